What follows belongs to an exercise in optimizing a design on an open flow for small area, a short achievable clock period and few clock cycles; a production flow would make more cautious choices. In this exercise RTL edits were held to simulation tests only and were not proved equivalent to the original. The runs stand in the order in which they began. Some may have run side by side, so a run need not build on the results above it, and the first need not be the original design. Not every run is shown, and edits may drop behaviour that the tests do not exercise. Power figures rest on the tool's default switching activity, not on a simulated workload.

--- config.mk ---
export PLATFORM = sky130hd
export DESIGN_NAME = luma12
export DESIGN_NICKNAME = luma12
export VERILOG_FILES = /design/flow/design.v
export SDC_FILE = /design/flow/constraint.sdc
export NUM_CORES = 4
export LEC_CHECK = 0
export ABC_AREA = 0
export CAP_MARGIN = 20
export CORE_MARGIN = 2
export CORE_UTILIZATION = 40
export SLEW_MARGIN = 20
--- constraint.sdc ---
create_clock -name core_clock -period 18.0 [get_ports {clk}]
set_input_delay 3.6000 -clock core_clock [delete_from_list [all_inputs] [get_ports {clk}]]
set_output_delay 3.6000 -clock core_clock [all_outputs]
set_load 0.01 [all_outputs]
--- design.v ---
module luma12 #(
    parameter integer P_MAX = 64
) (
    input  wire        clk,
    input  wire        rst_n,
    input  wire [25:0] paddr,
    input  wire        psel,
    input  wire        penable,
    input  wire        pwrite,
    input  wire [31:0] pwdata,
    input  wire [3:0]  pstrb,
    output wire [31:0] prdata,
    output wire        pready,
    output wire        pslverr,
    output wire        irq
);
    localparam integer IB_BYTES = 3 * P_MAX;
    localparam integer OB_BYTES = 2 * P_MAX;
    reg [31:0] ibw [0:IB_BYTES/4-1];    
    reg [31:0] obw [0:OB_BYTES/4-1];    
    reg        irq_en, meta_copy;
    reg        done, err, cmd_err;
    reg [1:0]  err_code;
    reg [7:0]  src_fmt;
    reg [15:0] width, height;
    reg [31:0] src_len, in_seq, in_sec, in_nsec;
    reg [15:0] out_w, out_h;
    reg [6:0]  out_n;
    reg [31:0] out_seq, out_sec, out_nsec;
    reg [31:0] frame_count, err_count;
    reg [33:0] hm_acc;
    reg [6:0]  hm_n;
    reg [4:0]  hm_cnt;
    wire       hm_done = hm_cnt[4];
    reg        eng_act;      
    reg [6:0]  eng_rp;       
    reg [5:0]  eng_ew;       
    reg [23:0] eng_hold;     
    reg [6:0]  eng_np;       
    reg [23:0] eng_pix;      
    reg [5:0]  eng_p1;
    reg        eng_v1;
    reg [17:0] eng_n;        
    reg [5:0]  eng_p2;
    reg        eng_v2;       
    wire        aligned = (paddr[1:0] == 2'b00);
    wire [1:0]  region  = paddr[25:24];
    wire [9:0]  reg_idx = paddr[11:2];
    wire reg_sel = (region == 2'b00) && (paddr[23:12] == 12'd0) && (reg_idx <= 10'd22);
    wire ib_sel  = (region == 2'b01) && (paddr[23:8] == 16'd0) && (paddr[7:0] < IB_BYTES);
    wire ob_sel  = (region == 2'b10) && (paddr[23:7] == 17'd0);
    wire bus_err = !aligned
                 | !(reg_sel | ib_sel | ob_sel)
                 | (reg_sel & pwrite & (pstrb != 4'hF));
    wire [4:0] ob_k = paddr[6:2];
    reg [31:0] rd_q;
    reg        err_q, rdy_q, acc_q;
    reg        wib_q, wob_q, wreg_q;
    reg [5:0]  a_q;
    reg [2:0]  c_q;        
    reg [3:0]  s_q;
    reg [1:0]  chk_q;      
    reg        go_q;       
    wire fire     = acc_q & rdy_q;
    wire eng_go   = fire & go_q;
    wire eng_used = eng_act | eng_go;
    wire ob_pending = eng_act & ({ob_k, 1'b1} >= eng_p2);
    wire is_cmd     = reg_sel & (reg_idx[4:0] == 5'd3);
    wire conflict   = (eng_act & (pwrite | ib_sel))
                    | (ob_sel & ob_pending)
                    | (pwrite & is_cmd & !hm_done);
    wire [5:0]  ib_sel_w = eng_used ? eng_ew : paddr[7:2];
    reg  [31:0] ib_word;
    integer ri;
    always @(*) begin
        ib_word = 32'd0;
        for (ri = 0; ri < IB_BYTES/4; ri = ri + 1)
            ib_word = ib_word | ({32{ib_sel_w == ri}} & ibw[ri]);
    end
    wire [4:0] ri5 = reg_idx[4:0];
    wire [31:0] reg_rd =
          ({32{ri5 == 5'd0}}  & 32'h4C554D41)
        | ({32{ri5 == 5'd1}}  & 32'h00010000)
        | ({32{ri5 == 5'd2}}  & {30'd0, meta_copy, irq_en})
        | ({32{ri5 == 5'd4}}  & {20'd0, 2'b00, err_code, 4'd0, cmd_err, err, done, 1'b0})
        | ({32{ri5 == 5'd5}}  & {24'd0, src_fmt})
        | ({32{ri5 == 5'd6}}  & {16'd0, width})
        | ({32{ri5 == 5'd7}}  & {16'd0, height})
        | ({32{ri5 == 5'd8}}  & src_len)
        | ({32{ri5 == 5'd9}}  & in_seq)
        | ({32{ri5 == 5'd10}} & in_sec)
        | ({32{ri5 == 5'd11}} & in_nsec)
        | ({32{ri5 == 5'd12}} & 32'h00000010)
        | ({32{ri5 == 5'd13}} & {16'd0, out_w})
        | ({32{ri5 == 5'd14}} & {16'd0, out_h})
        | ({32{ri5 == 5'd15}} & {15'd0, out_w, 1'b0})
        | ({32{ri5 == 5'd16}} & {24'd0, out_n, 1'b0})
        | ({32{ri5 == 5'd17}} & out_seq)
        | ({32{ri5 == 5'd18}} & out_sec)
        | ({32{ri5 == 5'd19}} & out_nsec)
        | ({32{ri5 == 5'd20}} & frame_count)
        | ({32{ri5 == 5'd21}} & err_count)
        | ({32{ri5 == 5'd22}} & P_MAX);
    wire [31:0] ib_rd = ib_word;
    reg  [31:0] ob_rd;
    always @(*) begin
        ob_rd = 32'd0;
        for (ri = 0; ri < OB_BYTES/4; ri = ri + 1)
            ob_rd = ob_rd | ({32{ob_k == ri}} & obw[ri]);
    end
    wire [31:0] rd_next = (pwrite | bus_err) ? 32'd0 :
                          reg_sel ? reg_rd :
                          ib_sel  ? ib_rd  : ob_rd;
    wire bad_fmt = (src_fmt != 8'h01);
    wire bad_len = ({2'b00, src_len} != hm_acc);
    wire bad_cap = (hm_acc > 34'd192);    
    wire [1:0] chk = bad_fmt ? 2'd1 : bad_len ? 2'd2 : bad_cap ? 2'd3 : 2'd0;
    always @(posedge clk) begin
        rd_q   <= rd_next;
        err_q  <= bus_err;
        rdy_q  <= !conflict;
        wib_q  <= pwrite & ib_sel & !bus_err;
        wob_q  <= pwrite & ob_sel & !bus_err;
        wreg_q <= pwrite & reg_sel & !bus_err;
        a_q    <= paddr[7:2];
        c_q    <= {pwdata > 32'd3, pwdata == 32'd2, pwdata == 32'd1};
        s_q    <= pstrb;
        chk_q  <= chk;
        go_q   <= pwrite & is_cmd & !bus_err & (pwdata == 32'd1) & (chk == 2'd0) & (hm_n != 7'd0);
        if (!rst_n) acc_q <= 1'b0;
        else        acc_q <= psel & (!penable | !rdy_q);
    end
    assign prdata  = rd_q;
    assign pslverr = err_q;
    assign pready  = rdy_q;
    wire reg_wr = fire & wreg_q;
    wire ib_wr  = fire & wib_q;
    wire ob_wr  = fire & wob_q;
    wire cmd_wr = reg_wr & (a_q[4:0] == 5'd3);
    wire cmd_start = cmd_wr & c_q[0];
    wire cmd_clear = cmd_wr & c_q[1];
    wire cmd_ill   = cmd_wr & c_q[2];
    wire [31:0] d_q = pwdata;
    function [17:0] wsum;        
        input [23:0] p;
        reg [7:0] b, g, r;
        begin
            b = p[7:0];
            g = p[15:8];
            r = p[23:16];
            wsum = {b, 6'd0} + {b, 5'd0} + {b, 4'd0} + {b, 1'd0}
                 + {g, 9'd0} + {g, 6'd0} + {g, 3'd0} + {g, 1'd0} + g
                 + {r, 8'd0} + {r, 5'd0} + {r, 3'd0} + {r, 1'd0} + r
                 + 18'd500;
        end
    endfunction
    function [7:0] div1000;      
        input [17:0] n;
        reg [35:0] q;
        begin
            q = {n, 16'd0} + {n, 10'd0} + {n, 9'd0} + {n, 5'd0} + {n, 2'd0} + n;
            div1000 = q[33:26];
        end
    endfunction
    wire [7:0] y = div1000(eng_n);
    wire [4:0]  wb_word = eng_act ? eng_p2[5:1] : a_q[4:0];
    wire [31:0] wb_data = eng_act ? {2{4'd0, y, 4'd0}} : d_q;
    wire [3:0]  wb_be   = eng_act ? ({4{eng_v2}} & (eng_p2[0] ? 4'b1100 : 4'b0011))
                                  : ({4{ob_wr}} & s_q);
    integer j;
    always @(posedge clk) begin
        for (j = 0; j < 4; j = j + 1) begin
            if (ib_wr && s_q[j]) ibw[a_q][8*j +: 8] <= d_q[8*j +: 8];
            if (wb_be[j])        obw[wb_word][8*j +: 8] <= wb_data[8*j +: 8];
        end
    end
    reg [23:0] pix_sel;
    always @(*) begin
        case (eng_rp[1:0])
            2'd0: pix_sel = ib_word[23:0];
            2'd1: pix_sel = {ib_word[15:0], eng_hold[23:16]};
            2'd2: pix_sel = {ib_word[7:0], eng_hold[23:8]};
            default: pix_sel = eng_hold;
        endcase
    end
    always @(posedge clk) begin
        eng_pix <= eng_used ? pix_sel : ibw[0][23:0];
        eng_p1  <= eng_used ? eng_rp[5:0] : 6'd0;
        if (!eng_used)
            eng_hold <= ibw[0][31:8];
        else if (eng_rp[1:0] != 2'd3)
            eng_hold <= ib_word[31:8];
        eng_n   <= wsum(eng_pix);
        eng_p2  <= eng_p1;
    end
    wire fetch = eng_used & (eng_go ? (hm_n != 7'd1) : (eng_rp != eng_np));
    always @(posedge clk) begin
        if (!rst_n) begin
            irq_en      <= 1'b0;
            meta_copy   <= 1'b1;
            done        <= 1'b0;
            err         <= 1'b0;
            cmd_err     <= 1'b0;
            err_code    <= 2'd0;
            src_fmt     <= 8'd0;
            width       <= 16'd0;
            height      <= 16'd0;
            src_len     <= 32'd0;
            in_seq      <= 32'd0;
            in_sec      <= 32'd0;
            in_nsec     <= 32'd0;
            out_w       <= 16'd0;
            out_h       <= 16'd0;
            out_n       <= 7'd0;
            out_seq     <= 32'd0;
            out_sec     <= 32'd0;
            out_nsec    <= 32'd0;
            frame_count <= 32'd0;
            err_count   <= 32'd0;
            hm_acc      <= 34'd0;
            hm_n        <= 7'd0;
            hm_cnt      <= 5'd16;
            eng_act     <= 1'b0;
            eng_rp      <= 7'd1;
            eng_ew      <= 6'd1;
            eng_np      <= 7'd0;
            eng_v1      <= 1'b0;
            eng_v2      <= 1'b0;
        end else begin
            if (reg_wr) begin
                case (a_q[4:0])
                    5'd2:  begin irq_en <= d_q[0]; meta_copy <= d_q[1]; end
                    5'd5:  src_fmt <= d_q[7:0];
                    5'd6:  width   <= d_q[15:0];
                    5'd7:  height  <= d_q[15:0];
                    5'd8:  src_len <= d_q;
                    5'd9:  in_seq  <= d_q;
                    5'd10: in_sec  <= d_q;
                    5'd11: in_nsec <= d_q;
                    default: ;
                endcase
            end
            if (reg_wr && (a_q[4:0] == 5'd6 || a_q[4:0] == 5'd7)) begin
                hm_cnt <= 5'd0;
                hm_acc <= 34'd0;
                hm_n   <= 7'd0;
            end else if (!hm_done) begin
                hm_cnt <= hm_cnt + 5'd1;
                hm_acc <= {hm_acc[32:0], 1'b0} + (height[~hm_cnt[3:0]] ? ({18'd0, width} + {17'd0, width, 1'b0}) : 34'd0);
                hm_n   <= {hm_n[5:0], 1'b0} + (height[~hm_cnt[3:0]] ? width[6:0] : 7'd0);
            end
            if (cmd_start) begin
                done     <= 1'b0;
                err      <= 1'b0;
                err_code <= 2'd0;
                if (chk_q != 2'd0) begin
                    err       <= 1'b1;
                    err_code  <= chk_q;
                    err_count <= err_count + 32'd1;
                end else begin
                    done        <= 1'b1;
                    out_w       <= width;
                    out_h       <= height;
                    out_n       <= hm_n;
                    out_seq     <= meta_copy ? in_seq  : 32'd0;
                    out_sec     <= meta_copy ? in_sec  : 32'd0;
                    out_nsec    <= meta_copy ? in_nsec : 32'd0;
                    frame_count <= frame_count + 32'd1;
                end
            end
            if (cmd_clear) begin
                done     <= 1'b0;
                err      <= 1'b0;
                err_code <= 2'd0;
                cmd_err  <= 1'b0;
            end
            if (cmd_ill) begin
                cmd_err <= 1'b1;
            end
            eng_v1 <= fetch;
            eng_v2 <= eng_v1 | eng_go;
            if (eng_go) begin
                eng_act <= 1'b1;
                eng_np  <= hm_n;
            end else if (eng_act && !fetch && !eng_v1) begin
                eng_act <= 1'b0;
            end
            if (fetch) begin
                eng_rp <= eng_rp + 7'd1;
                if (eng_rp[1:0] != 2'd3) eng_ew <= eng_ew + 6'd1;
            end else if (eng_act && !eng_v1) begin
                eng_rp <= 7'd1;
                eng_ew <= 6'd1;
            end
        end
    end
    assign irq = irq_en & (done | err);
endmodule
--- run.sh ---
#!/bin/bash
# synth_recipe.tcl (not shown) runs the flow's synth.tcl, then flattens the netlist and writes it again
# the make line also repeats each setting of config.mk as NAME=value (left out here)
make -C /OpenROAD-flow-scripts/flow DESIGN_CONFIG=/design/flow/config.mk WORK_HOME=/design/flow/orfs CLKGATE_MAP_FILE= SYNTH_SCRIPT=/design/flow/synth_recipe.tcl finish
==> run_results.csv, run 1 <==
group,metric,value,unit
run_status,status,"timing/DRC/antenna clean",
finish,area_delta_synth_final,15.78,%
global_routing,grt.total_usage,0.3246,
sta,fin_crit_sh,0.5002,
sta,setup_tns,0,ns
yosys,synth.avg_cell_area,13.98,um2
critical_path,cp_data_required_time,18.74,ns
floorplanning,die_h,565.2,um
critical_path,worstReg2RegStart,"eng_act",
yosys,syn_area,126000,um2
sta,slew_viol_final,0,
placement,hpwl,345100,um
min_path,hold_end,"eng_p2[0]",
finish,fill_cells,27098,
yosys,synth_edf_count,2584,
critical_path,worstRegToRegCells,11,
sta,relSlewSlack,0.1380,
critical_path,reg2reg_slack,11.30,ns
sta,clock_skew,0.09241,ns
critical_path,worst-setup-path-type,"in -> reg",
clocking,cts_tree,"done",
yosys,synth_seq_cells,3134,
critical_path,timing.rr.end,"rd_q[6]",
route,ant_nets,0,
job,maxCapViolations,0,
sta,rsz0062_at_grt,"no",
floorplanning,core,314200,um2
placement,io_buffers,101,
finish,final-seq-area,88610,um2
power,power_leakage,46.74,nW
clocking,clock-sinks,3134,
sta,hold_viol,0,
global_routing,antenna_found_initial,35,
clocking,postCtsResizedCells,0,
yosys,synth_cells,9012,
power,vdd_drop_max,86.04,uV
sta,finalSetupViolCount,0,
floorplanning,die_w,565.2,um
clocking,cts_setup_buffers,0,
min_path,min_path_type,"reg -> reg",
power,p_per_area,105.1,nW/um2
finish,final_core_util,0.4642,
global_routing,overflow,0,
sta,tightest_slew,1.292,ns
finish,fin_nets,9715,
power,pwr-share-comb,0.040,
global_routing,grt_max_degree,233,
route,routed_wl,531200,um
route,drc,0,
power,power_frac_seq,0.511,
min_path,min_from,"eng_p1[0]",
clocking,path_clk_slew,0.06,ns
global_routing,grt_pass1_wl,716200,um
floorplanning,initial_core_util,0.4009,
sta,min_period,9.004,ns
power,power,15.32,mW
power,p_sw,3.489,mW
critical_path,start_kind,"input port",
yosys,ys.flop_type,"edfxtp_1",
floorplanning,rows,206,
placement,globalplace.congestion,1.044,
route,vias,92566,
sta,fmax,111.1,MHz
route,drt_iter0_markers,17937,
floorplanning,io_pins,102,
global_routing,grt_pass1_vias,86007,
clocking,ctsHoldBuffers,0,
yosys,ys_warn_count,1,
route,drtPass1Iterations,10,
yosys,synth_cell_type_count,91,
route,wl_per_cell,38.48,um
route,vias_per_cell,6.705,
clocking,root_buffer,"clkbuf_16",
power,clkPwrFrac,0.448,
clocking,cts.htree.levels,5,
critical_path,worstPathMaxFanout,41,
min_path,min_path_cells,0,
clocking,clock_latency,0.99,ns
finish,multi_input_area,35680,um2
floorplanning,dieArea,319400,um2
clocking,cts_buffers,327,
finish,layout-drive-gt1-share,0.1371,
yosys,synth-seq-area-share,0.7034,
clocking,cts_buffer_depth,4,
yosys,ys_async_sr_fraction,0,
power,p_int,11.83,mW
critical_path,cp-end-kind,"register",
critical_path,crit_arrival,9.74,ns
yosys,syn-num-nets,9370,
power,power_switching_share,0.2277,
flip-flops by register name (all words and copies together) (netlist names), 18 cells and up:
name / cells
in_seq: 32
hm_acc: 34
in_sec: 32
src_len: 32
eng_pix: 24
err_count: 32
eng_n: 18
out_seq: 32
obw: 1024
out_nsec: 32
out_sec: 32
ibw: 1536
in_nsec: 32
eng_hold: 24
rd_q: 32
frame_count: 32
logic make-up (layout without fill, tap and decap cells):
family                     count (synthesis)  count (layout)  synth area share
xor gates and xnor gates                 151             151           0.01050
buffers and inverters                    796            1404           0.02439
muxes                                     58              58          0.005374
other                                      0              25                 0
DFF                                     3134            3134            0.7034
and+or+nand+nor                         2240            2240           0.08315
adders and majority gates                291             291           0.03671
AOI/OAI and AO/OA                       2342            2342            0.1365
per-layer routing:
layer	up-vias	global-route usage	routed length, um
met5	-	0.003423	329
met4	23	0.2130	43340
met3	1818	0.1155	82330
met2	8391	0.4672	222000
met1	46199	0.4123	183200
li1	36135	-	-
layout make-up:
| cell class | instances | share of cell area |
|---|---|---|
| flip-flops and latches | 3134 | 0.6076 |
| multi-input cells | 5082 | 0.2446 |
| clock buffers | 405 | 0.05908 |
| well taps | 4160 | 0.03569 |
| repair buffers | 611 | 0.03281 |
| clock inverters | 187 | 0.01455 |
| inverters | 201 | 0.005224 |
| diodes | 25 | 0.0004289 |
how the worst max path moves through the flow:
stage / from / end / cells after the start
floorplan: paddr[3] / rd_q[3] / 10
global placement: paddr[6] / eng_hold[15] / 10
detailed placement: paddr[6] / rd_q[15] / 13
CTS: paddr[6] / rd_q[15] / 13
global route: paddr[6] / rd_q[6] / 12
finish: paddr[6] / rd_q[6] / 12
per-stage QoR:
stage,hold slack [ns],setup slack (ns),instances,area [um2]
2_1_floorplan,0.3096,11.55,9012,126000
5_1_grt,0.3335,9.267,13785,145800
6_report,0.3288,8.996,13805,145800
3_3_place_gp,0.3161,7.760,13175,134600
3_5_place_dp,0.3135,8.479,13185,135000
4_1_cts,0.3284,9.418,13777,145700
critical path, cell delays in order:
cell and delay (ns):
clkdlybuf4s50_1 1.29, nor2_1 0.25, mux2i_4 0.63, buf_4 0.77
nor4_2 0.15, buf_4 0.33, a32o_1 0.26, a221oi_1 0.27
o2111ai_1 0.24, or4_1 0.77, nor2_1 0.85, a211oi_1 0.27
cells in the final DEF (no fill, tap or decap), types with 39 or more instances in the layout:
| cell | count |
|---|---|
| o21ai_0 | 79 |
| o22ai_1 | 70 |
| dfxtp_1 | 548 |
| clkbuf_1 | 65 |
| edfxtp_1 | 2584 |
| clkinv_2 | 60 |
| inv_1 | 199 |
| nand4_1 | 209 |
| a22oi_1 | 679 |
| nand2_1 | 726 |
| a221oi_1 | 309 |
| nor2_1 | 386 |
| clkdlybuf4s50_1 | 67 |
| xor2_1 | 63 |
| nor2_2 | 78 |
| ha_1 | 160 |
| a222oi_1 | 49 |
| a22o_1 | 306 |
| a32o_1 | 39 |
| a21oi_1 | 508 |
| xnor2_1 | 88 |
| clkinv_1 | 53 |
| fa_1 | 131 |
| clkbuf_16 | 328 |
| and3_1 | 45 |
| nor3_1 | 169 |
| buf_4 | 496 |
| nand3_1 | 277 |
cells in the mapped netlist, drive strengths merged, types with 14 or more instances:
cell	instances	area, um2
edfxtp	2584	77590
nand2	734	2755
a22oi	679	5097
dfxtp	550	11010
a21oi	513	2567
nor2	497	1866
clkbuf	471	1768
a221oi	309	2706
a22o	306	2680
nand3	277	1386
nand4	209	1308
nor3	209	1051
inv	200	750.7
ha	160	2002
fa	131	2623
buf	124	550.5
o21ai	96	480.5
xnor2	88	770.7
nor4	79	513.0
o22ai	70	437.9
xor2	63	551.8
a222oi	49	490.5
and3	46	287.8
a32o	39	390.4
a31oi	36	240.2
and2	34	212.7
nor2b	31	193.9
mux2i	29	301.5
mux2	25	285.3
or4	25	191.4
or3	24	150.1
o21a	23	172.7
a21o	22	165.2
nand2b	22	137.6
a211oi	18	135.1
a221o	17	170.2
a2111oi	16	140.1
a32oi	15	131.4
nand3b	14	105.1
power by group through the flow:
stage	sequential, mW	clock (mW)	combinational, mW
floorplan	7.99	0	0.206
global placement	7.99	0	0.567
detailed placement	7.99	0	0.578
CTS	7.84	6.86	0.579
global route	7.83	7.14	0.607
finish	7.84	6.87	0.616
Testbench counts, summed over its fixed seeds: cycles 12,698.
==> run 2, diff against run 1 <==
--- a/design.v
+++ b/design.v
@@ -36,7 +36,7 @@
     reg [6:0]  eng_rp;       
     reg [5:0]  eng_ew;       
-    reg [23:0] eng_hold;     
+    reg [31:0] eng_w;        
+    reg [31:16] eng_hold;    
     reg [6:0]  eng_np;       
-    reg [23:0] eng_pix;      
     reg [5:0]  eng_p1;
     reg        eng_v1;
@@ -54,5 +54,6 @@
                  | (reg_sel & pwrite & (pstrb != 4'hF));
     wire [4:0] ob_k = paddr[6:2];
-    reg [31:0] rd_q;
+    reg [31:0] rd1_q, rd2_q;
+    reg        rv_q;       
     reg        err_q, rdy_q, acc_q;
     reg        wib_q, wob_q, wreg_q;
@@ -71,11 +72,15 @@
                     | (pwrite & is_cmd & !hm_done);
     wire [5:0]  ib_sel_w = eng_used ? eng_ew : paddr[7:2];
-    reg  [31:0] ib_word;
+    reg  [31:0] ib_lo, ib_hi;            
     integer ri;
     always @(*) begin
-        ib_word = 32'd0;
-        for (ri = 0; ri < IB_BYTES/4; ri = ri + 1)
-            ib_word = ib_word | ({32{ib_sel_w == ri}} & ibw[ri]);
+        ib_lo = 32'd0;
+        ib_hi = 32'd0;
+        for (ri = 0; ri < IB_BYTES/8; ri = ri + 1) begin
+            ib_lo = ib_lo | ({32{ib_sel_w == ri}} & ibw[ri]);
+            ib_hi = ib_hi | ({32{ib_sel_w == ri + IB_BYTES/8}} & ibw[ri + IB_BYTES/8]);
+        end
     end
+    wire [31:0] ib_word = ib_lo | ib_hi;
     wire [4:0] ri5 = reg_idx[4:0];
     wire [31:0] reg_rd =
@@ -102,5 +107,4 @@
         | ({32{ri5 == 5'd21}} & err_count)
         | ({32{ri5 == 5'd22}} & P_MAX);
-    wire [31:0] ib_rd = ib_word;
     reg  [31:0] ob_rd;
     always @(*) begin
@@ -109,7 +113,9 @@
             ob_rd = ob_rd | ({32{ob_k == ri}} & obw[ri]);
     end
-    wire [31:0] rd_next = (pwrite | bus_err) ? 32'd0 :
-                          reg_sel ? reg_rd :
-                          ib_sel  ? ib_rd  : ob_rd;
+    wire        r_ib  = (region == 2'b01) & !eng_used;
+    wire        r_reg = (region == 2'b00);
+    wire        r_ob  = (region == 2'b10);
+    wire [31:0] rd_p1 = ({32{r_ib}} & ib_lo) | ({32{r_reg}} & reg_rd);
+    wire [31:0] rd_p2 = ({32{r_ib}} & ib_hi) | ({32{r_ob}} & ob_rd);
     wire bad_fmt = (src_fmt != 8'h01);
     wire bad_len = ({2'b00, src_len} != hm_acc);
@@ -117,5 +123,7 @@
     wire [1:0] chk = bad_fmt ? 2'd1 : bad_len ? 2'd2 : bad_cap ? 2'd3 : 2'd0;
     always @(posedge clk) begin
-        rd_q   <= rd_next;
+        rd1_q  <= rd_p1;
+        rd2_q  <= rd_p2;
+        rv_q   <= !pwrite & !bus_err;
         err_q  <= bus_err;
         rdy_q  <= !conflict;
@@ -131,5 +139,5 @@
         else        acc_q <= psel & (!penable | !rdy_q);
     end
-    assign prdata  = rd_q;
+    assign prdata  = {32{rv_q}} & (rd1_q | rd2_q);
     assign pslverr = err_q;
     assign pready  = rdy_q;
@@ -175,20 +183,21 @@
         end
     end
-    reg [23:0] pix_sel;
+    reg [23:0] eng_pix;
     always @(*) begin
-        case (eng_rp[1:0])
-            2'd0: pix_sel = ib_word[23:0];
-            2'd1: pix_sel = {ib_word[15:0], eng_hold[23:16]};
-            2'd2: pix_sel = {ib_word[7:0], eng_hold[23:8]};
-            default: pix_sel = eng_hold;
+        case (eng_p1[1:0])
+            2'd0: eng_pix = eng_w[23:0];
+            2'd1: eng_pix = {eng_w[15:0], eng_hold[31:24]};
+            2'd2: eng_pix = {eng_w[7:0], eng_hold[31:16]};
+            default: eng_pix = eng_w[31:8];
         endcase
     end
     always @(posedge clk) begin
-        eng_pix <= eng_used ? pix_sel : ibw[0][23:0];
+        if (!eng_used) begin
+            eng_w <= ibw[0];
+        end else if (eng_rp[1:0] != 2'd3) begin
+            eng_w    <= ib_word;
+            eng_hold <= eng_w[31:16];
+        end
         eng_p1  <= eng_used ? eng_rp[5:0] : 6'd0;
-        if (!eng_used)
-            eng_hold <= ibw[0][31:8];
-        else if (eng_rp[1:0] != 2'd3)
-            eng_hold <= ib_word[31:8];
         eng_n   <= wsum(eng_pix);
         eng_p2  <= eng_p1;
--- a/config.mk
+++ b/config.mk
@@ -7,6 +7,6 @@
 export LEC_CHECK = 0
 export ABC_AREA = 0
-export CAP_MARGIN = 20
+export CAP_MARGIN = 50
 export CORE_MARGIN = 2
-export CORE_UTILIZATION = 40
-export SLEW_MARGIN = 20
+export CORE_UTILIZATION = 50
+export SLEW_MARGIN = 50
==> run_results.csv, run 2 <==
group,metric,value,unit
yosys,synth_cell_type_count,85,
yosys,ys_warn_count,1,
floorplanning,initial_core_util,0.5025,
yosys,syn_area,126200,um2
power,p_sw,3.360,mW
yosys,synth_seq_cells,3167,
route,ant_nets,0,
finish,regMostFlops,"ibw",
global_routing,grt_pass1_vias,83969,
critical_path,worstReg2RegStart,"eng_p1[1]",
global_routing,antenna_found_initial,41,
yosys,yosysTopAreaCellShare,0.6204,
critical_path,crit_arrival,8.39,ns
yosys,ys_async_sr_fraction,0,
sta,holdWs,0.3122,ns
clocking,cts_setup_buffers,0,
critical_path,critical_path_buf_inv_count,4,
clocking,root_buffer,"clkbuf_16",
yosys,yosysMostFrequentCell,"edfxtp_1",
floorplanning,io_pins,102,
floorplanning,dieArea,256500,um2
critical_path,reg2reg_slack,11.85,ns
finish,multi_input_area,36150,um2
clocking,cts_buffer_depth,4,
sta,clock_skew,0.1153,ns
finish,largest_registers,"ibw x1536, obw x1024, hm_acc x34",
global_routing,grt.total_usage,0.3800,
route,drtPass1Iterations,10,
yosys,synth.avg_cell_area,14.11,um2
placement,dp_cells,12325,
yosys,synth-seq-area-share,0.7091,
yosys,syn-num-nets,9298,
power,p_int,12.01,mW
critical_path,worst-setup-path-type,"in -> reg",
yosys,synthTopCellsByArea,"edfxtp_1 62%, dfxtp_1 8.9%, a22oi_1 5.1%",
route,drc,0,
critical_path,worstPathMaxFanout,19,
clocking,cts_buffers,340,
placement,globalplace.congestion,0.9776,
sta,hold_viol,0,
placement,pre_cts_ws,9.605,ns
route,wl_per_cell,38.32,um
finish,fin_nets,9686,
finish,final_common_cell,"edfxtp_1",
clocking,path_clk_slew,0.06,ns
critical_path,cp_data_required_time,18.69,ns
sta,min_period,7.703,ns
global_routing,overflow,0,
run_status,status,"timing/DRC/antenna clean",
clocking,ctsHoldBuffers,0,
critical_path,cp_common_cell,"buf_4",
sta,slew_viol_final,0,
finish,final_cells,12950,
power,vdd_drop_max,110.3,uV
sta,fin_crit_sh,0.4279,
critical_path,worstRegToRegCells,18,
critical_path,crit_chain,"clkdlybuf4s50_1 -> nand2b_1 -> nor2_1 -> nor2_4 -> buf_4 -> buf_4 -> nor2_4 -> buf_4 -> a22oi_1 -> nand3_1 -> or4_2 -> o22a_1",
sta,rsz0062_at_grt,"no",
floorplanning,die_w,506.4,um
finish,largest_reg_flops,1536,
critical_path,cp_slowest_cell,"or4_2",
power,power_leakage,47.59,nW
min_path,hold_end,"eng_p2[5]",
placement,io_buffers,101,
route,vias,89628,
clocking,clock_latency,0.99,ns
sta,setup_slack,10.30,ns
power,clkPwrFrac,0.445,
finish,fill_cells,19402,
job,maxCapViolations,0,
yosys,ys.flop_type,"edfxtp_1",
floorplanning,die_h,506.4,um
clocking,cts.htree.levels,5,
yosys,ys_top_cells_by_count,"2608 x edfxtp_1, 857 x a22oi_1, 748 x nand2_1",
finish,area_delta_synth_final,15.97,%
critical_path,start_kind,"input port",
power,power_frac_seq,0.516,
yosys,synth_cells,8943,
floorplanning,core,251200,um2
min_path,min_from,"eng_p1[5]",
yosys,synth_top_area_cell,"edfxtp_1",
floorplanning,rows,184,
clocking,cts_tree,"done",
clocking,clock-sinks,3167,
route,vias_per_cell,6.921,
finish,final-seq-area,89520,um2
clocking,postCtsResizedCells,0,
finish,final_cell_mix,"2608 x edfxtp_1, 857 x a22oi_1, 736 x nand2_1, 555 x dfxtp_1, 431 x a21oi_1",
critical_path,timing.rr.end,"eng_n[16]",
route,drt_iter0_markers,16705,
global_routing,grt_max_degree,164,
sta,finalSetupViolCount,0,
power,power_switching_share,0.2185,
placement,hpwl,321100,um
critical_path,cp-end-kind,"register",
power,p_per_area,105.0,nW/um2
sta,setup_tns,0,ns
power,pwr-share-comb,0.038,
finish,layout-drive-gt1-share,0.1552,
critical_path,max_stage_delay,0.96,ns
yosys,synth_edf_count,2608,
min_path,min_path_cells,0,
sta,relSlewSlack,0.4216,
sta,fmax,129.8,MHz
sta,tightest_slew,0.8676,ns
min_path,min_path_type,"reg -> reg",
global_routing,grt_pass1_wl,678000,um
route,routed_wl,496200,um
critical_path,critPathTopFamily,"buffers and inverters",
-- run 2: cell types whose count changed after synthesis, moves of 36 or more --
| cell | previous run | this run |
|---|---|---|
| a22oi_1 | 679 | 857 |
| a22o_1 | 306 | 203 |
| clkbuf_1 | 471 | 425 |
| buf_2 | 38 | 75 |
| a21oi_1 | 513 | 439 |
| and3_1 | 46 | 87 |
| a32o_1 | 39 | 0 |
| buf_1 | 80 | 44 |
| nor2_1 | 497 | 540 |
| a221oi_1 | 309 | 203 |
-- run 2: stage by stage --
step	util	power (mW)	cell area [um2]
detailed placement	0.5389	8.645	135400
CTS	0.5814	15.34	146000
global route	0.5827	15.66	146400
global placement	0.5315	8.618	133500
floorplan	-	8.268	126200
finish	0.5828	15.37	146400
-- run 2: layout make-up --
type | count | area share
flip-flops and latches | 3167 | 0.6115
multi-input cells | 5011 | 0.2470
clock buffers | 451 | 0.06335
repair buffers | 604 | 0.03427
well taps | 3348 | 0.02862
clock inverters | 146 | 0.009616
inverters | 207 | 0.005393
diodes | 16 | 0.0002735
-- run 2: worst max path at each step --
stage | startpoint | end | slack [ns] | cells after the start
after floorplan | eng_p1[1] | eng_n[15] | 11.84 | 20
after global placement | paddr[6] | eng_w[3] | 8.95 | 11
after detailed placement | paddr[7] | eng_w[14] | 9.61 | 12
after CTS | paddr[7] | eng_w[14] | 10.57 | 12
after global routing | paddr[7] | eng_w[14] | 10.42 | 12
final | paddr[7] | eng_w[14] | 10.30 | 12
-- run 2: power by group through the flow --
stage               clock, mW  combinational (mW)  sequential (mW)
CTS                      6.85               0.555             7.94
global placement            0               0.526             8.09
global route             7.14               0.587             7.93
floorplan                   0               0.182             8.09
finish                   6.85               0.591             7.94
detailed placement          0               0.554             8.09
-- run 2: logic make-up after synthesis --
| group | synth area share |
|---|---|
| flops | 0.7091 |
| buf+inv | 0.02389 |
| mux | 0.009010 |
| simple gates | 0.08486 |
| fa+ha+maj | 0.03634 |
| xor+xnor | 0.01089 |
| compound gates | 0.1259 |
-- run 2: routing by layer --
| metal | track usage | vias to the layer above | routed length, um |
|---|---|---|---|
| met2 | 0.5483 | 7373 | 210800 |
| met1 | 0.5065 | 44950 | 176500 |
| li1 | - | 35778 | - |
| met3 | 0.1154 | 1491 | 71440 |
| met4 | 0.2311 | 36 | 37270 |
| met5 | 0 | - | 255 |
Testbench counts for the RTL of run 2, summed over its fixed seeds: cycles 12,698.
==> run 3, diff against run 2 <==
==> flow/run.sh (new file) <==
#!/bin/bash
set -euo pipefail
bash standard.sh SETUP_SLACK_MARGIN=11 TNS_END_PERCENT=10 finish > standard_flow.log 2>&1
==> standard.sh (new file) <==
#!/bin/bash
# synth_recipe.tcl (not shown) runs the flow's synth.tcl, then flattens the netlist and writes it again
# the make line also repeats each setting of config.mk as NAME=value (left out here)
make -C /OpenROAD-flow-scripts/flow DESIGN_CONFIG=/design/flow/config.mk WORK_HOME=/design/flow/orfs CLKGATE_MAP_FILE= SYNTH_SCRIPT=/design/flow/synth_recipe.tcl "${@:-finish}"
--- a/config.mk
+++ b/config.mk
@@ -7,6 +7,6 @@
 export LEC_CHECK = 0
 export ABC_AREA = 0
-export CAP_MARGIN = 50
+export CAP_MARGIN = 20
 export CORE_MARGIN = 2
-export CORE_UTILIZATION = 50
-export SLEW_MARGIN = 50
+export CORE_UTILIZATION = 40
+export SLEW_MARGIN = 20
removed: run.sh
==> run_results.csv, run 3 <==
group,metric,value,unit
power,p_int,12.00,mW
finish,fill_cells,27179,
sta,fmax,138.1,MHz
critical_path,cp_data_required_time,18.63,ns
floorplanning,io_pins,102,
yosys,yosysTopAreaCellShare,0.6204,
critical_path,crit_arrival,7.87,ns
critical_path,reg2reg_slack,11.58,ns
yosys,ys_async_sr_fraction,0,
sta,rsz0062_at_grt,"yes",
critical_path,cp-end-kind,"register",
clocking,cts_tree,"done",
sta,min_period,7.240,ns
power,power_leakage,46.98,nW
yosys,synth_cells,8943,
sta,slew_viol_final,0,
sta,fin_crit_sh,0.4022,
sta,relSlewSlack,0.07649,
floorplanning,die_h,565.8,um
yosys,synth_cell_type_count,85,
global_routing,grt.total_usage,0.3031,
yosys,synthTopCellsByArea,"edfxtp_1 62%, dfxtp_1 8.9%, a22oi_1 5.1%",
power,power_frac_seq,0.514,
global_routing,antenna_found_initial,38,
route,drc,0,
critical_path,worst-setup-path-type,"in -> reg",
floorplanning,rows,206,
clocking,path_clk_slew,0.06,ns
sta,tightest_slew,1.374,ns
route,drt_iter0_markers,15018,
run_status,status,"timing/DRC/antenna clean",
yosys,synth_edf_count,2608,
clocking,clock-sinks,3167,
floorplanning,initial_core_util,0.4014,
critical_path,worstRegToRegCells,17,
finish,final_core_util,0.4642,
route,wl_per_cell,36.24,um
route,routed_wl,497400,um
critical_path,worstPathMaxFanout,27,
finish,regMostFlops,"ibw",
yosys,synth.avg_cell_area,14.11,um2
power,p_per_area,105.8,nW/um2
sta,finalSetupViolCount,0,
route,vias,89236,
finish,multi_input_area,35180,um2
floorplanning,die_w,565.8,um
finish,fin_nets,9630,
clocking,clock_latency,0.95,ns
finish,final-seq-area,89520,um2
route,vias_per_cell,6.502,
placement,globalplace.congestion,0.9578,
critical_path,worstReg2RegStart,"eng_p1[0]",
global_routing,grt_max_degree,192,
floorplanning,core,314500,um2
finish,largest_registers,"ibw x1536, obw x1024, hm_acc x34",
placement,hpwl,320900,um
finish,final_common_cell,"edfxtp_1",
yosys,synth_seq_cells,3167,
clocking,cts_buffers,329,
clocking,cts_buffer_depth,4,
yosys,ys.flop_type,"edfxtp_1",
yosys,synth_top_area_cell,"edfxtp_1",
global_routing,overflow,0,
finish,final_cell_mix,"2608 x edfxtp_1, 857 x a22oi_1, 742 x nand2_1, 555 x dfxtp_1, 444 x buf_4",
sta,hold_viol,0,
finish,layout-drive-gt1-share,0.1374,
min_path,min_path_type,"reg -> reg",
yosys,syn-num-nets,9298,
route,drtPass1Iterations,8,
sta,clock_skew,0.07206,ns
power,power_switching_share,0.2228,
global_routing,grt_pass1_vias,84063,
power,p_sw,3.441,mW
clocking,cts.htree.levels,5,
clocking,root_buffer,"clkbuf_16",
critical_path,start_kind,"input port",
yosys,ys_top_cells_by_count,"2608 x edfxtp_1, 857 x a22oi_1, 748 x nand2_1",
finish,area_delta_synth_final,15.64,%
route,ant_nets,0,
job,maxCapViolations,0,
power,clkPwrFrac,0.449,
finish,largest_reg_flops,1536,
sta,setup_tns,0,ns
yosys,ys_warn_count,1,
power,vdd_drop_max,78.62,uV
placement,io_buffers,101,
global_routing,grt_pass1_wl,677200,um
critical_path,endpoint,"eng_w[27]",
critical_path,timing.rr.end,"eng_n[16]",
yosys,yosysMostFrequentCell,"edfxtp_1",
yosys,synth-seq-area-share,0.7091,
yosys,syn_area,126200,um2
floorplanning,dieArea,320100,um2
critical_path,crit_start,"paddr[6]",
power,pwr-share-comb,0.037,
[run 3: stage by stage]
step	setup slack [ns]	std cells	hold slack [ns]	area, um2	power (mW)
after floorplan	11.84	8943	0.3096	126200	8.268
after global placement	9.141	13072	0.3125	134300	8.616
after detailed placement	9.830	13080	0.3135	134600	8.626
after CTS	10.89	13677	0.3280	145500	15.41
after global routing	10.80	13714	0.3321	145900	15.71
final	10.76	13725	0.3233	146000	15.45
[run 3: area by class of cell]
| cell class | instances | area share |
|---|---|---|
| timing repair buffer | 557 | 0.02997 |
| sequential | 3167 | 0.6132 |
| clock inverter | 183 | 0.01347 |
| multi-input combinational | 5013 | 0.2410 |
| inverter | 207 | 0.005374 |
| tap | 4160 | 0.03566 |
| clock buffer | 414 | 0.06091 |
| antenna | 24 | 0.0004114 |
[run 3: cells by family after synthesis]
kind of cell,synth area share
buffers and inverters,0.02389
XOR/XNOR,0.01089
AND/OR/NAND/NOR,0.08486
multiplexers,0.009010
AO/OA/AOI/OAI,0.1259
adder cells (fa/ha/maj),0.03634
flip-flops,0.7091
[run 3: worst max-delay path, stage by stage]
cell and delay (ns):
buf_2 0.08, buf_4 0.33, inv_1 0.26, a31oi_4 0.18, buf_4 0.41, buf_4 0.54
nor2_2 0.23, buf_4 0.31, a22oi_1 0.27, nand2_1 0.17, nor4_2 1.18, a31oi_1 0.19
[run 3: worst min-delay path by stage]
stage | startpoint | end | slack (ns) | cells past startpoint
global route | eng_p1[4] | eng_p2[4] | 0.33 | 0
finish | eng_p1[5] | eng_p2[5] | 0.32 | 0
detailed placement | eng_p1[4] | eng_p2[4] | 0.31 | 0
CTS | eng_p1[2] | eng_p2[2] | 0.33 | 0
global placement | eng_p1[5] | eng_p2[5] | 0.31 | 0
floorplan | eng_p1[2] | eng_p2[2] | 0.31 | 0
[run 3: power by group through the flow]
| stage | registers, mW | logic (mW) | clock network [mW] |
|---|---|---|---|
| after CTS | 7.93 | 0.538 | 6.93 |
| final | 7.93 | 0.574 | 6.94 |
| after floorplan | 8.09 | 0.182 | 0 |
| after global routing | 7.93 | 0.571 | 7.21 |
| after global placement | 8.09 | 0.526 | 0 |
| after detailed placement | 8.09 | 0.536 | 0 |
[run 3: timing repair]
| action | 4_1_cts | 5_1_grt |
|---|---|---|
| hold buffers | 0 | 0 |
| setup buffers | 0 | 17 |
| gates cloned | 0 | 2 |
| endpoints found under the setup margin | 14 | 68 |
| resized for setup | 2 | 4 |
| pin swaps | 0 | 5 |
[run 3: routing by layer]
metal | up-vias | wire length, um | GRT usage | part of all wire
li1 | 35669 | - | - | -
met1 | 44774 | 174300 | 0.3865 | 0.35
met2 | 7176 | 216100 | 0.4561 | 0.43
met3 | 1597 | 65690 | 0.07884 | 0.13
met4 | 20 | 41230 | 0.2016 | 0.083
met5 | - | 126 | 0 | 0.00025
==> run 4, diff against run 3 <==
--- a/design.v
+++ b/design.v
@@ -64,11 +64,11 @@
     reg        go_q;       
     wire fire     = acc_q & rdy_q;
-    wire eng_go   = fire & go_q;
+    wire eng_go   = go_q;
     wire eng_used = eng_act | eng_go;
     wire ob_pending = eng_act & ({ob_k, 1'b1} >= eng_p2);
     wire is_cmd     = reg_sel & (reg_idx[4:0] == 5'd3);
-    wire conflict   = (eng_act & (pwrite | ib_sel))
-                    | (ob_sel & ob_pending)
-                    | (pwrite & is_cmd & !hm_done);
+    wire conflict   = (eng_act & (pwrite | (region == 2'b01)))
+                    | ((region == 2'b10) & ob_pending)
+                    | (pwrite & (region == 2'b00) & (paddr[6:2] == 5'd3) & !hm_done);
     wire [5:0]  ib_sel_w = eng_used ? eng_ew : paddr[7:2];
     reg  [31:0] ib_lo, ib_hi;            
@@ -135,5 +135,6 @@
         s_q    <= pstrb;
         chk_q  <= chk;
-        go_q   <= pwrite & is_cmd & !bus_err & (pwdata == 32'd1) & (chk == 2'd0) & (hm_n != 7'd0);
+        go_q   <= rst_n & psel & (!penable | !rdy_q) & !conflict
+                & pwrite & is_cmd & !bus_err & (pwdata == 32'd1) & (chk == 2'd0) & (hm_n != 7'd0);
         if (!rst_n) acc_q <= 1'b0;
         else        acc_q <= psel & (!penable | !rdy_q);
==> flow/run.sh (replaced) <==
#!/bin/bash
set -euo pipefail
bash standard.sh SETUP_SLACK_MARGIN=11.5 TNS_END_PERCENT=100 MATCH_CELL_FOOTPRINT=0 finish > standard_flow.log 2>&1
==> run_results.csv, run 4 <==
group,metric,value,unit
power,power,15.19,mW
critical_path,worstReg2RegStart,"eng_p1[1]",
placement,pre_cts_ws,9.425,ns
sta,finalSetupViolCount,0,
clocking,cts_buffer_depth,4,
yosys,yosysTopAreaCellShare,0.6152,
yosys,synth_seq_cells,3167,
route,drtPass1Iterations,7,
floorplanning,die_h,568.1,um
yosys,synthTopCellsByArea,"edfxtp_1 62%, dfxtp_1 8.8%, a22oi_1 6.8%",
power,power_leakage,48.01,nW
clocking,path_clk_slew,0.06,ns
finish,final_cell_mix,"2608 x edfxtp_1, 1146 x a22oi_1, 991 x nand2_1, 556 x dfxtp_1, 444 x buf_4",
clocking,cts.htree.levels,5,
placement,io_buffers,101,
critical_path,worst-setup-path-type,"in -> reg",
clocking,clock_latency,0.93,ns
global_routing,grt.total_usage,0.3020,
yosys,syn-num-nets,9563,
sta,fmax,151.1,MHz
sta,rsz0062_at_grt,"yes",
floorplanning,die_w,568.1,um
sta,hold_viol,0,
floorplanning,io_pins,102,
critical_path,start_kind,"input port",
yosys,yosysMostFrequentCell,"edfxtp_1",
sta,slew_viol_final,0,
yosys,synth.avg_cell_area,13.82,um2
finish,largest_registers,"ibw x1536, obw x1024, hm_acc x34",
yosys,ys_async_sr_fraction,0,
yosys,synth_top_area_cell,"edfxtp_1",
global_routing,grt_pass1_wl,683800,um
route,drt_iter0_markers,15172,
finish,layout-drive-gt1-share,0.1356,
sta,holdWs,0.3337,ns
clocking,cts_buffers,325,
global_routing,grt_max_degree,108,
global_routing,grt_pass1_vias,85321,
critical_path,crit_arrival,7.36,ns
global_routing,overflow,0,
finish,area_delta_synth_final,15.09,%
job,maxCapViolations,0,
global_routing,antenna_found_initial,43,
route,routed_wl,502500,um
yosys,ys.flop_type,"edfxtp_1",
finish,fill_cells,27515,
run_status,status,"timing/DRC/antenna clean",
critical_path,worstRegToRegCells,18,
power,vdd_drop_max,78.21,uV
sta,clock_skew,0.04505,ns
sta,fin_crit_sh,0.3676,
route,wl_per_cell,35.96,um
sta,setup_slack,11.38,ns
sta,min_period,6.616,ns
yosys,synth-seq-area-share,0.7031,
critical_path,worstPathMaxFanout,33,
floorplanning,core,317300,um2
sta,relSlewSlack,0.04249,
placement,globalplace.congestion,0.9501,
floorplanning,rows,207,
yosys,synth_cells,9208,
critical_path,cp_data_required_time,18.75,ns
route,drc,0,
floorplanning,initial_core_util,0.4012,
route,vias,90736,
finish,fin_nets,9872,
floorplanning,dieArea,322800,um2
min_path,min_path_type,"reg -> reg",
finish,largest_reg_flops,1536,
yosys,synth_cell_type_count,92,
critical_path,timing.rr.end,"eng_n[17]",
critical_path,cp-end-kind,"register",
min_path,min_path_cells,0,
yosys,ys_top_cells_by_count,"2608 x edfxtp_1, 1146 x a22oi_1, 1003 x nand2_1",
yosys,synth_edf_count,2608,
min_path,hold_end,"eng_p2[2]",
finish,regMostFlops,"ibw",
finish,final_common_cell,"edfxtp_1",
clocking,clock-sinks,3167,
sta,tightest_slew,1.421,ns
route,ant_nets,0,
sta,setup_tns,0,ns
power,p_per_area,103.7,nW/um2
min_path,min_from,"eng_p1[2]",
route,vias_per_cell,6.492,
yosys,ys_warn_count,1,
yosys,syn_area,127300,um2
clocking,root_buffer,"clkbuf_16",
placement,hpwl,313100,um
clocking,cts_tree,"done",
critical_path,reg2reg_slack,11.84,ns
run 4: per-layer routing:
layer,up-vias,GRT usage,part of all wire
li1,36380,-,-
met1,45524,0.3751,0.34
met2,7198,0.4569,0.44
met3,1604,0.08819,0.14
met4,30,0.2030,0.080
met5,-,0,0.00047
run 4: where the power goes:
part,switching [mW],internal [mW]
logic,0.465,0.107
clock network,2.90,3.77
registers,0.0209,7.92
run 4: worst max path at each step:
stage                   start         to  cells past startpoint  slack [ns]
finish               paddr[6]  rd2_q[10]                     11       11.38
global route         paddr[6]  eng_w[27]                     10       11.49
CTS                  paddr[6]   eng_w[1]                     10       11.46
detailed placement   paddr[3]  eng_w[30]                      9        9.43
global placement     paddr[3]  eng_w[16]                      9        9.06
floorplan           eng_p1[1]  eng_n[17]                     20       11.85
run 4: cell type report:
| cell class | instances | area, um2 | area share |
|---|---|---|---|
| Sequential cell | 3167 | 89520 | 0.6110 |
| Multi-Input combinational cell | 5264 | 36270 | 0.2476 |
| Clock buffer | 417 | 8796 | 0.06004 |
| Tap cell | 4180 | 5230 | 0.03570 |
| Timing Repair Buffer | 557 | 4370 | 0.02983 |
| Clock inverter | 167 | 1496 | 0.01021 |
| Inverter | 202 | 769.5 | 0.005252 |
| Antenna cell | 23 | 57.56 | 0.0003929 |
run 4: worst max-delay path: stages:
cell             delay (ns)
clkdlybuf4s50_1        0.45
buf_4                  0.31
or3b_2                 0.34
nor2_4                 0.04
buf_4                  0.31
buf_4                  0.43
a22oi_1                0.28
nand4_1                0.12
nor3_1                 0.54
a21o_1                 0.64
o21ai_0                0.18
run 4: cells by family after synthesis:
family	count (synthesis)	share of synthesized area
AOI/OAI and AO/OA	2205	0.1239
and+or+nand+nor	2560	0.09486
muxes	60	0.007568
xor gates and xnor gates	150	0.01032
adders and majority gates	288	0.03603
DFF	3167	0.7031
buffers and inverters	778	0.02416
run 4: timing repair:
action | in CTS | in global routing
cloned | 1 | 0
setup buffers | 10 | 5
endpoints found under the setup margin | 128 | 32
gates resized for setup | 51 | 12
pin swaps | 1 | 1
hold buffers | 0 | 0
run 4: metrics by stage:
step	utilization	cell area, um2	cells
after CTS	0.4609	146200	13943
after floorplan	-	127300	9208
final	0.4618	146500	13977
after detailed placement	0.4274	135600	13348
after global placement	0.4263	135300	13340
after global routing	0.4616	146500	13961
Testbench counts for the RTL of run 4, summed over its fixed seeds: cycles 12,698.
==> run 5, diff against run 4 <==
--- a/design.v
+++ b/design.v
@@ -40,4 +40,5 @@
     reg [6:0]  eng_np;       
     reg [5:0]  eng_p1;
+    reg        eng_idle1;    
     reg        eng_v1;
     reg [17:0] eng_n;        
@@ -56,12 +57,13 @@
     reg [31:0] rd1_q, rd2_q;
     reg        rv_q;       
-    reg        err_q, rdy_q, acc_q;
-    reg        wib_q, wob_q, wreg_q;
+    reg        err_q, rdy_q;
+    reg        wib_q, wob_q;
+    reg        w_ctrl_q, w_fmt_q, w_wid_q, w_hgt_q, w_len_q, w_seq_q, w_sec_q, w_nsec_q;
+    reg        st_ok_q, st_err_q, clr_q, ill_q;
     reg [5:0]  a_q;
-    reg [2:0]  c_q;        
     reg [3:0]  s_q;
     reg [1:0]  chk_q;      
     reg        go_q;       
-    wire fire     = acc_q & rdy_q;
+    wire fq;
     wire eng_go   = go_q;
     wire eng_used = eng_act | eng_go;
@@ -71,4 +73,7 @@
                     | ((region == 2'b10) & ob_pending)
                     | (pwrite & (region == 2'b00) & (paddr[6:2] == 5'd3) & !hm_done);
+    assign fq = rst_n & psel & (!penable | !rdy_q) & !conflict;
+    wire reg_w = pwrite & reg_sel & !bus_err;
+    wire cmd_w = reg_w & (reg_idx[4:0] == 5'd3);
     wire [5:0]  ib_sel_w = eng_used ? eng_ew : paddr[7:2];
     reg  [31:0] ib_lo, ib_hi;            
@@ -128,26 +133,28 @@
         err_q  <= bus_err;
         rdy_q  <= !conflict;
-        wib_q  <= pwrite & ib_sel & !bus_err;
-        wob_q  <= pwrite & ob_sel & !bus_err;
-        wreg_q <= pwrite & reg_sel & !bus_err;
+        wib_q  <= fq & pwrite & ib_sel & !bus_err;
+        wob_q  <= fq & pwrite & ob_sel & !bus_err;
+        w_ctrl_q <= fq & reg_w & (reg_idx[4:0] == 5'd2);
+        w_fmt_q  <= fq & reg_w & (reg_idx[4:0] == 5'd5);
+        w_wid_q  <= fq & reg_w & (reg_idx[4:0] == 5'd6);
+        w_hgt_q  <= fq & reg_w & (reg_idx[4:0] == 5'd7);
+        w_len_q  <= fq & reg_w & (reg_idx[4:0] == 5'd8);
+        w_seq_q  <= fq & reg_w & (reg_idx[4:0] == 5'd9);
+        w_sec_q  <= fq & reg_w & (reg_idx[4:0] == 5'd10);
+        w_nsec_q <= fq & reg_w & (reg_idx[4:0] == 5'd11);
+        st_ok_q  <= fq & cmd_w & (pwdata == 32'd1) & (chk == 2'd0);
+        st_err_q <= fq & cmd_w & (pwdata == 32'd1) & (chk != 2'd0);
+        clr_q    <= fq & cmd_w & (pwdata == 32'd2);
+        ill_q    <= fq & cmd_w & (pwdata > 32'd3);
         a_q    <= paddr[7:2];
-        c_q    <= {pwdata > 32'd3, pwdata == 32'd2, pwdata == 32'd1};
         s_q    <= pstrb;
         chk_q  <= chk;
-        go_q   <= rst_n & psel & (!penable | !rdy_q) & !conflict
-                & pwrite & is_cmd & !bus_err & (pwdata == 32'd1) & (chk == 2'd0) & (hm_n != 7'd0);
-        if (!rst_n) acc_q <= 1'b0;
-        else        acc_q <= psel & (!penable | !rdy_q);
+        go_q   <= fq & cmd_w & (pwdata == 32'd1) & (chk == 2'd0) & (hm_n != 7'd0);
     end
     assign prdata  = {32{rv_q}} & (rd1_q | rd2_q);
     assign pslverr = err_q;
     assign pready  = rdy_q;
-    wire reg_wr = fire & wreg_q;
-    wire ib_wr  = fire & wib_q;
-    wire ob_wr  = fire & wob_q;
-    wire cmd_wr = reg_wr & (a_q[4:0] == 5'd3);
-    wire cmd_start = cmd_wr & c_q[0];
-    wire cmd_clear = cmd_wr & c_q[1];
-    wire cmd_ill   = cmd_wr & c_q[2];
+    wire ib_wr  = wib_q;
+    wire ob_wr  = wob_q;
     wire [31:0] d_q = pwdata;
     function [17:0] wsum;        
@@ -187,5 +194,5 @@
     always @(*) begin
         case (eng_p1[1:0])
-            2'd0: eng_pix = eng_w[23:0];
+            2'd0: eng_pix = eng_idle1 ? ibw[0][23:0] : eng_w[23:0];
             2'd1: eng_pix = {eng_w[15:0], eng_hold[31:24]};
             2'd2: eng_pix = {eng_w[7:0], eng_hold[31:16]};
@@ -194,10 +201,9 @@
     end
     always @(posedge clk) begin
-        if (!eng_used) begin
-            eng_w <= ibw[0];
-        end else if (eng_rp[1:0] != 2'd3) begin
+        if (eng_used && eng_rp[1:0] != 2'd3) begin
             eng_w    <= ib_word;
-            eng_hold <= eng_w[31:16];
+            eng_hold <= eng_idle1 ? ibw[0][31:16] : eng_w[31:16];
         end
+        eng_idle1 <= !eng_used;
         eng_p1  <= eng_used ? eng_rp[5:0] : 6'd0;
         eng_n   <= wsum(eng_pix);
@@ -238,18 +244,13 @@
             eng_v2      <= 1'b0;
         end else begin
-            if (reg_wr) begin
-                case (a_q[4:0])
-                    5'd2:  begin irq_en <= d_q[0]; meta_copy <= d_q[1]; end
-                    5'd5:  src_fmt <= d_q[7:0];
-                    5'd6:  width   <= d_q[15:0];
-                    5'd7:  height  <= d_q[15:0];
-                    5'd8:  src_len <= d_q;
-                    5'd9:  in_seq  <= d_q;
-                    5'd10: in_sec  <= d_q;
-                    5'd11: in_nsec <= d_q;
-                    default: ;
-                endcase
-            end
-            if (reg_wr && (a_q[4:0] == 5'd6 || a_q[4:0] == 5'd7)) begin
+            if (w_ctrl_q) begin irq_en <= d_q[0]; meta_copy <= d_q[1]; end
+            if (w_fmt_q)  src_fmt <= d_q[7:0];
+            if (w_wid_q)  width   <= d_q[15:0];
+            if (w_hgt_q)  height  <= d_q[15:0];
+            if (w_len_q)  src_len <= d_q;
+            if (w_seq_q)  in_seq  <= d_q;
+            if (w_sec_q)  in_sec  <= d_q;
+            if (w_nsec_q) in_nsec <= d_q;
+            if (w_wid_q || w_hgt_q) begin
                 hm_cnt <= 5'd0;
                 hm_acc <= 34'd0;
@@ -260,13 +261,15 @@
                 hm_n   <= {hm_n[5:0], 1'b0} + (height[~hm_cnt[3:0]] ? width[6:0] : 7'd0);
             end
-            if (cmd_start) begin
+            if (st_err_q) begin
+                done      <= 1'b0;
+                err       <= 1'b1;
+                err_code  <= chk_q;
+                err_count <= err_count + 32'd1;
+            end
+            if (st_ok_q) begin
                 done     <= 1'b0;
                 err      <= 1'b0;
                 err_code <= 2'd0;
-                if (chk_q != 2'd0) begin
-                    err       <= 1'b1;
-                    err_code  <= chk_q;
-                    err_count <= err_count + 32'd1;
-                end else begin
+                begin
                     done        <= 1'b1;
                     out_w       <= width;
@@ -279,5 +282,5 @@
                 end
             end
-            if (cmd_clear) begin
+            if (clr_q) begin
                 done     <= 1'b0;
                 err      <= 1'b0;
@@ -285,5 +288,5 @@
                 cmd_err  <= 1'b0;
             end
-            if (cmd_ill) begin
+            if (ill_q) begin
                 cmd_err <= 1'b1;
             end
==> flow/run.sh (replaced) <==
#!/bin/bash
set -euo pipefail
bash standard.sh SETUP_SLACK_MARGIN=13 TNS_END_PERCENT=100 MATCH_CELL_FOOTPRINT=0 finish > standard_flow.log 2>&1
--- a/config.mk
+++ b/config.mk
@@ -9,4 +9,6 @@
 export CAP_MARGIN = 20
 export CORE_MARGIN = 2
-export CORE_UTILIZATION = 40
+export CORE_UTILIZATION = 50
+export CTS_CLUSTER_DIAMETER = 70
+export CTS_CLUSTER_SIZE = 22
 export SLEW_MARGIN = 20
==> run_results.csv, run 5 <==
group,metric,value,unit
yosys,yosysMostFrequentCell,"edfxtp_1",
sta,min_period,5.804,ns
min_path,hold_end,"eng_p2[2]",
clocking,clock_latency,0.91,ns
critical_path,reg2reg_slack,12.23,ns
clocking,clock-sinks,3175,
floorplanning,initial_core_util,0.5030,
critical_path,start_kind,"register",
yosys,synth_seq_cells,3175,
yosys,synth_top_area_cell,"edfxtp_1",
sta,finalSetupViolCount,0,
placement,dp_cells,11904,
critical_path,crit_start,"rv_q",
floorplanning,rows,184,
sta,clock_skew,0.05315,ns
clocking,cts_buffer_depth,3,
floorplanning,die_h,506.9,um
finish,layout-drive-gt1-share,0.2380,
yosys,syn_area,126500,um2
clocking,cts_tree,"done",
critical_path,worstRegToRegCells,20,
min_path,min_path_cells,0,
finish,final_core_util,0.6087,
critical_path,cp_slowest_cell,"dfxtp_4",
yosys,ys_warn_count,1,
global_routing,antenna_found_initial,44,
job,maxCapViolations,0,
route,ant_nets,0,
placement,hpwl,302800,um
critical_path,timing.rr.end,"eng_n[15]",
yosys,synth_cells,8613,
critical_path,cp_data_required_time,14.40,ns
finish,final_cell_mix,"2608 x edfxtp_1, 690 x a22oi_1, 656 x nor2_1, 551 x buf_4, 539 x dfxtp_1",
yosys,ys.flop_type,"edfxtp_1",
critical_path,worstReg2RegStart,"eng_idle1",
route,routed_wl,542900,um
sta,holdWs,0.3373,ns
run_status,status,"timing/DRC/antenna clean",
finish,final_common_cell,"edfxtp_1",
critical_path,cp-end-kind,"output port",
clocking,path_clk_slew,0.09,ns
finish,regMostFlops,"ibw",
finish,fill_cells,18606,
critical_path,worstPathMaxFanout,6,
sta,fmax,172.3,MHz
power,clkPwrFrac,0.340,
placement,pre_cts_ws,9.778,ns
yosys,ys_top_cells_by_count,"2608 x edfxtp_1, 866 x a22oi_1, 749 x nor2_1",
placement,io_buffers,101,
critical_path,worst-setup-path-type,"reg -> out",
yosys,syn-num-nets,8968,
clocking,cts_buffers,175,
sta,setup_tns,0,ns
sta,fin_crit_sh,0.3225,
route,vias,92310,
min_path,min_path_type,"reg -> reg",
finish,final_cells,12911,
yosys,synth_edf_count,2608,
yosys,ys_async_sr_fraction,0,
power,p_per_area,86.45,nW/um2
power,p_sw,3.102,mW
route,drc,0,
critical_path,crit_arrival,2.20,ns
floorplanning,io_pins,102,
yosys,synth-seq-area-share,0.7091,
finish,largest_reg_flops,1536,
clocking,cts.htree.levels,4,
sta,tightest_slew,1.307,ns
sta,rsz0062_at_grt,"yes",
finish,area_delta_synth_final,21.02,%
global_routing,grt_pass1_vias,84527,
critical_path,crit_chain,"buf_6 -> clkbuf_16 -> buf_6 -> o21a_4 -> buf_6",
finish,multi_input_area,39040,um2
sta,setup_slack,12.20,ns
finish,fin_area,153000,um2
finish,final-seq-area,89720,um2
placement,dpl-instance-area,134300,um2
global_routing,grt_max_degree,149,
power,p_int,10.13,mW
placement,globalplace.congestion,0.9555,
power,power_leakage,51.21,nW
min_path,min_from,"eng_p1[2]",
global_routing,grt.total_usage,0.4067,
finish,largest_registers,"ibw x1536, obw x1024, hm_acc x34",
route,drtPass1Iterations,14,
global_routing,overflow,0,
finish,fin_nets,9761,
floorplanning,core,251400,um2
route,drt_iter0_markers,18949,
power,power,13.23,mW
sta,slew_viol_final,0,
floorplanning,dieArea,257000,um2
route,wl_per_cell,42.05,um
yosys,yosysTopAreaCellShare,0.6193,
floorplanning,die_w,506.9,um
critical_path,cp_common_cell,"buf_6",
yosys,synth_cell_type_count,82,
power,vdd_drop_max,111.6,uV
sta,hold_viol,0,
power,power_frac_seq,0.602,
power,power_switching_share,0.2345,
route,vias_per_cell,7.150,
yosys,synthTopCellsByArea,"edfxtp_1 62%, dfxtp_1 9.0%, a22oi_1 5.1%",
critical_path,max_stage_delay,0.43,ns
yosys,synth.avg_cell_area,14.68,um2
clocking,root_buffer,"clkbuf_16",
global_routing,grt_pass1_wl,713900,um
sta,relSlewSlack,0.1251,
power,pwr-share-comb,0.058,
[run 5: cell types whose count changed after synthesis, moves of 41 or more]
cell      delta
nand3_1     -47
nor4_1      -49
nor2b_1     +98
a22oi_1    -280
and4_1      -52
a22o_1     +157
a221oi_1   +196
buf_2       -54
mux2i_1    +211
nor2_1     +242
a32oi_1     -54
mux2_2      +41
nand2_1    -735
a21oi_1    -170
[run 5: worst max path at each step]
stage                      to  slack (ns)  depth (start not counted)
CTS                 eng_n[15]       12.28                         21
floorplan                go_q       12.19                          8
detailed placement  eng_w[12]        9.78                         10
global route        eng_n[15]       12.02                         22
finish              prdata[3]       12.20                          5
global placement    eng_w[12]        9.77                         10
[run 5: layer usage]
metal / wire length (um) / vias to the layer above / GRT usage
met5: 304 / - / 0
met2: 226000 / 8630 / 0.5792
met4: 48110 / 26 / 0.2760
met3: 87410 / 2131 / 0.1511
met1: 181100 / 46181 / 0.5180
li1: - / 35342 / -
[run 5: timing repair]
action,CTS,global route
gates resized for setup,1132,260
pin swaps,305,208
setup buffers,434,145
hold buffers,0,0
gates cloned,75,12
setup endpoints to repair,894,787
[run 5: logic make-up after synthesis]
group	share of synthesized area
mux	0.02797
buf+inv	0.02189
flops	0.7091
simple gates	0.07608
compound gates	0.1181
xor+xnor	0.01067
fa+ha+maj	0.03627
[run 5: layout make-up]
cell class / instances / share of cell area
flip-flops and latches: 3175 / 0.5863
multi-input cells: 4729 / 0.2551
repair buffers: 1141 / 0.09011
clock buffers: 246 / 0.03083
well taps: 3348 / 0.02737
inverters: 184 / 0.004897
clock inverters: 55 / 0.004873
diodes: 33 / 0.0005396
[run 5: power by group through the flow]
| stage | Clock (mW) | Sequential, mW | Combinational [mW] |
|---|---|---|---|
| 6_report | 4.49 | 7.97 | 0.771 |
| 3_3_place_gp | 0 | 8.13 | 0.524 |
| 4_1_cts | 4.45 | 7.96 | 0.673 |
| 2_1_floorplan | 0 | 8.11 | 0.210 |
| 3_5_place_dp | 0 | 8.13 | 0.534 |
| 5_1_grt | 4.70 | 7.96 | 0.753 |
[run 5: worst max-delay path, delay by kind of cell (launching register included)]
kind                   cells  cell delay, ns
AOI/OAI and AO/OA          1            0.31
buffers and inverters      4            0.55
DFF                        1            0.43
Testbench counts for the RTL of run 5, summed over its fixed seeds: cycles 12,698.
==> run 6, diff against run 5 <==
--- a/config.mk
+++ b/config.mk
@@ -9,6 +9,4 @@
 export CAP_MARGIN = 20
 export CORE_MARGIN = 2
-export CORE_UTILIZATION = 50
-export CTS_CLUSTER_DIAMETER = 70
-export CTS_CLUSTER_SIZE = 22
+export CORE_UTILIZATION = 40
 export SLEW_MARGIN = 20
==> run_results.csv, run 6 <==
group,metric,value,unit
route,vias,91286,
floorplanning,dieArea,320700,um2
global_routing,grt.total_usage,0.3074,
critical_path,timing.rr.end,"eng_n[16]",
yosys,synth_top_area_cell,"edfxtp_1",
clocking,clock_latency,0.92,ns
yosys,ys.flop_type,"edfxtp_1",
yosys,synth_edf_count,2608,
yosys,synthTopCellsByArea,"edfxtp_1 62%, dfxtp_1 9.0%, a22oi_1 5.1%",
floorplanning,die_h,566.3,um
global_routing,overflow,0,
clocking,cts_tree,"done",
sta,clock_skew,0.05233,ns
power,power_leakage,52.84,nW
floorplanning,core,314700,um2
route,ant_nets,0,
critical_path,worstRegToRegCells,18,
finish,regMostFlops,"ibw",
clocking,cts_buffer_depth,4,
critical_path,reg2reg_slack,12.30,ns
sta,setup_tns,0,ns
sta,setup_slack,12.29,ns
finish,largest_reg_flops,1536,
floorplanning,io_pins,102,
yosys,syn_area,126500,um2
floorplanning,initial_core_util,0.4018,
critical_path,worst-setup-path-type,"in -> reg",
route,wl_per_cell,37.53,um
sta,hold_viol,0,
sta,slew_viol_final,0,
power,p_per_area,97.02,nW/um2
power,vdd_drop_max,77.58,uV
yosys,synth-seq-area-share,0.7091,
yosys,syn-num-nets,8968,
sta,holdWs,0.3304,ns
finish,largest_registers,"ibw x1536, obw x1024, hm_acc x34",
clocking,root_buffer,"clkbuf_16",
yosys,yosysTopAreaCellShare,0.6193,
placement,globalplace.congestion,0.9245,
min_path,hold_end,"eng_p2[3]",
clocking,path_clk_slew,0.06,ns
finish,area_delta_synth_final,24.49,%
global_routing,grt_pass1_wl,690900,um
floorplanning,die_w,566.3,um
sta,finalSetupViolCount,0,
route,routed_wl,522100,um
critical_path,worstPathMaxFanout,7,
yosys,yosysMostFrequentCell,"edfxtp_1",
route,drc,0,
placement,pre_cts_ws,8.985,ns
finish,fin_nets,9839,
min_path,min_path_cells,0,
critical_path,worstReg2RegStart,"ibw[0][9]",
min_path,min_from,"eng_p1[3]",
route,vias_per_cell,6.561,
sta,min_period,5.707,ns
global_routing,grt_pass1_vias,84856,
finish,final_cells,13913,
yosys,synth_cells,8613,
finish,layout-drive-gt1-share,0.2450,
finish,final_common_cell,"edfxtp_1",
yosys,ys_async_sr_fraction,0,
job,maxCapViolations,0,
finish,final_cell_mix,"2608 x edfxtp_1, 674 x a22oi_1, 653 x nor2_1, 546 x dfxtp_1, 505 x buf_4",
placement,io_buffers,101,
yosys,synth_seq_cells,3175,
sta,tightest_slew,1.290,ns
placement,dp_cells,12708,
sta,fmax,175.2,MHz
global_routing,grt_max_degree,79,
placement,hpwl,296200,um
global_routing,antenna_found_initial,33,
floorplanning,rows,206,
route,drtPass1Iterations,10,
route,drt_iter0_markers,17093,
yosys,ys_top_cells_by_count,"2608 x edfxtp_1, 866 x a22oi_1, 749 x nor2_1",
sta,fin_crit_sh,0.3171,
min_path,min_path_type,"reg -> reg",
critical_path,start_kind,"input port",
critical_path,cp_data_required_time,18.65,ns
run_status,status,"timing/DRC/antenna clean",
yosys,synth.avg_cell_area,14.68,um2
clocking,clock-sinks,3175,
critical_path,cp-end-kind,"register",
critical_path,crit_arrival,6.35,ns
yosys,ys_warn_count,1,
clocking,cts_buffers,322,
yosys,synth_cell_type_count,82,
sta,rsz0062_at_grt,"yes",
clocking,cts.htree.levels,5,
sta,relSlewSlack,0.1368,
[run 6: area by class of cell]
class	instances	area, um2
repair buffers	1073	12940
repair inverters	2	22.52
multi-input cells	4726	38720
inverters	184	754.5
fillers	25558	157300
diodes	20	50.05
flip-flops and latches	3175	89710
clock inverters	141	1190
well taps	4160	5205
clock buffers	432	8830
[run 6: power breakdown]
part / switching (mW) / leakage (nW) / internal, mW
logic: 0.518 / 19.9 / 0.223
clock network: 2.90 / 4.89 / 3.66
registers: 0.0241 / 28.0 / 7.95
[run 6: timing repair]
action | in CTS | in global routing
gates resized for setup | 1043 | 338
pin swaps | 238 | 260
gates cloned | 56 | 24
endpoints found under the setup margin | 873 | 615
hold buffers | 0 | 0
setup buffers | 376 | 156
[run 6: worst max-delay path by stage]
stage | start | to | slack [ns] | cells after the start
after floorplan | paddr[12] | go_q | 12.19 | 8
after global placement | paddr[4] | eng_w[24] | 9.06 | 10
after detailed placement | paddr[4] | eng_w[24] | 8.98 | 10
final | paddr[6] | eng_w[18] | 12.29 | 12
after global routing | eng_idle1 | eng_n[15] | 12.09 | 21
after CTS | eng_idle1 | eng_n[15] | 12.29 | 21
[run 6: critical path: stages]
cell      delay (ns)
buf_12          0.11
or4b_4          0.21
o21a_4          0.15
buf_12          0.13
buf_6           0.10
nor3_4          0.04
buf_12          0.14
buf_16          0.16
a222oi_1        0.68
nand3_1         0.19
or4_4           0.56
or2_1           0.25
[run 6: per-layer routing]
metal,up-vias,wire length [um],part of all wire,track usage
met5,-,490,0.00094,0.001636
met4,40,40360,0.077,0.1917
met3,1769,78810,0.15,0.09567
met2,7929,222500,0.43,0.4514
li1,35628,-,-,-
met1,45920,179900,0.34,0.3959
[run 6: cells by family (layout without fill, tap and decap cells)]
kind of cell	after synthesis	count (layout)	share of synthesized area
buffers and inverters	712	1832	0.02189
DFF	3175	3175	0.7091
xor gates and xnor gates	154	154	0.01067
and+or+nand+nor	2000	2000	0.07608
adders and majority gates	288	288	0.03627
AOI/OAI and AO/OA	1972	1972	0.1181
muxes	312	312	0.02797
other	0	20	0
[run 6: per-stage QoR]
step | util | power [mW] | area [um2]
after floorplan | - | 8.323 | 128500
after global placement | 0.4287 | 8.642 | 134900
after detailed placement | 0.4295 | 8.652 | 135200
after CTS | 0.4882 | 15.15 | 153600
after global routing | 0.5001 | 15.53 | 157400
final | 0.5002 | 15.27 | 157400
==> run 7, diff against run 6 <==
--- a/design.v
+++ b/design.v
@@ -22,11 +22,27 @@
     reg        done, err, cmd_err;
     reg [1:0]  err_code;
-    reg [7:0]  src_fmt;
-    reg [15:0] width, height;
-    reg [31:0] src_len, in_seq, in_sec, in_nsec;
-    reg [15:0] out_w, out_h;
-    reg [6:0]  out_n;
-    reg [31:0] out_seq, out_sec, out_nsec;
-    reg [31:0] frame_count, err_count;
+    reg [7:0]  src_fmt_r;
+    reg [15:0] width_r, height_r;
+    reg [31:0] src_len_r, in_seq_r, in_sec_r, in_nsec_r;
+    reg [15:0] out_w_r, out_h_r;
+    reg [6:0]  out_n_r;
+    reg [31:0] out_seq_r, out_sec_r, out_nsec_r;
+    reg [31:0] frame_count_r, err_count_r;
+    reg        fmt_v, wid_v, hgt_v, len_v, seq_v, sec_v, nsec_v, out_v, fc_v, ec_v;
+    wire [7:0]  src_fmt     = {8{fmt_v}}  & src_fmt_r;
+    wire [15:0] width       = {16{wid_v}} & width_r;
+    wire [15:0] height      = {16{hgt_v}} & height_r;
+    wire [31:0] src_len     = {32{len_v}} & src_len_r;
+    wire [31:0] in_seq      = {32{seq_v}} & in_seq_r;
+    wire [31:0] in_sec      = {32{sec_v}} & in_sec_r;
+    wire [31:0] in_nsec     = {32{nsec_v}} & in_nsec_r;
+    wire [15:0] out_w       = {16{out_v}} & out_w_r;
+    wire [15:0] out_h       = {16{out_v}} & out_h_r;
+    wire [6:0]  out_n       = {7{out_v}}  & out_n_r;
+    wire [31:0] out_seq     = {32{out_v}} & out_seq_r;
+    wire [31:0] out_sec     = {32{out_v}} & out_sec_r;
+    wire [31:0] out_nsec    = {32{out_v}} & out_nsec_r;
+    wire [31:0] frame_count = {32{fc_v}}  & frame_count_r;
+    wire [31:0] err_count   = {32{ec_v}}  & err_count_r;
     reg [33:0] hm_acc;
     reg [6:0]  hm_n;
@@ -40,5 +56,5 @@
     reg [6:0]  eng_np;       
     reg [5:0]  eng_p1;
-    reg        eng_idle1;    
+    reg [4:0]  eng_ph;       
     reg        eng_v1;
     reg [17:0] eng_n;        
@@ -191,19 +207,36 @@
         end
     end
-    reg [23:0] eng_pix;
-    always @(*) begin
-        case (eng_p1[1:0])
-            2'd0: eng_pix = eng_idle1 ? ibw[0][23:0] : eng_w[23:0];
-            2'd1: eng_pix = {eng_w[15:0], eng_hold[31:24]};
-            2'd2: eng_pix = {eng_w[7:0], eng_hold[31:16]};
-            default: eng_pix = eng_w[31:8];
-        endcase
+    always @(posedge clk) begin
+        if (w_fmt_q)  src_fmt_r <= d_q[7:0];
+        if (w_wid_q)  width_r   <= d_q[15:0];
+        if (w_hgt_q)  height_r  <= d_q[15:0];
+        if (w_len_q)  src_len_r <= d_q;
+        if (w_seq_q)  in_seq_r  <= d_q;
+        if (w_sec_q)  in_sec_r  <= d_q;
+        if (w_nsec_q) in_nsec_r <= d_q;
+        if (st_err_q) err_count_r <= err_count + 32'd1;
+        if (st_ok_q) begin
+            out_w_r       <= width;
+            out_h_r       <= height;
+            out_n_r       <= hm_n;
+            out_seq_r     <= meta_copy ? in_seq  : 32'd0;
+            out_sec_r     <= meta_copy ? in_sec  : 32'd0;
+            out_nsec_r    <= meta_copy ? in_nsec : 32'd0;
+            frame_count_r <= frame_count + 32'd1;
+        end
     end
+    wire [23:0] eng_pix = ({24{eng_ph[4]}} & ibw[0][23:0])
+                        | ({24{eng_ph[0]}} & eng_w[23:0])
+                        | ({24{eng_ph[1]}} & {eng_w[15:0], eng_hold[31:24]})
+                        | ({24{eng_ph[2]}} & {eng_w[7:0], eng_hold[31:16]})
+                        | ({24{eng_ph[3]}} & eng_w[31:8]);
     always @(posedge clk) begin
         if (eng_used && eng_rp[1:0] != 2'd3) begin
             eng_w    <= ib_word;
-            eng_hold <= eng_idle1 ? ibw[0][31:16] : eng_w[31:16];
+            eng_hold <= eng_ph[4] ? ibw[0][31:16] : eng_w[31:16];
         end
-        eng_idle1 <= !eng_used;
+        eng_ph    <= {!eng_used,
+                      eng_used & (eng_rp[1:0] == 2'd3), eng_used & (eng_rp[1:0] == 2'd2),
+                      eng_used & (eng_rp[1:0] == 2'd1), eng_used & (eng_rp[1:0] == 2'd0)};
         eng_p1  <= eng_used ? eng_rp[5:0] : 6'd0;
         eng_n   <= wsum(eng_pix);
@@ -219,19 +252,14 @@
             cmd_err     <= 1'b0;
             err_code    <= 2'd0;
-            src_fmt     <= 8'd0;
-            width       <= 16'd0;
-            height      <= 16'd0;
-            src_len     <= 32'd0;
-            in_seq      <= 32'd0;
-            in_sec      <= 32'd0;
-            in_nsec     <= 32'd0;
-            out_w       <= 16'd0;
-            out_h       <= 16'd0;
-            out_n       <= 7'd0;
-            out_seq     <= 32'd0;
-            out_sec     <= 32'd0;
-            out_nsec    <= 32'd0;
-            frame_count <= 32'd0;
-            err_count   <= 32'd0;
+            fmt_v       <= 1'b0;
+            wid_v       <= 1'b0;
+            hgt_v       <= 1'b0;
+            len_v       <= 1'b0;
+            seq_v       <= 1'b0;
+            sec_v       <= 1'b0;
+            nsec_v      <= 1'b0;
+            out_v       <= 1'b0;
+            fc_v        <= 1'b0;
+            ec_v        <= 1'b0;
             hm_acc      <= 34'd0;
             hm_n        <= 7'd0;
@@ -245,11 +273,11 @@
         end else begin
             if (w_ctrl_q) begin irq_en <= d_q[0]; meta_copy <= d_q[1]; end
-            if (w_fmt_q)  src_fmt <= d_q[7:0];
-            if (w_wid_q)  width   <= d_q[15:0];
-            if (w_hgt_q)  height  <= d_q[15:0];
-            if (w_len_q)  src_len <= d_q;
-            if (w_seq_q)  in_seq  <= d_q;
-            if (w_sec_q)  in_sec  <= d_q;
-            if (w_nsec_q) in_nsec <= d_q;
+            if (w_fmt_q)  fmt_v  <= 1'b1;
+            if (w_wid_q)  wid_v  <= 1'b1;
+            if (w_hgt_q)  hgt_v  <= 1'b1;
+            if (w_len_q)  len_v  <= 1'b1;
+            if (w_seq_q)  seq_v  <= 1'b1;
+            if (w_sec_q)  sec_v  <= 1'b1;
+            if (w_nsec_q) nsec_v <= 1'b1;
             if (w_wid_q || w_hgt_q) begin
                 hm_cnt <= 5'd0;
@@ -265,5 +293,5 @@
                 err       <= 1'b1;
                 err_code  <= chk_q;
-                err_count <= err_count + 32'd1;
+                ec_v      <= 1'b1;
             end
             if (st_ok_q) begin
@@ -273,11 +301,6 @@
                 begin
                     done        <= 1'b1;
-                    out_w       <= width;
-                    out_h       <= height;
-                    out_n       <= hm_n;
-                    out_seq     <= meta_copy ? in_seq  : 32'd0;
-                    out_sec     <= meta_copy ? in_sec  : 32'd0;
-                    out_nsec    <= meta_copy ? in_nsec : 32'd0;
-                    frame_count <= frame_count + 32'd1;
+                    out_v       <= 1'b1;
+                    fc_v        <= 1'b1;
                 end
             end
--- a/config.mk
+++ b/config.mk
@@ -9,4 +9,6 @@
 export CAP_MARGIN = 20
 export CORE_MARGIN = 2
-export CORE_UTILIZATION = 40
+export CORE_UTILIZATION = 50
+export CTS_CLUSTER_DIAMETER = 70
+export CTS_CLUSTER_SIZE = 22
 export SLEW_MARGIN = 20
==> run_results.csv, run 7 <==
group,metric,value,unit
yosys,synth_cell_type_count,93,
yosys,yosysTopAreaCellShare,0.6993,
critical_path,cp_data_required_time,18.69,ns
floorplanning,io_pins,102,
floorplanning,dieArea,259600,um2
sta,tightest_slew,1.355,ns
power,pwr-share-comb,0.054,
yosys,ys_warn_count,1,
power,p_sw,3.091,mW
critical_path,crit_arrival,6.47,ns
yosys,synth-seq-area-share,0.7327,
finish,layout-drive-gt1-share,0.2315,
finish,regMostFlops,"ibw",
floorplanning,initial_core_util,0.5026,
power,p_per_area,87.78,nW/um2
placement,io_buffers,101,
yosys,synth.avg_cell_area,15.49,um2
route,drc,0,
clocking,clock_latency,0.95,ns
sta,fmax,172.8,MHz
placement,pre_cts_ws,9.964,ns
sta,relSlewSlack,0.09304,
clocking,cts_buffers,181,
placement,globalplace.congestion,0.9456,
finish,largest_reg_flops,1536,
route,drt_iter0_markers,18836,
clocking,cts_buffer_depth,3,
route,ant_nets,0,
placement,hpwl,308300,um
yosys,synth_seq_cells,3188,
power,clkPwrFrac,0.342,
finish,final_cells,12607,
critical_path,cp-end-kind,"register",
power,power_switching_share,0.2303,
yosys,yosysMostFrequentCell,"edfxtp_1",
critical_path,worst-setup-path-type,"in -> reg",
yosys,ys_top_cells_by_count,"2975 x edfxtp_1, 913 x a22oi_1, 473 x nor2_1",
finish,final_cell_mix,"2975 x edfxtp_1, 770 x a22oi_1, 561 x buf_4, 383 x nor2_1, 329 x nand2_1",
route,drtPass1Iterations,12,
job,maxCapViolations,0,
clocking,cts_tree,"done",
sta,clock_skew,0.08075,ns
floorplanning,die_w,509.5,um
sta,finalSetupViolCount,0,
clocking,clock-sinks,3188,
yosys,synth_cells,8247,
yosys,ys_async_sr_fraction,0,
finish,final_common_cell,"edfxtp_1",
global_routing,grt.total_usage,0.3974,
clocking,root_buffer,"clkbuf_16",
critical_path,start_kind,"input port",
global_routing,grt_max_degree,98,
route,wl_per_cell,41.92,um
sta,fin_crit_sh,0.3214,
yosys,synthTopCellsByArea,"edfxtp_1 70%, a22oi_1 5.4%, dfxtp_1 3.3%",
yosys,synth_edf_count,2975,
floorplanning,die_h,509.5,um
finish,fin_nets,9447,
global_routing,grt_pass1_wl,700500,um
power,vdd_drop_max,112.9,uV
floorplanning,rows,185,
finish,area_delta_synth_final,19.69,%
min_path,min_path_type,"reg -> reg",
finish,largest_registers,"ibw x1536, obw x1024, hm_acc x34",
sta,setup_slack,12.21,ns
run_status,status,"timing/DRC/antenna clean",
yosys,syn-num-nets,8605,
global_routing,antenna_found_initial,30,
yosys,ys.flop_type,"edfxtp_1",
clocking,cts.htree.levels,4,
route,routed_wl,528500,um
power,power_leakage,51.02,nW
sta,rsz0062_at_grt,"yes",
yosys,syn_area,127800,um2
power,power_frac_seq,0.604,
sta,setup_tns,0,ns
placement,dp_cells,11654,
critical_path,worstPathMaxFanout,17,
power,p_int,10.33,mW
sta,holdWs,0.3348,ns
sta,hold_viol,0,
global_routing,overflow,0,
global_routing,grt_pass1_vias,82762,
sta,slew_viol_final,0,
floorplanning,core,254200,um2
route,vias_per_cell,7.160,
yosys,synth_top_area_cell,"edfxtp_1",
route,vias,90270,
clocking,path_clk_slew,0.09,ns
sta,min_period,5.785,ns
## run 7: final timing paths
check            start        end  slack (ns)  depth (start not counted)
max           paddr[6]   eng_w[7]       12.21                         13
min          eng_p1[5]  eng_p2[5]        0.33                          0
max reg2reg  eng_w[11]  eng_n[14]       12.40                         19
min reg2reg  eng_p1[5]  eng_p2[5]        0.33                          0
## run 7: final cells by class
type,count,area (um2)
antenna,27,67.56
clock buffer,231,4810
clock inverter,77,887.1
fill,18777,101300
inverter,230,872.1
multi-input combinational,4382,35820
sequential,3188,93660
tap,3366,4212
timing repair buffer,1106,12570
## run 7: per-layer routing
metal,GRT usage,routed length [um],part of all wire
met1,0.5140,177500,0.34
met3,0.1438,83190,0.16
met2,0.5642,221500,0.42
met5,0.004751,610,0.0012
met4,0.2624,45780,0.087
## run 7: kinds of logic after synthesis
logic type | share of synthesized area
and+or+nand+nor | 0.07633
buffers and inverters | 0.02209
xor gates and xnor gates | 0.009187
muxes | 0.004221
AOI/OAI and AO/OA | 0.1193
adders and majority gates | 0.03620
DFF | 0.7327
## run 7: per-stage QoR
stage / instance area (um2) / total power [mW] / util
finish: 152900 / 13.42 / 0.6016
global route: 152900 / 13.64 / 0.6014
CTS: 150600 / 13.32 / 0.5924
detailed placement: 135300 / 8.801 / 0.5325
global placement: 135100 / 8.793 / 0.5317
floorplan: 128900 / 8.469 / -
## run 7: critical path: stages
cell and delay (ns):
buf_12 0.11, buf_12 0.14, buf_6 0.12, or4b_4 0.20
buf_4 0.11, o21ai_2 0.05, buf_6 0.24, nand2_1 0.44
nor2_1 0.12, a21oi_1 0.22, nand4_1 0.16, or4_4 0.67
or2_1 0.27
## run 7: timing repair
action,in CTS,in global routing
pin swaps,290,189
gates cloned,62,8
setup buffers,441,96
gates resized for setup,1129,254
hold buffers,0,0
setup endpoints to repair,662,534
## run 7: power by group through the flow
stage / clock, mW / combinational (mW) / sequential (mW)
floorplan: 0 / 0.206 / 8.26
global placement: 0 / 0.519 / 8.27
detailed placement: 0 / 0.527 / 8.27
CTS: 4.56 / 0.653 / 8.10
global route: 4.82 / 0.716 / 8.11
finish: 4.59 / 0.725 / 8.11
Testbench counts for the RTL of run 7, summed over its fixed seeds: cycles 12,698.
==> run 8, diff against run 7 <==
==> flow/run.sh (replaced) <==
#!/bin/bash
set -euo pipefail
bash standard.sh SETUP_SLACK_MARGIN=12.4 TNS_END_PERCENT=100 MATCH_CELL_FOOTPRINT=0 finish > standard_flow.log 2>&1
==> run_results.csv, run 8 <==
group,metric,value,unit
route,drt_iter0_markers,16351,
finish,layout-drive-gt1-share,0.1487,
yosys,ys_top_cells_by_count,"2975 x edfxtp_1, 913 x a22oi_1, 473 x nor2_1",
global_routing,overflow,0,
floorplanning,core,254200,um2
run_status,status,"timing/DRC/antenna clean",
yosys,synth-seq-area-share,0.7327,
yosys,synth_top_area_cell,"edfxtp_1",
yosys,ys.flop_type,"edfxtp_1",
critical_path,cp_data_required_time,14.40,ns
route,ant_nets,0,
placement,dpl-instance-area,134900,um2
power,pwr-share-comb,0.044,
yosys,syn_area,127800,um2
sta,setup_tns,0,ns
yosys,yosysMostFrequentCell,"edfxtp_1",
route,drc,0,
yosys,synth.avg_cell_area,15.49,um2
yosys,synthTopCellsByArea,"edfxtp_1 70%, a22oi_1 5.4%, dfxtp_1 3.3%",
clocking,clock-sinks,3188,
yosys,synth_edf_count,2975,
floorplanning,dieArea,259600,um2
clocking,cts_buffer_depth,3,
sta,clock_skew,0.08924,ns
global_routing,grt_pass1_wl,648100,um
finish,largest_registers,"ibw x1536, obw x1024, hm_acc x34",
global_routing,grt_pass1_vias,78824,
sta,hold_viol,0,
power,power_leakage,47.09,nW
finish,fin_nets,8968,
critical_path,worstReg2RegStart,"eng_w[26]",
power,power_frac_seq,0.608,
power,power_switching_share,0.2247,
global_routing,grt_max_degree,99,
clocking,cts.htree.levels,4,
power,power,13.33,mW
min_path,min_from,"eng_p1[1]",
critical_path,crit_start,"rv_q",
global_routing,grt.total_usage,0.3640,
critical_path,reg2reg_slack,12.42,ns
sta,rsz0062_at_grt,"yes",
finish,area_delta_synth_final,12.61,%
clocking,path_clk_slew,0.09,ns
clocking,cts_buffers,181,
power,p_per_area,92.66,nW/um2
finish,fin_area,143900,um2
min_path,min_path_type,"reg -> reg",
route,drtPass1Iterations,10,
min_path,hold_end,"eng_p2[1]",
critical_path,cp-end-kind,"output port",
floorplanning,die_h,509.5,um
power,p_sw,2.995,mW
placement,hpwl,304500,um
yosys,ys_async_sr_fraction,0,
power,clkPwrFrac,0.347,
sta,fmax,171.0,MHz
placement,io_buffers,101,
route,vias,84579,
yosys,yosysTopAreaCellShare,0.6993,
sta,slew_viol_final,0,
finish,largest_reg_flops,1536,
sta,finalSetupViolCount,0,
global_routing,antenna_found_initial,37,
yosys,syn-num-nets,8605,
route,routed_wl,479400,um
sta,fin_crit_sh,0.3248,
job,maxCapViolations,0,
clocking,root_buffer,"clkbuf_16",
finish,regMostFlops,"ibw",
min_path,min_path_cells,0,
placement,globalplace.congestion,0.9531,
floorplanning,io_pins,102,
power,p_int,10.33,mW
finish,final_common_cell,"edfxtp_1",
floorplanning,die_w,509.5,um
sta,relSlewSlack,0.1474,
route,wl_per_cell,39.51,um
floorplanning,initial_core_util,0.5026,
clocking,cts_tree,"done",
critical_path,worstPathMaxFanout,6,
critical_path,worst-setup-path-type,"reg -> out",
critical_path,worstRegToRegCells,21,
yosys,synth_cells,8247,
yosys,ys_warn_count,1,
critical_path,start_kind,"register",
critical_path,crit_arrival,2.25,ns
floorplanning,rows,185,
clocking,clock_latency,0.93,ns
power,vdd_drop_max,114.7,uV
finish,fill_cells,19688,
sta,min_period,5.847,ns
critical_path,timing.rr.end,"eng_n[17]",
finish,final_cell_mix,"2975 x edfxtp_1, 895 x a22oi_1, 429 x buf_4, 389 x nor2_1, 345 x nand2_1",
sta,tightest_slew,1.274,ns
yosys,synth_seq_cells,3188,
yosys,synth_cell_type_count,93,
route,vias_per_cell,6.971,
-- run 8: worst max-delay path, stage by stage (launching register included) --
cell,delay [ns]
dfxtp_4,0.43
buf_12,0.13
clkbuf_16,0.15
buf_6,0.10
buf_12,0.12
o21a_4,0.24
buf_6,0.14
-- run 8: how the worst max path moves through the flow --
stage	to	cells after the start	slack (ns)
floorplan	eng_w[24]	10	12.26
global placement	eng_w[16]	10	9.62
detailed placement	eng_w[16]	10	9.61
CTS	prdata[9]	6	12.15
global route	prdata[7]	6	12.16
finish	prdata[7]	6	12.15
-- run 8: routing by layer --
| metal | part of all wire | GRT usage |
|---|---|---|
| met5 | 0.00030 | 0 |
| met4 | 0.065 | 0.1922 |
| met3 | 0.15 | 0.1121 |
| met2 | 0.43 | 0.5332 |
| met1 | 0.36 | 0.4899 |
-- run 8: final cells by class --
class | instances | area (um2) | area share
sequential | 3188 | 93630 | 0.6509
multi-input combinational | 4378 | 33640 | 0.2338
timing repair buffer | 631 | 5623 | 0.03909
clock buffer | 259 | 4947 | 0.03439
tap | 3366 | 4212 | 0.02928
clock inverter | 63 | 895.9 | 0.006227
inverter | 230 | 864.6 | 0.006010
antenna | 18 | 45.04 | 0.0003131
-- run 8: stage by stage --
step	std cells	util	setup slack, ns	hold WS, ns
global route	12120	0.5659	12.16	0.3347
floorplan	8247	-	12.26	0.3096
CTS	12088	0.5631	12.15	0.3243
detailed placement	11645	0.5308	9.606	0.3150
global placement	11641	0.5301	9.620	0.3112
finish	12133	0.5660	12.15	0.3209
-- run 8: kinds of logic (layout without fill, tap and decap cells) --
kind of cell,after synthesis,after routing,share of synthesized area
adder cells (fa/ha/maj),291,291,0.03620
AND/OR/NAND/NOR,1916,1916,0.07633
flip-flops,3188,3188,0.7327
XOR/XNOR,134,134,0.009187
buffers and inverters,681,1183,0.02209
multiplexers,49,49,0.004221
AO/OA/AOI/OAI,1988,1988,0.1193
other,0,18,0
-- run 8: power by group through the flow --
| stage | combinational [mW] | clock [mW] | sequential [mW] |
|---|---|---|---|
| floorplan | 0.203 | 0 | 8.26 |
| global route | 0.591 | 4.88 | 8.11 |
| detailed placement | 0.513 | 0 | 8.28 |
| CTS | 0.551 | 4.62 | 8.11 |
| global placement | 0.504 | 0 | 8.28 |
| finish | 0.589 | 4.63 | 8.11 |
-- run 8: timing repair --
item,in CTS,in global routing
gates cloned,3,0
setup buffers,118,22
endpoints found under the hold margin,0,0
endpoints found under the setup margin,195,180
hold buffers,0,0
gates resized for setup,417,118
pin swaps,62,43
==> run 9, diff against run 8 <==
==> flow/run.sh (replaced) <==
#!/bin/bash
set -euo pipefail
bash standard.sh SETUP_SLACK_MARGIN=13 TNS_END_PERCENT=100 MATCH_CELL_FOOTPRINT=0 finish > standard_flow.log 2>&1
--- a/config.mk
+++ b/config.mk
@@ -9,6 +9,4 @@
 export CAP_MARGIN = 20
 export CORE_MARGIN = 2
-export CORE_UTILIZATION = 50
-export CTS_CLUSTER_DIAMETER = 70
-export CTS_CLUSTER_SIZE = 22
+export CORE_UTILIZATION = 40
 export SLEW_MARGIN = 20
==> run_results.csv, run 9 <==
group,metric,value,unit
floorplanning,dieArea,323900,um2
global_routing,grt_pass1_vias,85565,
sta,fmax,173.3,MHz
route,drtPass1Iterations,9,
finish,final_common_cell,"edfxtp_1",
finish,largest_reg_flops,1536,
route,wl_per_cell,40.16,um
min_path,min_path_cells,0,
clocking,clock_latency,0.99,ns
placement,hpwl,310800,um
route,ant_nets,0,
clocking,cts_buffers,333,
route,drc,0,
global_routing,grt_max_degree,171,
yosys,synth_top_area_cell,"edfxtp_1",
critical_path,cp_slowest_cell,"dfxtp_4",
global_routing,overflow,0,
critical_path,cp_data_required_time,14.40,ns
placement,dp_cells,12452,
sta,setup_tns,0,ns
critical_path,max_stage_delay,0.43,ns
finish,largest_registers,"ibw x1536, obw x1024, hm_acc x34",
run_status,status,"timing/DRC/antenna clean",
finish,final_cells,13782,
yosys,synth-simple-area-share,0.07633,
yosys,syn-num-nets,8605,
sta,fin_crit_sh,0.3206,
sta,tightest_slew,1.368,ns
sta,finalSetupViolCount,0,
yosys,synth_compound_area_frac,0.1193,
route,drt_iter0_markers,19061,
critical_path,critPathTopFamily,"buffers and inverters",
floorplanning,die_w,569.1,um
global_routing,antenna_found_initial,59,
sta,clock_skew,0.07424,ns
clocking,path_clk_slew,0.06,ns
critical_path,worst-setup-path-type,"reg -> out",
yosys,synth_comb_area_leader,"compound AO/OA/AOI/OAI gates",
sta,rsz0062_at_grt,"yes",
min_path,min_path_type,"reg -> reg",
floorplanning,core,317800,um2
sta,holdWs,0.3273,ns
yosys,synth.avg_cell_area,15.49,um2
critical_path,cp-end-kind,"output port",
route,vias,92179,
floorplanning,io_pins,102,
yosys,yosysTopAreaCellShare,0.6993,
finish,regMostFlops,"ibw",
power,power_leakage,54.26,nW
critical_path,worstRegToRegCells,16,
sta,min_period,5.771,ns
critical_path,critical_path_buf_inv_count,3,
sta,slew_viol_final,0,
yosys,yosys.area_share.adder,0.03620,
clocking,ctsHoldBuffers,0,
yosys,synth_cell_type_count,93,
clocking,cts.htree.levels,5,
critical_path,worstPathMaxFanout,4,
yosys,synth_cells,8247,
critical_path,start_kind,"register",
critical_path,cp_common_cell,"buf_12",
floorplanning,rows,207,
job,maxCapViolations,0,
finish,final_core_util,0.5063,
yosys,synth_edf_count,2975,
yosys,synthTopCellsByArea,"edfxtp_1 70%, a22oi_1 5.4%, dfxtp_1 3.3%",
global_routing,grt.total_usage,0.3253,
yosys,synth_xor_area_frac,0.009187,
floorplanning,initial_core_util,0.4020,
finish,layout-drive-gt1-share,0.2615,
yosys,muxShareOfSynthArea,0.004221,
yosys,yosysMostFrequentCell,"edfxtp_1",
route,routed_wl,553400,um
global_routing,grt_pass1_wl,723100,um
route,vias_per_cell,6.688,
placement,io_buffers,101,
placement,globalplace.congestion,0.9465,
critical_path,worst-path-stages,4,
finish,fin_nets,9649,
yosys,ys_top_cells_by_count,"2975 x edfxtp_1, 913 x a22oi_1, 473 x nor2_1",
critical_path,crit_arrival,2.17,ns
finish,final_cell_mix,"2975 x edfxtp_1, 753 x a22oi_1, 548 x buf_4, 401 x clkbuf_16, 368 x nor2_1",
yosys,synth_seq_cells,3188,
clocking,root_buffer,"clkbuf_16",
yosys,synth-seq-area-share,0.7327,
critical_path,reg2reg_slack,12.47,ns
sta,hold_viol,0,
critical_path,crit_chain,"buf_12 -> buf_12 -> o21a_4 -> buf_6",
yosys,ys_async_sr_fraction,0,
floorplanning,die_h,569.1,um
finish,area_delta_synth_final,25.96,%
clocking,cts_tree,"done",
yosys,ys.flop_type,"edfxtp_1",
power,vdd_drop_max,74.16,uV
sta,relSlewSlack,0.08478,
clocking,clock-sinks,3188,
finish,fill_cells,25522,
yosys,ys_warn_count,1,
yosys,syn_area,127800,um2
clocking,cts_buffer_depth,4,
power,p_per_area,98.45,nW/um2
-- run 9: cell types whose count changed in the layout (fill, tap and decap cells not counted), sizes merged --
cell	before	now
clkinvlp	3	15
inv	255	244
bufinv	8	30
mux4	2	3
o21ai	106	108
buf	592	1064
clkdlybuf4s50	27	11
dlymetal6s2s	5	17
diode	18	38
clkbuf	266	482
clkinv	27	132
-- run 9: report_power, final --
part	leakage (nW)	switching, mW	internal [mW]
clock	5.26	3.01	3.95
combinational	20.6	0.534	0.225
sequential	28.3	0.0252	8.10
-- run 9: path summary, 6_finish.rpt --
| path | startpoint | endpoint |
|---|---|---|
| max | rv_q | prdata[23] |
| min reg2reg | eng_p1[4] | eng_p2[4] |
| max reg2reg | eng_w[0] | eng_n[17] |
| min | eng_p1[4] | eng_p2[4] |
-- run 9: stage by stage --
stage / total power, mW / worst slack (ns) / area, um2
2_1_floorplan: 8.469 / 12.26 / 128900
3_3_place_gp: 8.800 / 9.740 / 136100
3_5_place_dp: 8.813 / 9.569 / 136500
4_1_cts: 15.69 / 12.25 / 157200
5_1_grt: 16.08 / 12.25 / 160800
6_report: 15.84 / 12.23 / 160900
-- run 9: repair_timing --
| action | CTS | global route |
|---|---|---|
| pin swaps | 292 | 295 |
| gates cloned | 63 | 17 |
| setup buffers | 440 | 157 |
| endpoints found under the setup margin | 654 | 583 |
| resized for setup | 1210 | 329 |
-- run 9: layout make-up --
type | instances | area, um2 | share of cell area
Antenna cell | 38 | 95.09 | 0.0005910
Clock buffer | 417 | 8895 | 0.05528
Clock inverter | 191 | 1904 | 0.01183
Inverter | 230 | 868.3 | 0.005396
Multi-Input combinational cell | 4381 | 36420 | 0.2263
Sequential cell | 3188 | 93680 | 0.5822
Tap cell | 4180 | 5230 | 0.03250
Timing Repair Buffer | 1157 | 13820 | 0.08588
-- run 9: cell families (layout without fill, tap and decap cells) --
kind of cell	Yosys count	in the layout
adders and majority gates	291	291
buffers and inverters	681	1995
muxes	49	50
xor gates and xnor gates	134	134
and+or+nand+nor	1916	1916
DFF	3188	3188
AOI/OAI and AO/OA	1988	1990
other	0	38
-- run 9: metal layers --
metal	part of all wire	wire [um]	global-route usage
met1	0.33	181300	0.3974
met2	0.42	234000	0.4753
met3	0.16	86930	0.1201
met4	0.091	50150	0.2320
met5	0.0019	1043	0.001339
==> run 10, diff against run 9 <==
==> flow/run.sh (replaced) <==
#!/bin/bash
set -euo pipefail
bash standard.sh SETUP_SLACK_MARGIN=12.4 TNS_END_PERCENT=100 MATCH_CELL_FOOTPRINT=0 finish > standard_flow.log 2>&1
--- a/config.mk
+++ b/config.mk
@@ -9,4 +9,6 @@
 export CAP_MARGIN = 20
 export CORE_MARGIN = 2
-export CORE_UTILIZATION = 40
+export CORE_UTILIZATION = 58
+export CTS_CLUSTER_DIAMETER = 70
+export CTS_CLUSTER_SIZE = 22
 export SLEW_MARGIN = 20
==> run_results.csv, run 10 <==
group,metric,value,unit
run_status,status,"timing/DRC/antenna clean",
critical_path,crit_arrival,2.33,ns
yosys,synth_top_area_cell,"edfxtp_1",
route,drc,0,
global_routing,antenna_found_initial,36,
placement,dp_cells,11159,
critical_path,cp_data_required_time,14.40,ns
min_path,min_from,"eng_p1[2]",
clocking,path_clk_slew,0.09,ns
floorplanning,core,219300,um2
placement,hpwl,296700,um
finish,largest_reg_flops,1536,
finish,largest_registers,"ibw x1536, obw x1024, hm_acc x34",
critical_path,worstReg2RegStart,"eng_w[11]",
route,ant_nets,0,
yosys,synth_compound_area_frac,0.1193,
sta,rsz0062_at_grt,"yes",
yosys,synth-seq-area-share,0.7327,
yosys,muxShareOfSynthArea,0.004221,
floorplanning,die_h,473.3,um
global_routing,grt_pass1_wl,654000,um
global_routing,grt.total_usage,0.4275,
critical_path,worst-setup-path-type,"reg -> out",
sta,min_period,5.927,ns
finish,final_cells,11691,
clocking,clock-sinks,3188,
route,drtPass1Iterations,8,
global_routing,grt_max_degree,97,
clocking,cts_buffer_depth,3,
sta,setup_tns,0,ns
yosys,synth_cells,8247,
route,routed_wl,488400,um
yosys,synth_cell_type_count,93,
yosys,synth_seq_cells,3188,
critical_path,cp-end-kind,"output port",
floorplanning,rows,172,
placement,io_buffers,101,
yosys,ys_async_sr_fraction,0,
power,p_per_area,91.59,nW/um2
clocking,root_buffer,"clkbuf_16",
yosys,yosysTopAreaCellShare,0.6993,
min_path,hold_end,"eng_p2[2]",
floorplanning,io_pins,102,
critical_path,reg2reg_slack,12.42,ns
finish,final_core_util,0.6567,
sta,clock_skew,0.03726,ns
placement,globalplace.congestion,0.9518,
floorplanning,die_w,473.3,um
route,vias_per_cell,7.367,
finish,final_common_cell,"edfxtp_1",
yosys,synth_edf_count,2975,
sta,hold_viol,0,
floorplanning,dieArea,224000,um2
yosys,synthTopCellsByArea,"edfxtp_1 70%, a22oi_1 5.4%, dfxtp_1 3.3%",
route,wl_per_cell,41.78,um
floorplanning,initial_core_util,0.5825,
yosys,syn-num-nets,8605,
min_path,min_path_cells,0,
yosys,synth-simple-area-share,0.07633,
clocking,clock_latency,0.88,ns
clocking,cts.htree.levels,4,
yosys,yosys.area_share.adder,0.03620,
sta,finalSetupViolCount,0,
route,drt_iter0_markers,16698,
sta,holdWs,0.3307,ns
yosys,ys_warn_count,1,
job,maxCapViolations,0,
sta,tightest_slew,1.268,ns
yosys,synth_comb_area_leader,"compound AO/OA/AOI/OAI gates",
yosys,yosysMostFrequentCell,"edfxtp_1",
critical_path,worstRegToRegCells,19,
yosys,syn_area,127800,um2
sta,fmax,168.7,MHz
critical_path,worstPathMaxFanout,7,
finish,final_cell_mix,"2975 x edfxtp_1, 894 x a22oi_1, 480 x buf_4, 391 x nor2_1, 344 x nand2_1",
sta,slew_viol_final,0,
critical_path,start_kind,"register",
yosys,ys_top_cells_by_count,"2975 x edfxtp_1, 913 x a22oi_1, 473 x nor2_1",
sta,relSlewSlack,0.1517,
yosys,synth_xor_area_frac,0.009187,
yosys,ys.flop_type,"edfxtp_1",
global_routing,grt_pass1_vias,79487,
sta,fin_crit_sh,0.3293,
global_routing,overflow,0,
power,vdd_drop_max,97.07,uV
finish,area_delta_synth_final,12.72,%
route,vias,86131,
yosys,synth.avg_cell_area,15.49,um2
clocking,cts_tree,"done",
clocking,cts_buffers,177,
finish,fin_nets,9048,
critical_path,timing.rr.end,"eng_n[15]",
finish,layout-drive-gt1-share,0.1573,
power,power_leakage,47.56,nW
finish,regMostFlops,"ibw",
power,power,13.19,mW
min_path,min_path_type,"reg -> reg",
## run 10: changes by cell type in the layout (fill, tap and decap cells not counted), sizes merged, moves of 5 or more
cell and delta:
diode -16, clkdlybuf4s50 +28, inv +5, clkinvlp -12
bufinv -26, clkbuf -233, clkinv -102, buf -430
## run 10: timing repair
item	CTS	global route
setup endpoints to repair	311	307
gates cloned	11	11
pin swaps	65	68
hold buffers	0	0
gates resized for setup	357	127
setup buffers	122	78
## run 10: how the worst max path moves through the flow
stage | start | to | slack (ns)
after floorplan | paddr[2] | eng_w[24] | 12.26
after global placement | paddr[2] | eng_w[16] | 9.69
after detailed placement | paddr[7] | eng_w[16] | 9.72
after CTS | rv_q | prdata[13] | 12.05
after global routing | rv_q | prdata[0] | 12.08
final | rv_q | prdata[0] | 12.07
## run 10: area by class of cell
type / count / area (um2)
Multi-Input combinational cell: 4385 / 33900
Clock buffer: 231 / 4770
Inverter: 230 / 868.3
Sequential cell: 3188 / 93630
Antenna cell: 22 / 55.05
Fill cell: 15476 / 75290
Clock inverter: 56 / 651.9
Timing Repair Buffer: 708 / 6533
Tap cell: 2871 / 3592
## run 10: per-stage QoR
step	setup WS, ns	instance area (um2)
final	12.07	144000
after global routing	12.08	144000
after CTS	12.05	142500
after detailed placement	9.715	134400
after global placement	9.686	134200
after floorplan	12.26	128300
## run 10: where the power goes
part	leakage, nW	switching (mW)	total (mW)	internal [mW]
clock	2.63	2.48	4.45	1.97
combinational	16.6	0.472	0.632	0.161
sequential	28.3	0.0203	8.11	8.09
## run 10: logic make-up (layout without fill, tap and decap cells)
group           count (synthesis)  count (layout)
fa+ha+maj                     291             291
mux                            49              50
xor+xnor                      134             134
buf+inv                       681            1225
other cells                     0              22
flops                        3188            3188
compound gates               1988            1992
simple gates                 1916            1918
## run 10: worst max-delay path: stages, from the launching register on
cell             delay [ns]
dfxtp_4                0.47
buf_12                 0.19
o21a_4                 0.23
clkdlybuf4s50_1        0.56
## run 10: routing by layer
layer	share of wire	GRT usage	up-vias
met4	0.074	0.2383	32
met5	0.00041	0	-
met1	0.35	0.5830	43461
met2	0.42	0.6132	7337
li1	-	-	33786
met3	0.15	0.1337	1515

[static timing again, ports no longer ideal]
Ports are ideal in the flow. The routed layouts listed here were re-timed in OpenROAD. Step 1 sets driving cells, clkbuf_16 on the clock port and buf_2 on the other inputs (assumed; they add their load-dependent delay and slew). Step 2 times the ports against the registers' clock, not the clock port: input delays grow and output delays shrink by t, the midpoint of the rising clock arrivals with the driver on. Slacks: no drivers / after step 1 / after step 2; pairs: no drivers / after step 1.
| run | shift t [ns] | slack for setup (ns) | worst hold slack (ns) | clock arrival spread, ns | worst slew at a driven data input, ns |
|---|---|---|---|---|---|
| run 1 | 1.050 | 8.996 / 9.025 / 7.975 | 0.329 / 0.329 / 0.329 | 0.094 / 0.093 | 0.16 |
| run 2 | 1.034 | 10.297 / 10.232 / 9.198 | 0.312 / 0.312 / 0.312 | 0.121 / 0.121 | 0.16 |
| run 3 | 1.018 | 10.760 / 10.718 / 9.700 | 0.323 / 0.323 / 0.323 | 0.079 / 0.079 | 0.16 |
| run 4 | 1.018 | 11.384 / 11.310 / 10.414 | 0.334 / 0.334 / 0.334 | 0.059 / 0.059 | 0.19 |
| run 5 | 0.982 | 12.196 / 12.100 / 11.275 | 0.337 / 0.337 / 0.337 | 0.058 / 0.058 | 0.28 |
| run 6 | 1.006 | 12.293 / 12.194 / 11.188 | 0.330 / 0.330 / 0.330 | 0.066 / 0.066 | 0.23 |
| run 7 | 1.012 | 12.215 / 12.107 / 11.194 | 0.335 / 0.335 / 0.335 | 0.093 / 0.092 | 0.25 |
| run 8 | 0.970 | 12.153 / 12.068 / 11.352 | 0.321 / 0.321 / 0.321 | 0.092 / 0.092 | 0.13 |
| run 9 | 1.063 | 12.229 / 12.123 / 11.250 | 0.327 / 0.327 / 0.327 | 0.080 / 0.081 | 0.32 |
| run 10 | 0.961 | 12.073 / 11.976 / 11.262 | 0.331 / 0.331 / 0.331 | 0.046 / 0.046 | 0.13 |
After both steps setup and hold are still met in every run listed. For run 6, which loses most, drivers alone change the setup slack by -0.099 ns; drivers and shift together by -1.105 ns.
